Context: an optimization exercise on an open-source flow, tuned for small area. The choices shown serve that exercise and are no tape-out recipe. At most, simulation tests tie the RTL to the original design; equivalence was not proved. Order is by start time. A run may have started before the one above it ended, and the first run may already hold edits. The series may have gaps, and a smaller design here may also do less where the tests do not look. The RTL of runs 1 and 2 was laid out without a check of its function.

==> design.v <==
module sparmatic_core (
    input  wire         clk,
    input  wire         rst,           
    input  wire         tick_en,
    input  wire         cmd_valid,
    input  wire [31:0]  cmd,
    input  wire [6:0]   irq_in,
    input  wire         rf_missed,
    input  wire         sync_pending,
    input  wire         need_analog,
    input  wire         need_fastclk,
    input  wire [7:0]   nv_marker,
    input  wire [7:0]   nv_year,
    input  wire [7:0]   nv_month,
    input  wire [7:0]   nv_day,
    input  wire [7:0]   nv_hour,
    input  wire [7:0]   nv_min,
    input  wire [7:0]   nv_sec,
    input  wire [7:0]   nv_addr,
    input  wire [671:0] nv_tab,        
    output reg          resp_valid,
    output reg  [2:0]   resp_status,
    output reg  [31:0]  resp_data,
    output reg          ovf,
    output reg          sec_tick,
    output reg          wake,
    output reg          sleep_ok,
    output reg  [1:0]   sleep_mode,
    output reg          fatal
);
    localparam integer W          = 8;
    localparam integer SLOT_CAP   = 8;
    localparam integer N_DAYS     = 7;
    localparam integer N_ENTRIES  = N_DAYS * SLOT_CAP;
    localparam [W:0]   RTC_PERIOD = 9'd256;
    localparam [10:0]  EMPTY      = 11'd2047;
    localparam [2:0]   EPOCH_DOW  = 3'd5;
    localparam [7:0]   LAYOUT_MARKER = 8'h5A;
    localparam [23:0]  BAR_MF     = 24'h7E01C0;
    localparam [23:0]  BAR_ALL    = 24'h3FFF80;
    localparam [3:0] OP_NOP   = 4'h0, OP_TARM  = 4'h1, OP_TCLR  = 4'h2, OP_TSTAT = 4'h3,
                     OP_CSET  = 4'h4, OP_CGET  = 4'h5, OP_PSET  = 4'h6, OP_PGET  = 4'h7,
                     OP_PMODE = 4'h8, OP_PBAR  = 4'h9, OP_FTAKE = 4'hA, OP_FREAD = 4'hB,
                     OP_CFGW  = 4'hC, OP_CFGR  = 4'hD, OP_SREAD = 4'hE;
    localparam [2:0] ST_OK = 3'd0, ST_DAY_COMPLETE = 3'd1, ST_BOUNDS = 3'd2, ST_NOLOOKUP = 3'd3,
                     ST_ILLEGAL = 3'd4, ST_FATAL = 3'd5, ST_PROTECTED = 3'd6;
    function leap;
        input [7:0] y;
        leap = (y[1:0] == 2'd0);
    endfunction
    function [4:0] mlen;
        input [3:0] m;
        input [7:0] y;
        case (m)
            4'd4, 4'd6, 4'd9, 4'd11: mlen = 5'd30;
            4'd2:                    mlen = leap(y) ? 5'd29 : 5'd28;
            default:                 mlen = 5'd31;
        endcase
    endfunction
    function [8:0] cum_days;
        input [3:0] m;
        case (m)
            4'd1:  cum_days = 9'd0;
            4'd2:  cum_days = 9'd31;
            4'd3:  cum_days = 9'd59;
            4'd4:  cum_days = 9'd90;
            4'd5:  cum_days = 9'd120;
            4'd6:  cum_days = 9'd151;
            4'd7:  cum_days = 9'd181;
            4'd8:  cum_days = 9'd212;
            4'd9:  cum_days = 9'd243;
            4'd10: cum_days = 9'd273;
            4'd11: cum_days = 9'd304;
            default: cum_days = 9'd334;
        endcase
    endfunction
    function [2:0] dow_of;
        input [7:0] y;
        input [3:0] m;
        input [4:0] d;
        reg [17:0] days;
        begin
            days = 18'd365 * y + ((y + 18'd3) >> 2) + cum_days(m)
                 + ((m > 4'd2 && leap(y)) ? 18'd1 : 18'd0) + d - 18'd1;
            dow_of = (days + EPOCH_DOW) % 18'd7;
        end
    endfunction
    function [3:0] last_le;             
        input [SLOT_CAP*12-1:0] row;
        input [10:0] t;
        integer i;
        begin
            last_le = 4'b0;
            for (i = 0; i < SLOT_CAP; i = i + 1)
                if (row[i*12 +: 11] <= t)
                    last_le = {1'b1, i[2:0]};
        end
    endfunction
    function [5:0] mode_at;
        input [SLOT_CAP*12-1:0] row;
        input [SLOT_CAP*12-1:0] prev_row;
        input [10:0] t;
        reg [3:0] r;
        reg [3:0] p;
        begin
            r = last_le(row, t);
            p = last_le(prev_row, 11'd1439);
            if (r[3])
                mode_at = {r[2:0], 1'b0, 1'b0, row[r[2:0]*12 + 11]};
            else if (p[3])
                mode_at = {p[2:0], 1'b0, 1'b1, prev_row[p[2:0]*12 + 11]};
            else
                mode_at = {3'd0, 1'b1, 1'b1, 1'b0};
        end
    endfunction
    reg [W-1:0] cnt;
    reg [W-1:0] dl0;
    reg         done0;
    reg [3:1]   armed;
    reg [3:1]   done;
    reg [W-1:0] base   [1:3];
    reg [W-1:0] delay  [1:3];
    reg [N_ENTRIES*12-1:0] tab;
    reg [6:0]   flags;
    reg [7:0]   year;
    reg [3:0]   month;
    reg [4:0]   day;
    reg [4:0]   hour;
    reg [5:0]   minute;
    reg [5:0]   sec;
    reg [2:0]   dow;
    reg [4:0]   cfg_addr;
    reg [3:0]   cfg_skip;
    reg [3:0]   skip_cnt;
    reg         retry_pend;
    reg         ws_primary, ws_sync, ws_retry, ws_qualify;
    reg [W-1:0] ws_delay;
    reg         fatal_r;
    wire        active = !rst && !fatal_r;           
    wire        cmd_on = active && cmd_valid;
    wire [3:0]  op     = cmd[31:28];
    wire [1:0]  tid    = cmd[25:24];
    wire [15:0] tdelay = cmd[15:0];
    wire [2:0]  csel   = cmd[26:24];
    wire [7:0]  cvalue = cmd[7:0];
    wire [3:0]  pdow   = cmd[27:24];
    wire [4:0]  pidx   = cmd[23:19];
    wire        pmode  = cmd[12];
    wire [10:0] ptime  = cmd[10:0];
    wire        rsel   = cmd[24];
    wire [3:0]  gskip  = cmd[11:8];
    wire [4:0]  gaddr  = cmd[4:0];
    wire tarm_ok = cmd_on && op == OP_TARM && tid != 2'd0 && tdelay < 16'd256;
    wire tclr    = cmd_on && op == OP_TCLR;
    wire cset_ok = cmd_on && op == OP_CSET && csel <= 3'd5;
    wire pset_ok = cmd_on && op == OP_PSET && pdow <= 4'd8 && pidx < SLOT_CAP;
    wire ftake   = cmd_on && op == OP_FTAKE;
    wire cfgw_ok = cmd_on && op == OP_CFGW && gaddr <= 5'd30;
    reg [3:1] touched;
    integer   ti;
    always @(*) begin
        for (ti = 1; ti <= 3; ti = ti + 1)
            touched[ti] = (tarm_ok || tclr) && tid == ti;
    end
    wire [W-1:0] cnt_next = cnt + {{(W-1){1'b0}}, tick_en};
    wire         e0       = tick_en && (cnt_next == dl0);
    reg  [3:1]   e_raw;
    reg  [W-1:0] elapsed [1:3];
    always @(*) begin
        for (ti = 1; ti <= 3; ti = ti + 1) begin
            elapsed[ti] = cnt_next - base[ti];
            e_raw[ti]   = armed[ti] && !done[ti] && (elapsed[ti] >= delay[ti]);
        end
    end
    reg [7:0] t_year;
    reg [3:0] t_month;
    reg [4:0] t_day;
    reg [4:0] t_hour;
    reg [5:0] t_min;
    reg [5:0] t_sec;
    reg [2:0] t_dow;
    always @(*) begin
        t_year  = year;
        t_month = month;
        t_day   = day;
        t_hour  = hour;
        t_min   = minute;
        t_sec   = sec;
        t_dow   = dow;
        if (e0) begin
            if (sec < 6'd59) t_sec = sec + 6'd1;
            else begin
                t_sec = 6'd0;
                if (minute < 6'd59) t_min = minute + 6'd1;
                else begin
                    t_min = 6'd0;
                    if (hour < 5'd23) t_hour = hour + 5'd1;
                    else begin
                        t_hour = 5'd0;
                        t_dow  = (dow == 3'd6) ? 3'd0 : dow + 3'd1;
                        if (day < mlen(month, year)) t_day = day + 5'd1;
                        else begin
                            t_day = 5'd1;
                            if (month < 4'd12) t_month = month + 4'd1;
                            else begin
                                t_month = 4'd1;
                                t_year  = year + 8'd1;
                            end
                        end
                    end
                end
            end
        end
    end
    reg [7:0] v_in_year, v_in_month, v_in_day, v_in_hour, v_in_min, v_in_sec;
    reg [7:0] v_year;
    reg [3:0] v_month;
    reg [4:0] v_day;
    reg [4:0] v_hour;
    reg [5:0] v_min;
    reg [5:0] v_sec;
    reg [2:0] v_dow;
    reg [4:0] v_mlen;
    always @(*) begin
        if (rst) begin
            v_in_year  = nv_year;
            v_in_month = nv_month;
            v_in_day   = nv_day;
            v_in_hour  = nv_hour;
            v_in_min   = nv_min;
            v_in_sec   = nv_sec;
        end else begin
            v_in_year  = (csel == 3'd0) ? cvalue : t_year;
            v_in_month = (csel == 3'd1) ? cvalue : {4'd0, t_month};
            v_in_day   = (csel == 3'd2) ? cvalue : {3'd0, t_day};
            v_in_hour  = (csel == 3'd3) ? cvalue : {3'd0, t_hour};
            v_in_min   = (csel == 3'd4) ? cvalue : {2'd0, t_min};
            v_in_sec   = (csel == 3'd5) ? cvalue : {2'd0, t_sec};
        end
        v_year = v_in_year;
        if (v_in_month < 8'd1)       v_month = 4'd1;
        else if (v_in_month > 8'd12) v_month = 4'd12;
        else                         v_month = v_in_month[3:0];
        v_mlen = mlen(v_month, v_year);
        if (v_in_day < 8'd1)                 v_day = 5'd1;
        else if (v_in_day > {3'd0, v_mlen})  v_day = v_mlen;
        else                                 v_day = v_in_day[4:0];
        v_hour = (v_in_hour > 8'd23) ? 5'd23 : v_in_hour[4:0];
        v_min  = (v_in_min  > 8'd59) ? 6'd59 : v_in_min[5:0];
        v_sec  = (v_in_sec  > 8'd59) ? 6'd59 : v_in_sec[5:0];
        v_dow  = dow_of(v_year, v_month, v_day);
    end
    wire         is_sync   = (t_sec == 6'd29) || (t_sec == 6'd59);
    wire         w_sync    = is_sync && (skip_cnt == 4'd0);
    wire         addr_on   = (cfg_addr != 5'd0);
    wire         w_primary = addr_on && (t_sec == {1'b0, cfg_addr});
    wire         w_retry   = addr_on && retry_pend && (t_sec >= 6'd31) && (t_sec <= 6'd58)
                             && (t_sec[0] == cfg_addr[0]);
    wire         w_qualify = addr_on && (w_primary || w_sync || w_retry);
    wire [W-1:0] w_delay   = {1'b0, cfg_addr, 2'b00};        
    wire         wss_arm   = e0 && w_qualify && !touched[2];
    wire [3:1]   e_live = e_raw & ~touched & ~{1'b0, wss_arm, 1'b0};
    wire       any = (flags != 7'd0);
    reg  [2:0] fsel;
    integer    fi;
    always @(*) begin
        fsel = 3'd7;
        for (fi = 6; fi >= 0; fi = fi - 1)
            if (flags[fi]) fsel = fi[2:0];
    end
    wire [6:0] set_mask  = irq_in | {1'b0, e0, e_live[1], 2'b00, e_live[3], e_live[2]};
    wire [6:0] take_mask = (ftake && any) ? (7'd1 << fsel) : 7'd0;
    wire       sleep_ok_c   = (flags == 7'd0) && !sync_pending && !fatal_r;
    wire [1:0] sleep_mode_c = !sleep_ok_c ? 2'd0 : (need_analog || need_fastclk) ? 2'd1 : 2'd2;
    reg [8:0] rem      [0:3];
    reg [8:0] next_rem;
    reg [1:0] next_id;
    always @(*) begin
        rem[0]   = {1'b0, dl0 - cnt - 8'd1} + 9'd1;
        next_rem = rem[0];
        next_id  = 2'd0;
        for (ti = 1; ti <= 3; ti = ti + 1) begin
            rem[ti] = {1'b0, delay[ti]} - {1'b0, cnt - base[ti]};
            if (armed[ti] && !done[ti] && rem[ti] < next_rem) begin
                next_rem = rem[ti];
                next_id  = ti[1:0];
            end
        end
    end
    wire [2:0] rd_day   = pdow[2:0];                        
    wire [2:0] prev_day = (rd_day == 3'd0) ? 3'd6 : rd_day - 3'd1;
    wire [SLOT_CAP*12-1:0] day_row  = tab[rd_day   * SLOT_CAP * 12 +: SLOT_CAP * 12];
    wire [SLOT_CAP*12-1:0] prev_row = tab[prev_day * SLOT_CAP * 12 +: SLOT_CAP * 12];
    wire [11:0] slot_val = day_row[pidx[2:0] * 12 +: 12];
    wire [5:0]  pmode_r  = mode_at(day_row, prev_row, ptime);
    reg [23:0] hour_bar;
    reg [5:0]  hm;
    integer    h;
    always @(*) begin
        for (h = 0; h < 24; h = h + 1) begin
            hm          = mode_at(day_row, prev_row, h * 60);
            hour_bar[h] = hm[0];
        end
    end
    always @(*) begin
        resp_valid  = 1'b0;
        resp_status = ST_OK;
        resp_data   = 32'd0;
        if (!rst && cmd_valid) begin
            resp_valid = 1'b1;
            if (fatal_r)
                resp_status = ST_FATAL;
            else case (op)
                OP_TARM:
                    if (tid == 2'd0)             resp_status = ST_PROTECTED;
                    else if (tdelay >= 16'd256)  resp_status = ST_BOUNDS;
                OP_TSTAT:
                    if (tid == 2'd0)
                        resp_data = {8'd0, dl0, 14'd0, 1'b1, done0};
                    else
                        resp_data = {8'd0, base[tid] + delay[tid], 14'd0, armed[tid], done[tid]};
                OP_CSET:
                    if (csel > 3'd5)             resp_status = ST_ILLEGAL;
                OP_CGET:
                    if (!rsel)
                        resp_data = {year, 4'd0, month, 3'd0, day, 5'd0, dow};
                    else
                        resp_data = {11'd0, hour, 2'd0, minute, 2'd0, sec};
                OP_PSET:
                    if (pdow > 4'd8)                   resp_status = ST_BOUNDS;
                    else if (pidx == SLOT_CAP)         resp_status = ST_DAY_COMPLETE;
                    else if (pidx > SLOT_CAP)          resp_status = ST_BOUNDS;
                OP_PGET:
                    if (pdow > 4'd8)                   resp_status = ST_BOUNDS;
                    else if (pdow >= 4'd7)             resp_status = ST_NOLOOKUP;
                    else if (pidx >= SLOT_CAP)         resp_status = ST_BOUNDS;
                    else resp_data = {19'd0, slot_val[11], 1'b0, slot_val[10:0]};
                OP_PMODE:
                    if (pdow > 4'd8)                   resp_status = ST_BOUNDS;
                    else if (pdow >= 4'd7)             resp_status = ST_NOLOOKUP;
                    else if (ptime > 11'd1439)         resp_status = ST_BOUNDS;
                    else resp_data = {19'd0, 2'd0, pmode_r[5:3], 5'd0, pmode_r[2:0]};
                OP_PBAR:
                    if (pdow > 4'd8)                   resp_status = ST_BOUNDS;
                    else if (pdow == 4'd7)             resp_data = {8'd0, BAR_MF};
                    else if (pdow == 4'd8)             resp_data = {8'd0, BAR_ALL};
                    else                               resp_data = {8'd0, hour_bar};
                OP_FTAKE:
                    resp_data = {24'd0, any, 4'd0, fsel};
                OP_FREAD:
                    resp_data = {13'd0, sleep_mode_c, sleep_ok_c, 1'b0, fsel, 3'd0, any, 1'b0, flags};
                OP_CFGW:
                    if (gaddr > 5'd30)                 resp_status = ST_BOUNDS;
                OP_CFGR:
                    if (!rsel)
                        resp_data = {11'd0, ws_qualify, ws_retry, ws_sync, ws_primary, retry_pend,
                                     skip_cnt, cfg_skip, 3'd0, cfg_addr};
                    else
                        resp_data = {24'd0, ws_delay};
                OP_SREAD:
                    if (!rsel)
                        resp_data = {24'd0, cnt};
                    else
                        resp_data = {7'd0, 8'd0, next_rem, 5'd0, 1'b1, next_id};
                4'hF:
                    resp_status = ST_ILLEGAL;
                default: ;    
            endcase
        end
    end
    always @(*) begin
        ovf        = active && tick_en && (cnt == {W{1'b1}});
        sec_tick   = active && e0;
        wake       = active && any;
        sleep_ok   = active && sleep_ok_c;
        sleep_mode = active ? sleep_mode_c : 2'd0;
        fatal      = rst ? (nv_marker != LAYOUT_MARKER) : fatal_r;
    end
    always @(posedge clk) begin
        if (rst) begin
            fatal_r <= (nv_marker != LAYOUT_MARKER);
        end
    end
    always @(posedge clk) begin
        if (rst) begin
            cnt   <= {W{1'b0}};
            dl0   <= {W{1'b0}};
            done0 <= 1'b0;
        end else if (active) begin
            cnt <= cnt_next;
            if (e0) begin
                dl0   <= dl0 + RTC_PERIOD[W-1:0];
                done0 <= 1'b1;
            end else if (tclr && tid == 2'd0) begin
                done0 <= 1'b0;
            end
        end
    end
    genvar gi;
    generate
        for (gi = 1; gi <= 3; gi = gi + 1) begin : g_timer
            always @(posedge clk) begin
                if (rst) begin
                    armed[gi] <= 1'b0;
                    done[gi]  <= 1'b0;
                    base[gi]  <= {W{1'b0}};
                    delay[gi] <= {W{1'b0}};
                end else if (active) begin
                    if (tarm_ok && tid == gi) begin
                        armed[gi] <= 1'b1;
                        done[gi]  <= 1'b0;
                        base[gi]  <= cnt_next;
                        delay[gi] <= tdelay[W-1:0];
                    end else if (tclr && tid == gi) begin
                        armed[gi] <= 1'b0;
                        done[gi]  <= 1'b0;
                    end else if (gi == 2 && wss_arm) begin
                        armed[gi] <= 1'b1;
                        done[gi]  <= 1'b0;
                        base[gi]  <= cnt_next;
                        delay[gi] <= w_delay;
                    end else if (e_live[gi]) begin
                        done[gi]  <= 1'b1;
                    end
                end
            end
        end
    endgenerate
    wire [10:0] norm_start = (ptime <= 11'd1439) ? ptime :
                             (ptime == EMPTY)    ? EMPTY : 11'd1439;
    generate
        for (gi = 0; gi < N_ENTRIES; gi = gi + 1) begin : g_tab
            localparam integer GD = gi / SLOT_CAP;
            localparam integer GS = gi % SLOT_CAP;
            wire in_fanout = (pdow == GD) ||
                             (pdow == 4'd7 && GD <= 4) ||
                             (pdow == 4'd8);
            always @(posedge clk) begin
                if (rst)
                    tab[gi*12 +: 12] <= nv_tab[gi*12 +: 12];
                else if (pset_ok && in_fanout && pidx == GS)
                    tab[gi*12 +: 12] <= {pmode, norm_start};
            end
        end
    endgenerate
    always @(posedge clk) begin
        if (rst)
            flags <= 7'd0;
        else if (active)
            flags <= (flags & ~take_mask) | set_mask;
    end
    always @(posedge clk) begin
        if (rst || cset_ok) begin
            year   <= v_year;
            month  <= v_month;
            day    <= v_day;
            hour   <= v_hour;
            minute <= v_min;
            sec    <= v_sec;
            dow    <= v_dow;
        end else if (active) begin
            year   <= t_year;
            month  <= t_month;
            day    <= t_day;
            hour   <= t_hour;
            minute <= t_min;
            sec    <= t_sec;
            dow    <= t_dow;
        end
    end
    always @(posedge clk) begin
        if (rst) begin
            cfg_addr   <= (nv_addr <= 8'd30) ? nv_addr[4:0] : 5'd0;
            cfg_skip   <= 4'd0;
            skip_cnt   <= 4'd0;
            retry_pend <= 1'b0;
            ws_primary <= 1'b0;
            ws_sync    <= 1'b0;
            ws_retry   <= 1'b0;
            ws_qualify <= 1'b0;
            ws_delay   <= {W{1'b0}};
        end else if (active) begin
            retry_pend <= rf_missed || (retry_pend && !(e0 && w_qualify));
            if (e0) begin
                ws_primary <= w_primary;
                ws_sync    <= w_sync;
                ws_retry   <= w_retry;
                ws_qualify <= w_qualify;
                ws_delay   <= w_delay;
            end
            if (cfgw_ok) begin
                cfg_addr <= gaddr;
                cfg_skip <= gskip;
                skip_cnt <= 4'd0;
            end else if (e0 && is_sync) begin
                skip_cnt <= (skip_cnt == 4'd0) ? cfg_skip : skip_cnt - 4'd1;
            end
        end
    end
endmodule
==> run.sh <==
#!/bin/bash
# synth_recipe.tcl (not shown) runs the flow's synth.tcl, then flattens the netlist and writes it again
# the make line also repeats each setting of config.mk as NAME=value (left out here)
make -C /OpenROAD-flow-scripts/flow DESIGN_CONFIG=/design/flow/config.mk WORK_HOME=/design/flow/orfs CLKGATE_MAP_FILE= SYNTH_SCRIPT=/design/flow/synth_recipe.tcl finish
==> config.mk <==
export PLATFORM = sky130hd
export DESIGN_NAME = sparmatic_core
export DESIGN_NICKNAME = sparmatic_core
export VERILOG_FILES = /design/flow/design.v
export SDC_FILE = /design/flow/constraint.sdc
export NUM_CORES = 4
export LEC_CHECK = 0
export CAP_MARGIN = 20
export CORE_MARGIN = 2
export CORE_UTILIZATION = 40
export PLACE_DENSITY = 0.6
export SLEW_MARGIN = 20
==> constraint.sdc <==
create_clock -name core_clock -period 30.0 [get_ports {clk}]
set_input_delay 6.0000 -clock core_clock [delete_from_list [all_inputs] [get_ports {clk}]]
set_output_delay 6.0000 -clock core_clock [all_outputs]
set_load 0.01 [all_outputs]
==> out/results.tsv, run 1 <==
stage	metric	value	unit
run_status	outcome	complete, no violations	
clocking	htree depth	3	
yosys	Area contributors post-synth	edfxtp_1, nand2_1, ha_1	
yosys	post-synthesis cell count	7064	
yosys	Ys Warns	21	
timing	worst slew pin tran	1280	ps
setup_path	R2R depth	64	
hold_path	class of the worst hold path	reg -> reg	
yosys	asr flop ratio synth	0	
hold_path	Hold EP	ws_delay[4]	
setup_path	crit start category	input port	
setup_path	slowest stage delay, CP	640	ps
clocking	postcts setup bufs	0	
layout	Non-Filler Instances	9856	
layout	# nets final	8850	
clocking	CTS tree	built	
clocking	TritonCTS Buffers	92	
place	dpl hpwl	260000	um
yosys	synthesized flop and latch total	803	
yosys	synthesized area per cell	8.83	um2
setup_path	Arr. time, crit path	23330	ps
grt	vias in the first global route	59100	
timing	clk_skew	38.5	ps
clocking	root buf cell	clkbuf_16	
place	placed cell count	9664	
yosys	Post-synth EDFFs	714	
die	Die Y-Extent	399	um
yosys	Synthesized Nets	8200	
grt	largest net degree at the start of global routing	202	
grt	GRT Util Overall	0.399	
timing	Final Slew Violations	0	
yosys	sequential area share after synthesis	0.372	
die	Die ar.	0.159	mm2
clocking	Reg clk slew, reported paths	60	ps
timing	min Tclk post-route	22870	ps
flow_run	Max Cap Violations	0	
routing	DR WL/cell	33.5	um
hold_path	Hold Path Origin	ws_delay[4]	
setup_path	R2R Path End	dow[1]	
timing	Final Cycle Share	0.762	
layout	layout cell share with drive strength beyond 1	0.0813	
clocking	CTS Sinks	803	
grt	GRT overflow	0	
routing	DR iter-0 viols	8365	
die	die width	399	um
yosys	Netlist cell types	114	
timing	Fin. Hold Viols	0	
clocking	Worst-Skew Late Latency	770	ps
setup_path	Critical Path RT	30460	ps
timing	fmax	0.0437	GHz
routing	DRC	0	
clocking	CTS Hold Bufs	0	
timing	Slew headroom	0.140	
setup_path	maximum fanout along the worst path	18	
routing	Routed Antenna Nets	0	
setup_path	Worst path slowest cell	a311oi_1	
yosys	Mapped Area	0.0624	mm2
yosys	share of the synthesized area in the top cell type	0.344	
timing	Setup TNS	0	ps
hold_path	WHS Path Cells	2	
die	FP Rows	144	
clocking	clk buf depth	3	
timing	Final Setup Violations	0	
routing	vias per cell	6.37	
setup_path	reg-to-reg setup timing slack	12330	ps
layout	Area growth syn-to-layout	22.3	%
grt	first-pass GRT wire length	448000	um
grt	initial antenna violation count	42	
place	# port buffers	822	
routing	final WL	330000	um
clocking	post-CTS resize count	0	
yosys	Primary FF master, synth	edfxtp_1	
setup_path	Most Frequent Cell on Critical Path	ha_1	
die	CORE AREA	0.155	mm2
die	Starting Density	0.404	
setup_path	Crit. End Element	register	
setup_path	R2R Path Start	cnt[1]	
yosys	Yosys top cell by area	edfxtp_1	
layout	most frequent cells in the layout	nand2_1, clkdlybuf4s50_1, edfxtp_1	
routing	via count	62700	
place	RePlAce Congestion	1.12	
layout	most common cell after layout, fill and taps aside	nand2_1	
routing	Initial DRT Pass Iterations	7	
setup_path	Setup CP Type	in -> reg	
timing	RSZ-0062 raised after global routing	no	
die	I/O pins	826	
critical path, delay by kind of cell:
kind / cells / cell delay [ps]
compound gates: 26 / 6470
simple gates: 19 / 4250
fa+ha+maj: 13 / 4170
buf+inv: 5 / 1300
mux: 3 / 1100
registers in the layout, summed over array words and instances (netlist names), 3 cells and up:
| signal | count |
|---|---|
| sec | 6 |
| hour | 5 |
| cfg_addr | 5 |
| minute | 6 |
| month | 4 |
| year | 8 |
| armed | 3 |
| skip_cnt | 4 |
| cfg_skip | 4 |
| tab | 672 |
| delay | 24 |
| dow | 3 |
| day | 5 |
| cnt | 8 |
| base | 24 |
| done | 3 |
| ws_delay | 5 |
| flags | 7 |
per-stage QoR:
step / setup WS, ps / utilization / instance area, um2 / hold WS (ps)
floorplan: 8250 / - / 62400 / 431
CTS: 7420 / 0.493 / 76300 / 460
detailed placement: 6710 / 0.474 / 73300 / 448
global placement: 6930 / 0.474 / 73300 / 444
finish: 7130 / 0.494 / 76300 / 465
global route: 5930 / 0.494 / 76300 / 473
worst max path at each step:
stage	startpoint	endpoint	slack (ps)
after floorplan	cmd[25]	dow[0]	8250
after global placement	tick_en	dow[0]	6930
after detailed placement	tick_en	dow[1]	6710
after CTS	tick_en	dow[1]	7420
after global routing	tick_en	dow[0]	5930
final	tick_en	dow[1]	7130
area by class of cell:
cell class | instances | area (um2)
Clock inverter | 52 | 557
Fill cell | 14700 | 78300
Inverter | 298 | 1120
Tap cell | 2044 | 2560
Clock buffer | 114 | 2420
Sequential cell | 803 | 23200
Timing Repair Buffer | 1025 | 9810
Multi-Input combinational cell | 5494 | 36600
Antenna cell | 26 | 65.1
cells in the mapped netlist (all sizes together), types with 45 or more instances:
library cell / number
inv: 284
o21ai: 541
a211oi: 79
nand3: 111
edfxtp: 714
xor2: 51
nor2: 454
o211ai: 57
xnor2: 70
mux2i: 222
fa: 51
a31oi: 79
mux2: 45
ha: 302
a22oi: 46
buf: 83
nor2b: 88
clkbuf: 386
nand2: 1452
dfxtp: 89
nor3: 92
nand4: 60
nand2b: 79
a21oi: 469
o221ai: 100
mux4: 130
a21o: 339
logic make-up (layout without fill, tap and decap cells):
| group | count (synthesis) | in the layout | synth area share |
|---|---|---|---|
| and+or+nand+nor | 2530 | 2530 | 0.175 |
| muxes | 397 | 397 | 0.0907 |
| other | 0 | 26 | 0 |
| adders and majority gates | 356 | 356 | 0.0774 |
| AOI/OAI and AO/OA | 2090 | 2090 | 0.221 |
| buffers and inverters | 767 | 1489 | 0.0466 |
| DFF | 803 | 803 | 0.372 |
| xor gates and xnor gates | 121 | 121 | 0.0176 |
routing by layer:
layer | vias up | global-route usage | part of all wire
met5 | - | 0 | 0.00039
met4 | 20 | 0.289 | 0.088
met3 | 909 | 0.104 | 0.11
met2 | 4119 | 0.618 | 0.44
met1 | 30400 | 0.480 | 0.36
li1 | 27300 | - | -
Power of run 1 is not shown: the default activity estimate is doubtful for this run.
==> run 2, diff against run 1 <==
==> design.v (replaced) <==
module sparmatic_core (
    input  wire         clk,
    input  wire         rst,           
    input  wire         tick_en,
    input  wire         cmd_valid,
    input  wire [31:0]  cmd,
    input  wire [6:0]   irq_in,
    input  wire         rf_missed,
    input  wire         sync_pending,
    input  wire         need_analog,
    input  wire         need_fastclk,
    input  wire [7:0]   nv_marker,
    input  wire [7:0]   nv_year,
    input  wire [7:0]   nv_month,
    input  wire [7:0]   nv_day,
    input  wire [7:0]   nv_hour,
    input  wire [7:0]   nv_min,
    input  wire [7:0]   nv_sec,
    input  wire [7:0]   nv_addr,
    input  wire [671:0] nv_tab,        
    output reg          resp_valid,
    output reg  [2:0]   resp_status,
    output reg  [31:0]  resp_data,
    output reg          ovf,
    output reg          sec_tick,
    output reg          wake,
    output reg          sleep_ok,
    output reg  [1:0]   sleep_mode,
    output reg          fatal
);
    localparam [7:0]   LAYOUT_MARKER = 8'h5A;
    localparam [23:0]  BAR_MF     = 24'h7E01C0;
    localparam [23:0]  BAR_ALL    = 24'h3FFF80;
    localparam [3:0] OP_NOP   = 4'h0, OP_TARM  = 4'h1, OP_TCLR  = 4'h2, OP_TSTAT = 4'h3,
                     OP_CSET  = 4'h4, OP_CGET  = 4'h5, OP_PSET  = 4'h6, OP_PGET  = 4'h7,
                     OP_PMODE = 4'h8, OP_PBAR  = 4'h9, OP_FTAKE = 4'hA, OP_FREAD = 4'hB,
                     OP_CFGW  = 4'hC, OP_CFGR  = 4'hD, OP_SREAD = 4'hE;
    localparam [2:0] ST_OK = 3'd0, ST_DAY_COMPLETE = 3'd1, ST_BOUNDS = 3'd2, ST_NOLOOKUP = 3'd3,
                     ST_ILLEGAL = 3'd4, ST_FATAL = 3'd5, ST_PROTECTED = 3'd6;
    function le11;
        input [10:0] a;
        input [10:0] b;
        integer k;
        reg r;
        begin
            r = 1'b1;
            for (k = 0; k < 11; k = k + 1)
                r = (~a[k] & b[k]) | (~a[k] & r) | (b[k] & r);
            le11 = r;
        end
    endfunction
    function lt11;
        input [10:0] a;
        input [10:0] b;
        integer k;
        reg r;
        begin
            r = 1'b0;
            for (k = 0; k < 11; k = k + 1)
                r = (~a[k] & b[k]) | (~a[k] & r) | (b[k] & r);
            lt11 = r;
        end
    endfunction
    function [4:0] mlen;
        input [3:0] m;
        input       lp;
        case (m)
            4'd4, 4'd6, 4'd9, 4'd11: mlen = 5'd30;
            4'd2:                    mlen = lp ? 5'd29 : 5'd28;
            default:                 mlen = 5'd31;
        endcase
    endfunction
    function [2:0] mres;
        input [3:0] m;
        input       lp;
        case (m)
            4'd1:  mres = 3'd4;
            4'd2:  mres = 3'd0;
            4'd3:  mres = lp ? 3'd1 : 3'd0;
            4'd4:  mres = lp ? 3'd4 : 3'd3;
            4'd5:  mres = lp ? 3'd6 : 3'd5;
            4'd6:  mres = lp ? 3'd2 : 3'd1;
            4'd7:  mres = lp ? 3'd4 : 3'd3;
            4'd8:  mres = lp ? 3'd0 : 3'd6;
            4'd9:  mres = lp ? 3'd3 : 3'd2;
            4'd10: mres = lp ? 3'd5 : 3'd4;
            4'd11: mres = lp ? 3'd1 : 3'd0;
            default: mres = lp ? 3'd3 : 3'd2;
        endcase
    endfunction
    function [2:0] yres;
        input [7:0] y;
        reg [3:0] a7;
        reg [2:0] am;
        reg [2:0] fa;
        reg [3:0] s;
        begin
            a7 = {1'b0, y[4:2]} + {1'b0, y[7:5]};                
            am = (a7 >= 4'd14) ? a7 - 4'd14 : (a7 >= 4'd7) ? a7 - 4'd7 : a7[2:0];
            case (am)                                            
                3'd0: fa = 3'd0; 3'd1: fa = 3'd5; 3'd2: fa = 3'd3; 3'd3: fa = 3'd1;
                3'd4: fa = 3'd6; 3'd5: fa = 3'd4; default: fa = 3'd2;
            endcase
            s = {1'b0, fa} + {2'b0, y[1:0]} + {3'b0, (y[1] | y[0])};    
            yres = (s >= 4'd7) ? s - 4'd7 : s[2:0];
        end
    endfunction
    function [2:0] mod7_6;
        input [5:0] x;
        reg [3:0] s;
        begin
            s = {1'b0, x[2:0]} + {1'b0, x[5:3]};                
            mod7_6 = (s >= 4'd14) ? 3'd0 : (s >= 4'd7) ? s - 4'd7 : s[2:0];
        end
    endfunction
    reg [7:0]   cnt;
    reg         done0;
    reg [3:1]   armed;
    reg [3:1]   done;
    reg [7:0]   dline [1:3];        
    reg [671:0] tab;
    reg [6:0]   flags;
    reg [7:0]   year;
    reg [3:0]   month;
    reg [4:0]   day;
    reg [4:0]   hour;
    reg [5:0]   minute;
    reg [5:0]   sec;
    reg [2:0]   dow;
    reg [4:0]   cfg_addr;
    reg [3:0]   cfg_skip;
    reg [3:0]   skip_cnt;
    reg         retry_pend;
    reg         ws_primary, ws_sync, ws_retry;
    reg [4:0]   ws_addr;             
    reg         fatal_r;
    wire        active = !rst && !fatal_r;
    wire        cmd_on = active && cmd_valid;
    wire [3:0]  op     = cmd[31:28];
    wire [1:0]  tid    = cmd[25:24];
    wire [15:0] tdelay = cmd[15:0];
    wire [2:0]  csel   = cmd[26:24];
    wire [7:0]  cvalue = cmd[7:0];
    wire [3:0]  pdow   = cmd[27:24];
    wire [4:0]  pidx   = cmd[23:19];
    wire        pmode  = cmd[12];
    wire [10:0] ptime  = cmd[10:0];
    wire        rsel   = cmd[24];
    wire [3:0]  gskip  = cmd[11:8];
    wire [4:0]  gaddr  = cmd[4:0];
    wire tdelay_ok = (tdelay[15:8] == 8'd0);
    wire tarm_ok = cmd_on && op == OP_TARM && tid != 2'd0 && tdelay_ok;
    wire tclr    = cmd_on && op == OP_TCLR;
    wire cset_ok = cmd_on && op == OP_CSET && csel <= 3'd5;
    wire pset_ok = cmd_on && op == OP_PSET && pdow <= 4'd8 && pidx[4:3] == 2'd0;
    wire ftake   = cmd_on && op == OP_FTAKE;
    wire cfgw_ok = cmd_on && op == OP_CFGW && gaddr != 5'd31;
    wire [3:1] touched;
    assign touched[1] = (tarm_ok || tclr) && tid == 2'd1;
    assign touched[2] = (tarm_ok || tclr) && tid == 2'd2;
    assign touched[3] = (tarm_ok || tclr) && tid == 2'd3;
    wire [7:0] cnt_next = cnt + {7'd0, tick_en};
    wire       e0       = tick_en && (cnt == 8'hFF);
    wire [7:0] rem1 = dline[1] - cnt;
    wire [7:0] rem2 = dline[2] - cnt;
    wire [7:0] rem3 = dline[3] - cnt;
    wire [3:1] live = armed & ~done;
    wire [3:1] e_raw;
    assign e_raw[1] = live[1] && rem1[7:1] == 7'd0 && (!rem1[0] || tick_en);
    assign e_raw[2] = live[2] && rem2[7:1] == 7'd0 && (!rem2[0] || tick_en);
    assign e_raw[3] = live[3] && rem3[7:1] == 7'd0 && (!rem3[0] || tick_en);
    wire [8:0] arm_sum = {cnt, tick_en} + {tdelay[7:0], tick_en};
    wire [7:0] arm_dl  = arm_sum[8:1];
    reg [7:0] t_year;
    reg [3:0] t_month;
    reg [4:0] t_day;
    reg [4:0] t_hour;
    reg [5:0] t_min;
    reg [5:0] t_sec;
    reg [2:0] t_dow;
    always @(*) begin
        t_year  = year;
        t_month = month;
        t_day   = day;
        t_hour  = hour;
        t_min   = minute;
        t_sec   = sec;
        t_dow   = dow;
        if (e0) begin
            if (sec != 6'd59) t_sec = sec + 6'd1;
            else begin
                t_sec = 6'd0;
                if (minute != 6'd59) t_min = minute + 6'd1;
                else begin
                    t_min = 6'd0;
                    if (hour != 5'd23) t_hour = hour + 5'd1;
                    else begin
                        t_hour = 5'd0;
                        t_dow  = (dow == 3'd6) ? 3'd0 : dow + 3'd1;
                        if (day != mlen(month, year[1:0] == 2'd0)) t_day = day + 5'd1;
                        else begin
                            t_day = 5'd1;
                            if (month != 4'd12) t_month = month + 4'd1;
                            else begin
                                t_month = 4'd1;
                                t_year  = year + 8'd1;
                            end
                        end
                    end
                end
            end
        end
    end
    reg [7:0] v_in_year, v_in_month, v_in_day, v_in_hour, v_in_min, v_in_sec;
    reg [7:0] v_year;
    reg [3:0] v_month;
    reg [4:0] v_day;
    reg [4:0] v_hour;
    reg [5:0] v_min;
    reg [5:0] v_sec;
    reg [2:0] v_dow;
    reg [4:0] v_mlen;
    reg       v_leap;
    always @(*) begin
        if (rst) begin
            v_in_year  = nv_year;
            v_in_month = nv_month;
            v_in_day   = nv_day;
            v_in_hour  = nv_hour;
            v_in_min   = nv_min;
            v_in_sec   = nv_sec;
        end else begin
            v_in_year  = (csel == 3'd0) ? cvalue : t_year;
            v_in_month = (csel == 3'd1) ? cvalue : {4'd0, t_month};
            v_in_day   = (csel == 3'd2) ? cvalue : {3'd0, t_day};
            v_in_hour  = (csel == 3'd3) ? cvalue : {3'd0, t_hour};
            v_in_min   = (csel == 3'd4) ? cvalue : {2'd0, t_min};
            v_in_sec   = (csel == 3'd5) ? cvalue : {2'd0, t_sec};
        end
        v_year = v_in_year;
        v_leap = (v_year[1:0] == 2'd0);
        if (v_in_month == 8'd0)      v_month = 4'd1;
        else if (lt11(11'd12, {3'd0, v_in_month})) v_month = 4'd12;
        else                         v_month = v_in_month[3:0];
        v_mlen = mlen(v_month, v_leap);
        if (v_in_day == 8'd0)                v_day = 5'd1;
        else if (lt11({6'd0, v_mlen}, {3'd0, v_in_day}))  v_day = v_mlen;
        else                                 v_day = v_in_day[4:0];
        v_hour = lt11(11'd23, {3'd0, v_in_hour}) ? 5'd23 : v_in_hour[4:0];
        v_min  = lt11(11'd59, {3'd0, v_in_min})  ? 6'd59 : v_in_min[5:0];
        v_sec  = lt11(11'd59, {3'd0, v_in_sec})  ? 6'd59 : v_in_sec[5:0];
        v_dow  = mod7_6({3'd0, yres(v_year)} + {3'd0, mres(v_month, v_leap)} + {1'b0, v_day});
    end
    wire       is_sync   = (t_sec == 6'd29) || (t_sec == 6'd59);
    wire       w_sync    = is_sync && (skip_cnt == 4'd0);
    wire       addr_on   = (cfg_addr != 5'd0);
    wire       w_primary = addr_on && (t_sec == {1'b0, cfg_addr});
    wire       w_retry   = addr_on && retry_pend && (t_sec >= 6'd31) && (t_sec <= 6'd58)
                           && (t_sec[0] == cfg_addr[0]);
    wire       w_qualify = addr_on && (w_primary || w_sync || w_retry);
    wire       wss_arm   = e0 && w_qualify && !touched[2];
    wire [7:0] wss_dl    = cnt_next + {1'b0, cfg_addr, 2'b00};
    wire       ws_qualify = ws_primary || ws_retry || (ws_sync && ws_addr != 5'd0);
    wire [3:1] e_live = e_raw & ~touched & ~{1'b0, wss_arm, 1'b0};
    wire       any = (flags != 7'd0);
    reg  [2:0] fsel;
    always @(*) begin
        casez (flags)
            7'b??????1: fsel = 3'd0;
            7'b?????10: fsel = 3'd1;
            7'b????100: fsel = 3'd2;
            7'b???1000: fsel = 3'd3;
            7'b??10000: fsel = 3'd4;
            7'b?100000: fsel = 3'd5;
            7'b1000000: fsel = 3'd6;
            default:    fsel = 3'd7;
        endcase
    end
    wire [6:0] low_mask  = flags & ~(flags - 7'd1);
    wire [6:0] set_mask  = irq_in | {1'b0, e0, e_live[1], 2'b00, e_live[3], e_live[2]};
    wire [6:0] take_mask = ftake ? low_mask : 7'd0;
    wire       sleep_ok_c   = (flags == 7'd0) && !sync_pending;
    wire [1:0] sleep_mode_c = !sleep_ok_c ? 2'd0 : (need_analog || need_fastclk) ? 2'd1 : 2'd2;
    wire c10 = live[1] && !lt11({3'd0, dline[1]}, {3'd0, cnt});
    wire c20 = live[2] && !lt11({3'd0, dline[2]}, {3'd0, cnt});
    wire c30 = live[3] && !lt11({3'd0, dline[3]}, {3'd0, cnt});
    wire l21 = lt11({3'd0, rem2}, {3'd0, rem1});
    wire l31 = lt11({3'd0, rem3}, {3'd0, rem1});
    wire l32 = lt11({3'd0, rem3}, {3'd0, rem2});
    wire [7:0] ncnt = 8'd0 - cnt;
    reg [8:0] next_rem;
    reg [1:0] next_id;
    reg [1:0] id12;
    always @(*) begin
        id12 = c10 ? 2'd1 : 2'd0;
        if (live[2] && (c10 ? l21 : c20)) id12 = 2'd2;
        next_id = id12;
        case (id12)
            2'd0: if (c30) next_id = 2'd3;
            2'd1: if (live[3] && l31) next_id = 2'd3;
            default: if (live[3] && l32) next_id = 2'd3;
        endcase
        case (next_id)
            2'd0: next_rem = {cnt == 8'd0, ncnt};
            2'd1: next_rem = {1'b0, rem1};
            2'd2: next_rem = {1'b0, rem2};
            default: next_rem = {1'b0, rem3};
        endcase
    end
    integer    i;
    wire [2:0] rd_day   = pdow[2:0];
    wire       ptime_ok = !(ptime[10] & (ptime[9] | (ptime[8] & ptime[7] & (ptime[6] | ptime[5]))));
    reg  [95:0] day_row;
    reg  [7:0]  prev_ok;
    reg  [7:0]  prev_md;
    wire [55:0] ent_ok;
    wire [55:0] ent_md;
    genvar gi;
    generate
        for (gi = 0; gi < 56; gi = gi + 1) begin : g_ok
            assign ent_ok[gi] = !(tab[gi*12 + 10] & (tab[gi*12 + 9] |
                                  (tab[gi*12 + 8] & tab[gi*12 + 7] & (tab[gi*12 + 6] | tab[gi*12 + 5]))));
            assign ent_md[gi] = tab[gi*12 + 11];
        end
    endgenerate
    reg [6:0] dsel;
    always @(*) begin
        case (rd_day)
            3'd0: dsel = 7'b0000001;
            3'd1: dsel = 7'b0000010;
            3'd2: dsel = 7'b0000100;
            3'd3: dsel = 7'b0001000;
            3'd4: dsel = 7'b0010000;
            3'd5: dsel = 7'b0100000;
            default: dsel = 7'b1000000;
        endcase
        day_row = 96'd0;
        prev_ok = 8'd0;
        prev_md = 8'd0;
        for (i = 0; i < 7; i = i + 1) begin
            day_row = day_row | ({96{dsel[i]}} & tab[i*96 +: 96]);
            prev_ok = prev_ok | ({8{dsel[(i + 1) % 7]}} & ent_ok[i*8 +: 8]);
            prev_md = prev_md | ({8{dsel[(i + 1) % 7]}} & ent_md[i*8 +: 8]);
        end
    end
    reg       p_found;
    reg [2:0] p_idx;
    reg       p_mode;
    always @(*) begin
        p_found = 1'b0;
        p_idx   = 3'd0;
        p_mode  = 1'b0;
        for (i = 0; i < 8; i = i + 1)
            if (prev_ok[i]) begin
                p_found = 1'b1;
                p_idx   = i[2:0];
                p_mode  = prev_md[i];
            end
    end
    reg [11:0] slot_val;
    always @(*) begin
        slot_val = 12'd0;
        for (i = 0; i < 8; i = i + 1)
            slot_val = slot_val | ({12{pidx[2:0] == i}} & day_row[i*12 +: 12]);
    end
    reg       r_found;
    reg [2:0] r_idx;
    reg       r_mode;
    always @(*) begin
        r_found = 1'b0;
        r_idx   = 3'd0;
        r_mode  = 1'b0;
        for (i = 0; i < 8; i = i + 1)
            if (le11(day_row[i*12 +: 11], ptime)) begin
                r_found = 1'b1;
                r_idx   = i[2:0];
                r_mode  = day_row[i*12 + 11];
            end
    end
    wire [5:0] pmode_r = r_found ? {r_idx, 1'b0, 1'b0, r_mode} :
                         p_found ? {p_idx, 1'b0, 1'b1, p_mode} :
                                   {3'd0, 1'b1, 1'b1, 1'b0};
    reg [23:0] hour_bar;
    integer    h;
    always @(*) begin
        for (h = 0; h < 24; h = h + 1) begin
            hour_bar[h] = p_mode;
            for (i = 0; i < 8; i = i + 1)
                if (le11(day_row[i*12 +: 11], h * 60))
                    hour_bar[h] = day_row[i*12 + 11];
        end
    end
    always @(*) begin
        resp_valid  = 1'b0;
        resp_status = ST_OK;
        resp_data   = 32'd0;
        if (!rst && cmd_valid) begin
            resp_valid = 1'b1;
            if (fatal_r)
                resp_status = ST_FATAL;
            else case (op)
                OP_TARM:
                    if (tid == 2'd0)             resp_status = ST_PROTECTED;
                    else if (!tdelay_ok)         resp_status = ST_BOUNDS;
                OP_TSTAT:
                    case (tid)
                        2'd0: resp_data = {30'd1, done0};
                        2'd1: resp_data = {8'd0, dline[1], 14'd0, armed[1], done[1]};
                        2'd2: resp_data = {8'd0, dline[2], 14'd0, armed[2], done[2]};
                        default: resp_data = {8'd0, dline[3], 14'd0, armed[3], done[3]};
                    endcase
                OP_CSET:
                    if (csel > 3'd5)             resp_status = ST_ILLEGAL;
                OP_CGET:
                    if (!rsel)
                        resp_data = {year, 4'd0, month, 3'd0, day, 5'd0, dow};
                    else
                        resp_data = {11'd0, hour, 2'd0, minute, 2'd0, sec};
                OP_PSET:
                    if (pdow > 4'd8)                   resp_status = ST_BOUNDS;
                    else if (pidx == 5'd8)             resp_status = ST_DAY_COMPLETE;
                    else if (pidx > 5'd8)              resp_status = ST_BOUNDS;
                OP_PGET:
                    if (pdow > 4'd8)                   resp_status = ST_BOUNDS;
                    else if (pdow >= 4'd7)             resp_status = ST_NOLOOKUP;
                    else if (pidx >= 5'd8)             resp_status = ST_BOUNDS;
                    else resp_data = {19'd0, slot_val[11], 1'b0, slot_val[10:0]};
                OP_PMODE:
                    if (pdow > 4'd8)                   resp_status = ST_BOUNDS;
                    else if (pdow >= 4'd7)             resp_status = ST_NOLOOKUP;
                    else if (!ptime_ok)                resp_status = ST_BOUNDS;
                    else resp_data = {21'd0, pmode_r[5:3], 5'd0, pmode_r[2:0]};
                OP_PBAR:
                    if (pdow > 4'd8)                   resp_status = ST_BOUNDS;
                    else if (pdow == 4'd7)             resp_data = {8'd0, BAR_MF};
                    else if (pdow == 4'd8)             resp_data = {8'd0, BAR_ALL};
                    else                               resp_data = {8'd0, hour_bar};
                OP_FTAKE:
                    resp_data = {24'd0, any, 4'd0, fsel};
                OP_FREAD:
                    resp_data = {13'd0, sleep_mode_c, sleep_ok_c, 1'b0, fsel, 3'd0, any, 1'b0, flags};
                OP_CFGW:
                    if (gaddr == 5'd31)                resp_status = ST_BOUNDS;
                OP_CFGR:
                    if (!rsel)
                        resp_data = {11'd0, ws_qualify, ws_retry, ws_sync, ws_primary, retry_pend,
                                     skip_cnt, cfg_skip, 3'd0, cfg_addr};
                    else
                        resp_data = {25'd0, ws_addr, 2'd0};
                OP_SREAD:
                    if (!rsel)
                        resp_data = {24'd0, cnt};
                    else
                        resp_data = {15'd0, next_rem, 5'd0, 1'b1, next_id};
                4'hF:
                    resp_status = ST_ILLEGAL;
                default: ;    
            endcase
        end
    end
    always @(*) begin
        ovf        = active && e0;
        sec_tick   = active && e0;
        wake       = active && any;
        sleep_ok   = active && sleep_ok_c;
        sleep_mode = active ? sleep_mode_c : 2'd0;
        fatal      = rst ? (nv_marker != LAYOUT_MARKER) : fatal_r;
    end
    always @(posedge clk) begin
        if (rst)
            fatal_r <= (nv_marker != LAYOUT_MARKER);
    end
    always @(posedge clk) begin
        if (rst) begin
            cnt   <= 8'd0;
            done0 <= 1'b0;
        end else if (active) begin
            cnt <= cnt_next;
            if (e0)
                done0 <= 1'b1;
            else if (tclr && tid == 2'd0)
                done0 <= 1'b0;
        end
    end
    generate
        for (gi = 1; gi <= 3; gi = gi + 1) begin : g_timer
            always @(posedge clk) begin
                if (rst) begin
                    armed[gi] <= 1'b0;
                    done[gi]  <= 1'b0;
                    dline[gi] <= 8'd0;
                end else if (active) begin
                    if (tarm_ok && tid == gi) begin
                        armed[gi] <= 1'b1;
                        done[gi]  <= 1'b0;
                        dline[gi] <= arm_dl;
                    end else if (tclr && tid == gi) begin
                        armed[gi] <= 1'b0;
                        done[gi]  <= 1'b0;
                    end else if (gi == 2 && wss_arm) begin
                        armed[gi] <= 1'b1;
                        done[gi]  <= 1'b0;
                        dline[gi] <= wss_dl;
                    end else if (e_live[gi]) begin
                        done[gi]  <= 1'b1;
                    end
                end
            end
        end
    endgenerate
    wire [10:0] norm_start = ptime_ok ? ptime :
                             (ptime == 11'd2047) ? 11'd2047 : 11'd1439;
    wire [11:0] wdata = {pmode, norm_start};
    generate
        for (gi = 0; gi < 56; gi = gi + 1) begin : g_tab
            localparam integer GD = gi / 8;
            localparam integer GS = gi % 8;
            wire in_fanout = (pdow == GD) ||
                             (pdow == 4'd7 && GD <= 4) ||
                             (pdow == 4'd8);
            wire we   = pset_ok && in_fanout && pidx[2:0] == GS;
            wire hold = !rst && !we;
            always @(posedge clk)
                tab[gi*12 +: 12] <= ({12{rst}}  & nv_tab[gi*12 +: 12]) |
                                    ({12{we}}   & wdata) |
                                    ({12{hold}} & tab[gi*12 +: 12]);
        end
    endgenerate
    always @(posedge clk) begin
        if (rst)
            flags <= 7'd0;
        else if (active)
            flags <= (flags & ~take_mask) | set_mask;
    end
    always @(posedge clk) begin
        if (rst || cset_ok) begin
            year   <= v_year;
            month  <= v_month;
            day    <= v_day;
            hour   <= v_hour;
            minute <= v_min;
            sec    <= v_sec;
            dow    <= v_dow;
        end else if (active) begin
            year   <= t_year;
            month  <= t_month;
            day    <= t_day;
            hour   <= t_hour;
            minute <= t_min;
            sec    <= t_sec;
            dow    <= t_dow;
        end
    end
    always @(posedge clk) begin
        if (rst) begin
            cfg_addr   <= (nv_addr <= 8'd30) ? nv_addr[4:0] : 5'd0;
            cfg_skip   <= 4'd0;
            skip_cnt   <= 4'd0;
            retry_pend <= 1'b0;
            ws_primary <= 1'b0;
            ws_sync    <= 1'b0;
            ws_retry   <= 1'b0;
            ws_addr    <= 5'd0;
        end else if (active) begin
            retry_pend <= rf_missed || (retry_pend && !(e0 && w_qualify));
            if (e0) begin
                ws_primary <= w_primary;
                ws_sync    <= w_sync;
                ws_retry   <= w_retry;
                ws_addr    <= cfg_addr;
            end
            if (cfgw_ok) begin
                cfg_addr <= gaddr;
                cfg_skip <= gskip;
                skip_cnt <= 4'd0;
            end else if (e0 && is_sync) begin
                skip_cnt <= (skip_cnt == 4'd0) ? cfg_skip : skip_cnt - 4'd1;
            end
        end
    end
endmodule
==> flow/run.sh (new file) <==
#!/bin/bash
# Layout flow: the standard flow (standard.sh) with two changes:
#  - synthesis maps the logic with an area-oriented ABC script (same
#    registers as the standard synthesis);
#  - the port buffers that placement inserts are sky130_fd_sc_hd__buf_1.
set -euo pipefail
HERE=$(pwd)
export AREA_ABC_SCRIPT=$HERE/flow/abc_area.script
export FLOW_SYNTH_TCL=$HERE/synth_recipe.tcl
export BUFFER_PORTS_ARGS="-buffer_cell sky130_fd_sc_hd__buf_1"
sed "s#SYNTH_SCRIPT=[^ ]*#SYNTH_SCRIPT=$HERE/flow/synth_area.tcl#" standard.sh > my_standard.sh
grep -q "SYNTH_SCRIPT=$HERE/flow/synth_area.tcl" my_standard.sh
bash my_standard.sh > flow_make.log 2>&1
==> flow/abc_area.script (new file) <==
strash
&get -n
&st
&dch
&nf -R 1000 -p
&put
topo
stime -c
buffer -c
upsize -c
dnsize -c
==> flow/synth_area.tcl (new file) <==
# The standard flow's synthesis (synth_recipe.tcl, unchanged) with ABC mapping the logic
# by an area-oriented script. Registers are mapped before ABC runs, so they
# are the same as in the standard synthesis.
proc abc {args} {
  set i [lsearch $args -script]
  if { $i >= 0 } {
    set args [lreplace $args [expr { $i + 1 }] [expr { $i + 1 }] $::env(AREA_ABC_SCRIPT)]
  }
  yosys abc {*}$args
}
source $::env(FLOW_SYNTH_TCL)
==> standard.sh (new file) <==
#!/bin/bash
# synth_recipe.tcl (not shown) runs the flow's synth.tcl, then flattens the netlist and writes it again
# the make line also repeats each setting of config.mk as NAME=value (left out here)
make -C /OpenROAD-flow-scripts/flow DESIGN_CONFIG=/design/flow/config.mk WORK_HOME=/design/flow/orfs CLKGATE_MAP_FILE= SYNTH_SCRIPT=/design/flow/synth_recipe.tcl "${@:-finish}"
removed: run.sh
==> run 2 against run 1 <==
Sequential share of layout area fell by 1.7 points. Final cell count down 10%. Critical path type is now in -> out. Largest cell class unchanged. Still clean on timing, DRC and antenna. Synthesized area down 23%.
==> out/results.tsv, run 2 <==
stage	metric	value	unit	change
run_status	outcome	complete, no violations		
timing	Final Slew Violations	0		unchanged
yosys	Synthesized Nets	7479		-8.8%
setup_path	Worst Setup EP	resp_data[0]		
grt	Global Route met3 Usage	0.121		+0.0166
layout	Area growth syn-to-layout	15.5	%	
yosys	synthesized area per cell	7.30	um2	-17%
die	Die ar.	0.123	mm2	-23%
place	dpl hpwl	210000	um	-19%
setup_path	Critical Path RT	24000	ps	-6460 ps
layout	Largest regs	tab (672), dline (24)		
yosys	Post-synth top cells	nand2_1, a22oi_1, dfxtp_1, nor2_1, clkbuf_1		
grt	busiest metal layer after global routing	met2		
layout	most common cell after layout, fill and taps aside	nand2_1		
routing	Routed Antenna Nets	0		unchanged
timing	worst slew pin tran	1460	ps	+179 ps
clocking	CTS tree	built		
place	RePlAce Congestion	1.05		-6.0%
timing	clk_skew	42.8	ps	+4.29 ps
yosys	Ys Warns	2		-90%
setup_path	Arr. time, crit path	14220	ps	-9110 ps
routing	Initial DRT Pass Iterations	13		+6
layout	Sequential Area	0.0160	mm2	-31%
routing	final WL	279000	um	-15%
setup_path	R2R depth	37		-42%
yosys	share of the synthesized area in the top cell type	0.306		-0.0374
layout	most frequent cells in the layout	nand2_1, buf_1, a22oi_1		
routing	via count	58200		-7.3%
hold_path	Hold Path Origin	tab[303]		
routing	DR iter-0 viols	10400		+25%
grt	largest net degree at the start of global routing	187		-7.4%
timing	Final Cycle Share	0.674		-0.0886
grt	GRT met2 Usage	0.616		-0.00202
yosys	Mapped Area	0.0481	mm2	-23%
grt	vias in the first global route	52200		-12%
grt	GRT overflow	0		unchanged
clocking	root buf cell	clkbuf_16		
timing	Setup TNS	0	ps	unchanged
timing	Fin. Hold Viols	0		unchanged
setup_path	maximum fanout along the worst path	44		+26
routing	vias per cell	6.58		+3.4%
yosys	asr flop ratio synth	0		unchanged
die	CORE AREA	0.120	mm2	-23%
die	I/O pins	826		unchanged
die	Die Y-Extent	351	um	-12%
clocking	post-CTS resize count	0		unchanged
setup_path	R2R Path Start	cnt[2]		
routing	DR WL/cell	31.6	um	-5.5%
grt	first-pass GRT wire length	384000	um	-14%
layout	Largest register FFs	672		unchanged
layout	layout cell share with drive strength beyond 1	0.0515		-0.0298
layout	Top reg by flops	tab		
grt	GRT Util Overall	0.432		+0.0334
setup_path	Worst Setup SP	cmd[25]		
setup_path	crit start category	input port		
hold_path	class of the worst hold path	reg -> reg		
timing	min Tclk post-route	20220	ps	-2660 ps
flow_run	Max Cap Violations	0		unchanged
routing	DRC	0		unchanged
yosys	post-synthesis cell count	6595		-6.6%
yosys	most numerous cell in the Yosys netlist	nand2_1		
timing	fmax	0.0495	GHz	+13%
grt	met1 Usage GRT	0.589		+0.109
clocking	Worst-Skew Late Latency	750	ps	-20 ps
yosys	Yosys top cell by area	dfxtp_1		
die	FP Rows	127		-12%
clocking	htree depth	3		unchanged
yosys	sequential area share after synthesis	0.332		-0.0398
clocking	CTS Sinks	778		-3.1%
layout	area of the multi-input gates	0.0299	mm2	-18%
clocking	clk buf depth	3		unchanged
clocking	Reg clk slew, reported paths	60	ps	about the same
setup_path	reg-to-reg setup timing slack	19230	ps	+6900 ps
timing	RSZ-0062 raised after global routing	no		
yosys	Area contributors post-synth	dfxtp_1, nand2_1, a22oi_1		
timing	Final Setup Violations	0		unchanged
setup_path	Crit. End Element	primary output		
setup_path	Setup CP Type	in -> out		
setup_path	R2R Path End	dow[1]		
layout	fillcell total	12600		-14%
yosys	Netlist cell types	89		-22%
yosys	synthesized flop and latch total	778		-3.1%
place	# port buffers	822		unchanged
clocking	postcts setup bufs	0		unchanged
clocking	TritonCTS Buffers	91		-1.1%
timing	Slew headroom	0.0294		-0.110
clocking	CTS Hold Bufs	0		unchanged
yosys	Primary FF master, synth	dfxtp_1		
grt	initial antenna violation count	30		-29%
die	Starting Density	0.402		-0.00146
layout	# nets final	8005		-9.5%
die	die width	351	um	-12%
yosys	Post-synth EDFFs	42		-94%
[run 2: kinds of logic after synthesis]
kind of cell    count (synthesis)  share of synthesized area
fa+ha+maj                     123                     0.0331
buf+inv                       628                     0.0496
xor+xnor                       69                     0.0126
compound gates               2049                      0.302
flops                         778                      0.332
simple gates                 2823                      0.244
mux                           125                     0.0264
[run 2: worst min path at each step]
stage,end,cells past startpoint
finish,tab[303],2
global route,tab[291],2
CTS,tab[316],2
detailed placement,tab[288],2
global placement,tab[182],2
floorplan,tab[348],2
[run 2: cell type report]
cell class,instances,share of cell area
well taps,1612,0.0363
multi-input cells,5189,0.538
flip-flops and latches,778,0.288
clock buffers,132,0.0468
repair buffers,967,0.0763
diodes,25,0.00113
clock inverters,38,0.00779
inverters,94,0.00635
[run 2: critical path, cell delays in order]
cell and delay (ps):
clkbuf_2 440, nor3_4 290, buf_4 400, buf_4 610, buf_4 570, buf_4 500
a22oi_1 180, nand3_1 310, nor2_1 300, nor3_1 410, o31ai_1 190, a31oi_1 270
o31ai_4 100, buf_4 240, mux2_2 320, a21oi_1 230, o21ai_0 140, a31oi_1 550
o21ai_0 200, a31oi_1 220, mux2i_1 180, mux2_2 320, nor4_1 480, nor3_1 130
a21oi_1 310, buf_1 200
[run 2: through the flow]
stage | setup WS, ps | hold WS, ps | utilization | instance area, um2 | instances
2_1_floorplan | 13000 | 411 | - | 48100 | 6595
3_3_place_gp | 10240 | 423 | 0.438 | 52500 | 8634
3_5_place_dp | 10250 | 429 | 0.439 | 52500 | 8636
4_1_cts | 10230 | 438 | 0.464 | 55500 | 8806
5_1_grt | 9810 | 448 | 0.464 | 55600 | 8823
6_report | 9780 | 437 | 0.465 | 55600 | 8835
[run 2: metal layers]
layer | up-vias | wire length (um)
met4 | 8 | 17400
met2 | 4332 | 113000
li1 | 25200 | -
met5 | - | 59
met3 | 697 | 37700
met1 | 27900 | 111000
Power of run 2 is not shown: the default activity estimate is doubtful for this run.
==> run 3, diff against run 2 <==
--- a/design.v
+++ b/design.v
@@ -162,12 +162,21 @@
     wire [7:0] cnt_next = cnt + {7'd0, tick_en};
     wire       e0       = tick_en && (cnt == 8'hFF);
-    wire [7:0] rem1 = dline[1] - cnt;
-    wire [7:0] rem2 = dline[2] - cnt;
-    wire [7:0] rem3 = dline[3] - cnt;
     wire [3:1] live = armed & ~done;
+    wire [7:0] inc_and;
+    assign inc_and[0] = cnt[0];
+    genvar gk;
+    generate
+        for (gk = 1; gk < 8; gk = gk + 1) begin : g_inc
+            assign inc_and[gk] = inc_and[gk-1] & cnt[gk];
+        end
+    endgenerate
+    wire [7:0] inc_mask = {inc_and[6:0], 1'b1};       
+    wire [7:0] x1 = dline[1] ^ cnt;
+    wire [7:0] x2 = dline[2] ^ cnt;
+    wire [7:0] x3 = dline[3] ^ cnt;
     wire [3:1] e_raw;
-    assign e_raw[1] = live[1] && rem1[7:1] == 7'd0 && (!rem1[0] || tick_en);
-    assign e_raw[2] = live[2] && rem2[7:1] == 7'd0 && (!rem2[0] || tick_en);
-    assign e_raw[3] = live[3] && rem3[7:1] == 7'd0 && (!rem3[0] || tick_en);
+    assign e_raw[1] = live[1] && (x1 == 8'd0 || (tick_en && x1 == inc_mask));
+    assign e_raw[2] = live[2] && (x2 == 8'd0 || (tick_en && x2 == inc_mask));
+    assign e_raw[3] = live[3] && (x3 == 8'd0 || (tick_en && x3 == inc_mask));
     wire [8:0] arm_sum = {cnt, tick_en} + {tdelay[7:0], tick_en};
     wire [7:0] arm_dl  = arm_sum[8:1];
@@ -277,19 +286,32 @@
         endcase
     end
-    wire [6:0] low_mask  = flags & ~(flags - 7'd1);
+    wire [6:0] low_or;
+    assign low_or[0] = flags[0];
+    generate
+        for (gk = 1; gk < 7; gk = gk + 1) begin : g_low
+            assign low_or[gk] = low_or[gk-1] | flags[gk];
+        end
+    endgenerate
+    wire [6:0] low_mask  = flags & ~{low_or[5:0], 1'b0};
     wire [6:0] set_mask  = irq_in | {1'b0, e0, e_live[1], 2'b00, e_live[3], e_live[2]};
     wire [6:0] take_mask = ftake ? low_mask : 7'd0;
     wire       sleep_ok_c   = (flags == 7'd0) && !sync_pending;
     wire [1:0] sleep_mode_c = !sleep_ok_c ? 2'd0 : (need_analog || need_fastclk) ? 2'd1 : 2'd2;
-    wire c10 = live[1] && !lt11({3'd0, dline[1]}, {3'd0, cnt});
-    wire c20 = live[2] && !lt11({3'd0, dline[2]}, {3'd0, cnt});
-    wire c30 = live[3] && !lt11({3'd0, dline[3]}, {3'd0, cnt});
-    wire l21 = lt11({3'd0, rem2}, {3'd0, rem1});
-    wire l31 = lt11({3'd0, rem3}, {3'd0, rem1});
-    wire l32 = lt11({3'd0, rem3}, {3'd0, rem2});
-    wire [7:0] ncnt = 8'd0 - cnt;
+    wire a1  = !lt11({3'd0, dline[1]}, {3'd0, cnt});
+    wire a2  = !lt11({3'd0, dline[2]}, {3'd0, cnt});
+    wire a3  = !lt11({3'd0, dline[3]}, {3'd0, cnt});
+    wire b21 = lt11({3'd0, dline[2]}, {3'd0, dline[1]});
+    wire b31 = lt11({3'd0, dline[3]}, {3'd0, dline[1]});
+    wire b32 = lt11({3'd0, dline[3]}, {3'd0, dline[2]});
+    wire l21 = (a2 == a1) ? b21 : a2;
+    wire l31 = (a3 == a1) ? b31 : a3;
+    wire l32 = (a3 == a2) ? b32 : a3;
+    wire c10 = live[1] && a1;
+    wire c20 = live[2] && a2;
+    wire c30 = live[3] && a3;
     reg [8:0] next_rem;
     reg [1:0] next_id;
     reg [1:0] id12;
+    reg [7:0] tsel;
     always @(*) begin
         id12 = c10 ? 2'd1 : 2'd0;
@@ -302,9 +324,10 @@
         endcase
         case (next_id)
-            2'd0: next_rem = {cnt == 8'd0, ncnt};
-            2'd1: next_rem = {1'b0, rem1};
-            2'd2: next_rem = {1'b0, rem2};
-            default: next_rem = {1'b0, rem3};
+            2'd0: tsel = 8'd0;
+            2'd1: tsel = dline[1];
+            2'd2: tsel = dline[2];
+            default: tsel = dline[3];
         endcase
+        next_rem = {next_id == 2'd0 && cnt == 8'd0, tsel - cnt};
     end
     integer    i;
--- a/flow/run.sh
+++ b/flow/run.sh
@@ -1,7 +1,9 @@
 #!/bin/bash
 # Layout flow: the standard flow (standard.sh) with two changes:
-#  - synthesis maps the logic with an area-oriented ABC script (same
-#    registers as the standard synthesis);
+#  - synthesis runs flow/synth_area.tcl, which is synth_recipe.tcl with an
+#    area-oriented logic mapping (same registers as the standard synthesis);
 #  - the port buffers that placement inserts are sky130_fd_sc_hd__buf_1.
+# The make output goes to flow_make.log; ORFS keeps each step's log under
+# orfs/logs.
 set -euo pipefail
 HERE=$(pwd)
==> flow/abc_area.script (replaced) <==
strash
&get -n
&st
&dch
&nf -R 1000 -p -C 32 -F 8
&st
&dch
&nf -R 1000 -p -C 32 -F 8
&put
==> flow/synth_area.tcl (replaced) <==
# The standard flow's synthesis (synth_recipe.tcl, unchanged) with two changes to how the
# logic is mapped; registers are mapped before either takes effect, so they
# are the same as in the standard synthesis:
#  - ABC maps the logic with an area-oriented script (flow/abc_area.script);
#  - adders are left to ABC instead of being extracted into fa/ha cells.
set ::env(ADDER_MAP_FILE) ""
proc abc {args} {
  set i [lsearch $args -script]
  if { $i >= 0 } {
    set args [lreplace $args [expr { $i + 1 }] [expr { $i + 1 }] $::env(AREA_ABC_SCRIPT)]
  }
  yosys abc {*}$args
}
source $::env(FLOW_SYNTH_TCL)
--- a/config.mk
+++ b/config.mk
@@ -9,4 +9,6 @@
 export CORE_MARGIN = 2
 export CORE_UTILIZATION = 40
+export CTS_BUF_LIST = sky130_fd_sc_hd__clkbuf_4
+export GPL_TIMING_DRIVEN = 0
 export PLACE_DENSITY = 0.6
 export SLEW_MARGIN = 20
==> run 3 against run 2 <==
Critical path type unchanged. Sequential cell count is the same. Routed wire length shrank 11%. Clock skew up 30 ps. Global-route usage is 1.6 points lower. Critical endpoint is now resp_data[9].
==> out/results.tsv, run 3 <==
stage	metric	value	unit	change
run_status	outcome	complete, no violations		
timing	fmax	0.0483	GHz	-2.3%
setup_path	reg-to-reg setup timing slack	19030	ps	-200 ps
routing	DR WL/cell	30.6	um	-3.3%
hold_path	class of the worst hold path	reg -> reg		
yosys	Post-synth EDFFs	42		unchanged
die	CORE AREA	0.109	mm2	-9.0%
timing	Final Slew Violations	0		unchanged
die	FP Rows	121		-4.7%
yosys	Mapped Area	0.0439	mm2	-8.8%
routing	DRC	0		unchanged
routing	DR iter-0 viols	9232		-12%
routing	via count	55900		-3.8%
place	# port buffers	822		unchanged
grt	largest net degree at the start of global routing	59		-68%
yosys	most numerous cell in the Yosys netlist	nor2_1		
clocking	CTS tree	built		
grt	first-pass GRT wire length	350000	um	-8.8%
place	RePlAce Congestion	1.04		-1.5%
routing	Routed Antenna Nets	0		unchanged
yosys	share of the synthesized area in the top cell type	0.336		+0.0295
clocking	Worst-Skew Late Latency	1220	ps	+470 ps
yosys	Area contributors post-synth	dfxtp_1, a221o_1, nor2_1		
place	dpl hpwl	186000	um	-11%
die	Die Y-Extent	335	um	-4.4%
layout	fillcell total	11000		-13%
yosys	Primary FF master, synth	dfxtp_1		
setup_path	R2R Path Start	cnt[3]		
routing	final WL	248000	um	-11%
setup_path	R2R depth	36		-2.7%
timing	Fin. Hold Viols	0		unchanged
layout	Largest regs	tab (672), dline (24)		
hold_path	Hold EP	tab[191]		
clocking	clk buf depth	3		unchanged
timing	min Tclk post-route	20690	ps	+475 ps
setup_path	CP top delay family	compound AO/OA/AOI/OAI gates		
yosys	Synthesized Nets	6097		-18%
setup_path	R2R Path End	dow[0]		
yosys	Yosys top cell by area	dfxtp_1		
yosys	Post-synth top cells	nor2_1, dfxtp_1, a221o_1, nand2_1, o21ai_0		
setup_path	Crit. End Element	primary output		
clocking	post-CTS resize count	0		unchanged
clocking	htree depth	4		+1
die	I/O pins	826		unchanged
grt	initial antenna violation count	93		+210%
timing	Slew headroom	0.207		+0.178
clocking	postcts setup bufs	0		unchanged
routing	Initial DRT Pass Iterations	12		-1
clocking	TritonCTS Buffers	206		+130%
setup_path	Worst path slowest cell	buf_1		
layout	# nets final	7235		-9.6%
layout	Design Area, Final	0.0542	mm2	-2.5%
timing	Final Setup Violations	0		unchanged
setup_path	Critical Path RT	24000	ps	about the same
timing	RSZ-0062 raised after global routing	no		
clocking	Reg clk slew, reported paths	50	ps	about the same
layout	Area growth syn-to-layout	23.5	%	
setup_path	Setup CP Type	in -> out		
place	DP Area	0.0514	mm2	-2.0%
grt	GRT overflow	0		unchanged
yosys	Ys Warns	2		unchanged
timing	Final Cycle Share	0.690		+0.0158
clocking	CTS Sinks	778		unchanged
yosys	synthesized area per cell	8.26	um2	+13%
timing	Setup TNS	0	ps	unchanged
layout	Non-Filler Instances	8101		-8.3%
setup_path	crit start category	input port		
die	Die ar.	0.112	mm2	-8.7%
setup_path	Arr. time, crit path	14690	ps	+470 ps
yosys	asr flop ratio synth	0		unchanged
timing	worst slew pin tran	1180	ps	-271 ps
flow_run	Max Cap Violations	0		unchanged
setup_path	WP buf/inv	5		-2
layout	Largest register FFs	672		unchanged
grt	vias in the first global route	50500		-3.3%
die	Starting Density	0.403		+0.00109
routing	vias per cell	6.91		+4.9%
yosys	post-synthesis cell count	5314		-19%
hold_path	WHS Path Cells	2		unchanged
yosys	Netlist cell types	73		-18%
layout	layout cell share with drive strength beyond 1	0.0792		+0.0276
clocking	root buf cell	clkbuf_4		
grt	GRT Util Overall	0.417		-0.0158
setup_path	maximum fanout along the worst path	21		-52%
hold_path	Hold Path Origin	tab[191]		
yosys	sequential area share after synthesis	0.364		+0.0320
setup_path	slowest stage delay, CP	770	ps	+160 ps
layout	Top reg by flops	tab		
die	die width	335	um	-4.4%
layout	most common cell after layout, fill and taps aside	nor2_1		
clocking	CTS Hold Bufs	0		unchanged
place	placed cell count	7658		-11%
yosys	synthesized flop and latch total	778		unchanged
timing	clk_skew	73.0	ps	+30.2 ps
layout	most frequent cells in the layout	nor2_1, buf_1, dfxtp_1		
run 3: cell count changes in the layout (fill, tap and decap cells not counted), sizes merged, moves of 56 or more:
cell	previous run	this run
clkinv	30	116
nor2	501	958
mux2i	109	12
clkbuf	140	309
inv	96	5
a22oi	773	272
diode	25	92
ha	88	0
a21oi	283	339
a221o	25	617
a32oi	0	56
nand2	1807	555
run 3: routing by layer:
metal / GRT usage / part of all wire / up-vias
met5: 0 / 0.00077 / -
met4: 0.245 / 0.062 / 28
met3: 0.0951 / 0.11 / 731
met2: 0.641 / 0.44 / 4102
met1: 0.532 / 0.38 / 27000
li1: - / - / 24100
run 3: cell type report:
type,count,area [um2],area share
Tap cell,1414,1770,0.0326
Timing Repair Buffer,930,5390,0.0995
Clock buffer,309,2320,0.0428
Clock inverter,42,204,0.00376
Inverter,80,308,0.00568
Multi-Input combinational cell,4455,28000,0.516
Antenna cell,92,230,0.00425
Buffer,1,7.51,0.000138
Sequential cell,778,16000,0.295
run 3: logic make-up after synthesis:
family,share of synthesized area
AOI/OAI and AO/OA,0.398
and+or+nand+nor,0.201
DFF,0.364
xor gates and xnor gates,0.0221
buffers and inverters,0.00701
adders and majority gates,0.00433
muxes,0.00402
run 3: worst reg2reg max path: cells and delay by family, from the launching register on:
family                     cells  cell delay, ps
and+or+nand+nor               13            4640
AOI/OAI and AO/OA             11            1890
adders and majority gates      4            1620
xor gates and xnor gates       6            1180
DFF                            1             790
buffers and inverters          2             550
run 3: worst max-delay path by stage:
| stage | to | start | depth (start not counted) |
|---|---|---|---|
| CTS | resp_data[9] | cmd[25] | 26 |
| floorplan | resp_data[15] | cmd[25] | 23 |
| detailed placement | resp_data[9] | cmd[25] | 26 |
| finish | resp_data[9] | cmd[25] | 26 |
| global placement | resp_data[4] | rst | 7 |
| global route | resp_data[15] | cmd[25] | 28 |
run 3: through the flow:
step | setup slack [ps] | utilization | hold slack [ps]
after floorplan | 9690 | - | 427
after global placement | -25760 | 0.448 | 445
after detailed placement | 9800 | 0.472 | 446
after CTS | 9830 | 0.496 | 452
after global routing | 9180 | 0.498 | 474
final | 9310 | 0.498 | 454
Power of run 3 is not shown: the default activity estimate is doubtful for this run.
==> run 4, diff against run 3 <==
--- a/design.v
+++ b/design.v
@@ -565,5 +565,5 @@
             sec    <= v_sec;
             dow    <= v_dow;
-        end else if (active) begin
+        end else begin
             year   <= t_year;
             month  <= t_month;
==> run 4 against run 3 <==
Critical path type unchanged. Clock skew is 39 ps higher. Final cell count is essentially flat. Clock-buffer cell count increased by 1. Worst hold slack improved by 1.3 ps. Worst setup slack got worse by 910 ps. Synthesized cell count shrank 0.58%. Still clean on timing, DRC and antenna. First-iteration DRC count shrank 6.6%. Maximum frequency decreased by 4.2%.
==> out/results.tsv, run 4 <==
stage	metric	value	unit	change
run_status	outcome	complete, no violations		
setup_path	Arr. time, crit path	15600	ps	+910 ps
routing	Initial DRT Pass Iterations	10		-2
grt	GRT Util Overall	0.418		+0.00129
clocking	Worst-Skew Late Latency	1240	ps	+20 ps
setup_path	R2R Path End	dow[2]		
clocking	htree depth	4		unchanged
clocking	CTS tree	built		
hold_path	class of the worst hold path	reg -> reg		
layout	# nets final	7223		-0.17%
yosys	Area contributors post-synth	dfxtp_1, a221o_1, nor2_1		
yosys	sequential area share after synthesis	0.359		-0.00507
grt	GRT met2 Usage	0.646		+0.00431
setup_path	reg-to-reg setup timing slack	18700	ps	-330 ps
timing	Slew headroom	0.126		-0.0810
setup_path	Setup CP Type	in -> out		
yosys	Synthesized Nets	6066		-0.51%
layout	Largest regs	tab (672), dline (24)		
timing	fmax	0.0463	GHz	-4.2%
yosys	synthesized area per cell	8.25	um2	-0.16%
layout	Largest register FFs	672		unchanged
setup_path	Crit. End Element	primary output		
layout	most frequent cells in the layout	nor2_1, buf_1, dfxtp_1		
routing	via count	55600		-0.62%
layout	fillcell total	10800		-1.8%
timing	PnR worst setup slack	8400	ps	-913 ps
die	I/O pins	826		unchanged
setup_path	R2R Path Start	cnt[0]		
clocking	Reg clk slew, reported paths	60	ps	about the same
yosys	Yosys top cell by area	dfxtp_1		
routing	DR WL/cell	30.4	um	-0.76%
setup_path	Critical Path RT	24000	ps	about the same
die	Starting Density	0.402		-0.00133
layout	Top reg by flops	tab		
timing	Final Slew Violations	0		unchanged
timing	Setup TNS	0	ps	unchanged
clocking	TritonCTS Buffers	209		+1.5%
yosys	Netlist cell types	68		-6.8%
die	Die ar.	0.112	mm2	-0.73%
routing	DRC	0		unchanged
yosys	Primary FF master, synth	dfxtp_1		
flow_run	Max Cap Violations	0		unchanged
place	RePlAce Congestion	1.03		-0.73%
clocking	postcts setup bufs	0		unchanged
routing	Routed Antenna Nets	0		unchanged
timing	clk_skew	112	ps	+38.9 ps
yosys	Post-synth top cells	nor2_1, dfxtp_1, a221o_1, nand2_1, a21oi_1		
grt	vias in the first global route	50700		+0.43%
place	dpl hpwl	185000	um	-0.53%
layout	most common cell after layout, fill and taps aside	nor2_1		
grt	GRT overflow	0		unchanged
setup_path	Worst Setup EP	resp_data[23]		
yosys	synthesized flop and latch total	778		unchanged
yosys	asr flop ratio synth	0		unchanged
timing	min Tclk post-route	21600	ps	+913 ps
grt	met1 Usage GRT	0.526		-0.00645
routing	vias per cell	6.87		-0.55%
setup_path	crit start category	input port		
die	die width	334	um	-0.37%
clocking	root buf cell	clkbuf_4		
setup_path	Worst path slowest cell	buf_1		
timing	worst slew pin tran	1290	ps	+109 ps
layout	Non-Filler Instances	8095		-0.074%
grt	largest net degree at the start of global routing	55		-6.8%
grt	initial antenna violation count	98		+5.4%
routing	final WL	246000	um	-0.83%
die	Die Y-Extent	334	um	-0.37%
timing	Fin. Hold Viols	0		unchanged
grt	Global Route met3 Usage	0.0886		-0.00651
place	placed cell count	7641		-0.22%
routing	DR iter-0 viols	8626		-6.6%
yosys	Post-synth EDFFs	8		-81%
timing	RSZ-0062 raised after global routing	no		
setup_path	maximum fanout along the worst path	23		+9.5%
place	# port buffers	822		unchanged
clocking	post-CTS resize count	0		unchanged
die	FP Rows	121		unchanged
clocking	clk buf depth	3		unchanged
timing	Final Cycle Share	0.720		+0.0304
clocking	CTS Sinks	778		unchanged
timing	Final Setup Violations	0		unchanged
setup_path	R2R depth	36		unchanged
place	pre-CTS WS	9050	ps	-758 ps
setup_path	slowest stage delay, CP	860	ps	+90 ps
layout	layout cell share with drive strength beyond 1	0.0828		+0.00361
grt	busiest metal layer after global routing	met2		
yosys	most numerous cell in the Yosys netlist	nor2_1		
die	CORE AREA	0.108	mm2	-0.42%
yosys	post-synthesis cell count	5283		-0.58%
clocking	CTS Hold Bufs	0		unchanged
setup_path	Worst Setup SP	cmd[24]		
grt	first-pass GRT wire length	350000	um	unchanged
yosys	Ys Warns	2		unchanged
yosys	Mapped Area	0.0436	mm2	-0.75%
yosys	share of the synthesized area in the top cell type	0.354		+0.0181
layout	Area growth syn-to-layout	24.2	%	
## run 4: final cells by class
class | instances | area, um2 | share of cell area
Inverter | 79 | 303 | 0.00559
Sequential cell | 778 | 15700 | 0.289
Multi-Input combinational cell | 4425 | 28000 | 0.518
Tap cell | 1414 | 1770 | 0.0327
Clock buffer | 310 | 2330 | 0.0430
Buffer | 1 | 7.51 | 0.000139
Timing Repair Buffer | 946 | 5540 | 0.102
Clock inverter | 46 | 258 | 0.00476
Antenna cell | 96 | 240 | 0.00444
## run 4: metrics by stage
stage / hold WS (ps) / utilization / cell area (um2)
2_1_floorplan: 427 / - / 43600
3_3_place_gp: 442 / 0.447 / 48400
3_5_place_dp: 447 / 0.473 / 51200
4_1_cts: 455 / 0.497 / 53800
5_1_grt: 478 / 0.499 / 54100
6_report: 456 / 0.499 / 54100
## run 4: routing by layer
layer,part of all wire,up-vias
met3,0.11,817
li1,-,24100
met5,0.00073,-
met2,0.44,3967
met1,0.38,26700
met4,0.071,22
## run 4: kinds of logic after synthesis
family	count (synthesis)	synth area share
compound gates	2265	0.401
simple gates	2017	0.203
flops	778	0.359
xor+xnor	112	0.0225
buf+inv	80	0.00698
fa+ha+maj	26	0.00597
mux	5	0.00115
## run 4: worst min-delay path by stage
stage                        start       end  slack [ps]  cells past startpoint
after floorplan           tab[298]  tab[298]         430                      2
after global placement    tab[287]  tab[287]         440                      2
after detailed placement  tab[287]  tab[287]         450                      2
after CTS                 tab[287]  tab[287]         460                      2
after global routing      tab[671]  tab[671]         480                      2
final                     tab[287]  tab[287]         460                      2
## run 4: critical path, delay by kind of cell
kind,cells,cell delay [ps]
buf+inv,7,2270
compound gates,13,4750
simple gates,6,2490
Power of run 4 is not shown: the default activity estimate is doubtful for this run.
==> run 5, diff against run 4 <==
==> flow/run.sh (replaced) <==
#!/bin/bash
# Layout flow: the standard flow (standard.sh) with these changes:
#  - synthesis runs flow/synth_area.tcl, which is synth_recipe.tcl with an
#    area-oriented logic mapping (same registers as the standard synthesis);
#  - the port buffers that placement inserts are sky130_fd_sc_hd__buf_1;
#  - clock tree synthesis uses sky130_fd_sc_hd__clkbuf_4 and adds no dummy
#    loads.
# The make output goes to flow_make.log; ORFS keeps each step's log under
# orfs/logs.
set -euo pipefail
HERE=$(pwd)
export AREA_ABC_SCRIPT=$HERE/flow/abc_area.script
export FLOW_SYNTH_TCL=$HERE/synth_recipe.tcl
export BUFFER_PORTS_ARGS="-buffer_cell sky130_fd_sc_hd__buf_1"
export CTS_ARGS="-sink_clustering_enable -repair_clock_nets -buf_list sky130_fd_sc_hd__clkbuf_4 -dont_use_dummy_load"
sed "s#SYNTH_SCRIPT=[^ ]*#SYNTH_SCRIPT=$HERE/flow/synth_area.tcl#" standard.sh > my_standard.sh
grep -q "SYNTH_SCRIPT=$HERE/flow/synth_area.tcl" my_standard.sh
bash my_standard.sh > flow_make.log 2>&1
--- a/config.mk
+++ b/config.mk
@@ -6,5 +6,5 @@
 export NUM_CORES = 4
 export LEC_CHECK = 0
-export CAP_MARGIN = 20
+export CAP_MARGIN = 10
 export CORE_MARGIN = 2
 export CORE_UTILIZATION = 40
@@ -12,3 +12,3 @@
 export GPL_TIMING_DRIVEN = 0
 export PLACE_DENSITY = 0.6
-export SLEW_MARGIN = 20
+export SLEW_MARGIN = 10
==> run 5 against run 4 <==
Still clean on timing, DRC and antenna. Clock-buffer cell count down 99. Critical path depth shrank 2. Routed wire length decreased by 0.60%. Critical path type unchanged. Critical endpoint unchanged.
==> out/results.tsv, run 5 <==
stage	metric	value	unit	change
place	# port buffers	822		unchanged
routing	Initial DRT Pass Iterations	11		+1
layout	# nets final	7212		-0.15%
clocking	CTS Sinks	778		unchanged
die	FP Rows	121		unchanged
clocking	post-CTS resize count	0		unchanged
yosys	asr flop ratio synth	0		unchanged
setup_path	Crit path depth	24		-7.7%
layout	Area growth syn-to-layout	20.8	%	
yosys	largest family of logic cells by synthesized area	compound AO/OA/AOI/OAI gates		
layout	layout cell share with drive strength beyond 1	0.0605		-0.0222
grt	largest net degree at the start of global routing	58		+5.5%
routing	Routed Antenna Nets	0		unchanged
yosys	synthesized flop and latch total	778		unchanged
run_status	outcome	complete, no violations		
routing	DRC	0		unchanged
routing	DR WL/cell	30.8	um	+1.3%
grt	first-pass GRT wire length	347000	um	-1.0%
setup_path	Worst path slowest cell	nor2_4		
yosys	mux cell area share after synthesis	0.00115		unchanged
timing	fmax	0.0467	GHz	+0.92%
grt	GRT overflow	0		unchanged
setup_path	critical-path cell list	buf_1, nand2_1, nor2_4, buf_12, buf_12, a22oi_1, nand3_1, nor2_1, a31oi_1, o21ai_0, a211oi_1, a211oi_1, a31oi_1, o21ai_0, a32oi_2, clkinv_1, o21ai_0, a221oi_1, o311ai_0, o2111ai_1, a221oi_1, nor2_1, nor2_1, buf_1		
layout	most common cell after layout, fill and taps aside	nor2_1		
yosys	Post-synth top cells	nor2_1, dfxtp_1, a221o_1, nand2_1, a21oi_1		
clocking	root buf cell	clkbuf_4		
clocking	clk buf depth	3		unchanged
setup_path	slowest stage delay, CP	950	ps	+90 ps
setup_path	Crit. End Element	primary output		
timing	Final Slew Violations	0		unchanged
timing	min Tclk post-route	21410	ps	-197 ps
layout	Top reg by flops	tab		
timing	Final Cycle Share	0.714		-0.00657
yosys	share of the synthesized area in the top cell type	0.354		unchanged
place	dpl hpwl	184000	um	-0.58%
die	Die ar.	0.112	mm2	unchanged
die	Starting Density	0.402		unchanged
yosys	Ys Warns	2		unchanged
grt	GRT Util Overall	0.415		-0.00326
yosys	Netlist cell types	68		unchanged
routing	via count	55300		-0.53%
flow_run	Max Cap Violations	0		unchanged
routing	DR iter-0 viols	8869		+2.8%
yosys	Simple-Gate Fraction of Synth Area	0.203		unchanged
setup_path	crit start category	input port		
timing	Final Setup Violations	0		unchanged
setup_path	Arr. time, crit path	15410	ps	-190 ps
clocking	htree depth	4		unchanged
routing	final WL	244000	um	-0.60%
clocking	postcts setup bufs	0		unchanged
timing	clk_skew	102	ps	-9.49 ps
hold_path	WHS Path Cells	2		unchanged
hold_path	class of the worst hold path	reg -> reg		
setup_path	Setup CP Type	in -> out		
setup_path	R2R depth	36		unchanged
layout	Largest regs	tab (672), dline (24)		
yosys	Primary FF master, synth	dfxtp_1		
clocking	Worst-Skew Late Latency	1140	ps	-100 ps
clocking	TritonCTS Buffers	211		+0.96%
yosys	Adder-Cell Fraction of Synth Area	0.00597		unchanged
setup_path	WP buf/inv	5		-2
yosys	Area contributors post-synth	dfxtp_1, a221o_1, nor2_1		
timing	worst slew pin tran	1300	ps	+10.0 ps
place	RePlAce Congestion	1.03		unchanged
yosys	post-synthesis compound-gate area fraction	0.401		unchanged
timing	Fin. Hold Viols	0		unchanged
setup_path	Critical Path RT	24000	ps	about the same
yosys	synthesized area per cell	8.25	um2	unchanged
setup_path	CP top delay family	compound AO/OA/AOI/OAI gates		
timing	Setup TNS	0	ps	unchanged
yosys	Post-synth EDFFs	8		unchanged
timing	RSZ-0062 raised after global routing	no		
yosys	sequential area share after synthesis	0.359		unchanged
yosys	Yosys top cell by area	dfxtp_1		
yosys	post-synthesis cell count	5283		unchanged
layout	Largest register FFs	672		unchanged
clocking	CTS Hold Bufs	0		unchanged
clocking	Reg clk slew, reported paths	60	ps	about the same
setup_path	maximum fanout along the worst path	27		+17%
grt	initial antenna violation count	100		+2.0%
die	Die Y-Extent	334	um	unchanged
die	die width	334	um	unchanged
layout	most frequent cells in the layout	nor2_1, buf_1, dfxtp_1		
clocking	CTS tree	built		
yosys	Synthesized Nets	6066		unchanged
die	CORE AREA	0.108	mm2	unchanged
routing	vias per cell	6.97		+1.4%
yosys	Mapped Area	0.0436	mm2	unchanged
yosys	XOR/XNOR Fraction of Synth Area	0.0225		unchanged
yosys	most numerous cell in the Yosys netlist	nor2_1		
grt	vias in the first global route	49900		-1.7%
die	I/O pins	826		unchanged
timing	Slew headroom	0.128		+0.00140
## run 5: cell counts after synthesis
No cell type changed its count.
## run 5: final timing paths
kind                        end  slack, ps     start
setup reg to reg         dow[2]      18350    cnt[0]
hold reg to reg        tab[287]        450  tab[287]
hold / removal         tab[287]        450  tab[287]
setup / recovery  resp_data[23]       8590   cmd[24]
## run 5: logic make-up (layout without fill, tap and decap cells)
kind of cell | after synthesis | after routing
other | 0 | 99
buffers and inverters | 80 | 1224
multiplexers | 5 | 5
XOR/XNOR | 112 | 112
AND/OR/NAND/NOR | 2017 | 2017
AO/OA/AOI/OAI | 2265 | 2265
adder cells (fa/ha/maj) | 26 | 26
flip-flops | 778 | 778
## run 5: cell type report
cell class                 instances  area, um2
fill                           10800      55700
multi-input combinational       4425      27900
timing repair buffer             933       5150
sequential                       778      15700
tap                             1414       1770
clock buffer                     211       1580
buffer                             1       7.51
inverter                          79        299
antenna                           99        248
## run 5: tightest hold or removal path: stages, from the launching register on
cell	delay (ps)
dfxtp_1	320
nand2_1	60
nand2_1	40
## run 5: metal layers
| metal | GRT usage | vias to the layer above | part of all wire |
|---|---|---|---|
| li1 | - | 23900 | - |
| met1 | 0.527 | 26600 | 0.38 |
| met2 | 0.638 | 4084 | 0.45 |
| met3 | 0.0877 | 749 | 0.11 |
| met4 | 0.265 | 24 | 0.066 |
| met5 | 0 | - | 0.00069 |
## run 5: through the flow
stage	hold slack, ps	worst slack, ps	instance area, um2	std cells	util
4_1_cts	453	9040	52400	7837	0.483
3_5_place_dp	445	9040	50800	7626	0.468
2_1_floorplan	427	6960	43600	5283	-
3_3_place_gp	442	-26170	48400	7519	0.447
6_report	454	8590	52700	7940	0.486
5_1_grt	462	8590	52600	7935	0.486
Power of run 5 is not shown: the default activity estimate is doubtful for this run.
==> run 6, diff against run 5 <==
==> flow/run.sh (replaced) <==
#!/bin/bash
# Layout flow: the standard flow (standard.sh) with these changes:
#  - synthesis runs flow/synth_area.tcl, which is synth_recipe.tcl with an
#    area-oriented logic mapping (same registers as the standard synthesis);
#  - the port buffers that placement inserts are sky130_fd_sc_hd__buf_1;
#  - clock tree synthesis uses sky130_fd_sc_hd__clkbuf_4 in clusters of at
#    most 8 sinks within 35 um, and adds no dummy loads.
# The make output goes to flow_make.log; ORFS keeps each step's log under
# orfs/logs.
set -euo pipefail
HERE=$(pwd)
export AREA_ABC_SCRIPT=$HERE/flow/abc_area.script
export FLOW_SYNTH_TCL=$HERE/synth_recipe.tcl
export BUFFER_PORTS_ARGS="-buffer_cell sky130_fd_sc_hd__buf_1"
export CTS_ARGS="-sink_clustering_enable -repair_clock_nets -buf_list sky130_fd_sc_hd__clkbuf_4 -dont_use_dummy_load -sink_clustering_size 8 -sink_clustering_max_diameter 35"
sed "s#SYNTH_SCRIPT=[^ ]*#SYNTH_SCRIPT=$HERE/flow/synth_area.tcl#" standard.sh > my_standard.sh
grep -q "SYNTH_SCRIPT=$HERE/flow/synth_area.tcl" my_standard.sh
bash my_standard.sh > flow_make.log 2>&1
==> flow/abc_area.script (replaced) <==
strash
&get -n
&st
&dch
&nf -R 1000 -p -C 32 -F 8 -E 50
&st
&dch
&nf -R 1000 -p -C 32 -F 8 -E 50
&put
==> run 6 against run 5 <==
Still clean on timing, DRC and antenna. Routed wire length increased by 1.1%. Critical path depth up 4. Design area decreased by 2.1%. Global-route usage up 0.91 points. Die area decreased by 1.1%. Worst hold slack improved by 8.5 ps. Via count fell by 0.86%. Sequential cell count is the same.
==> out/results.tsv, run 6 <==
stage	metric	value	unit	change
yosys	Primary FF master, synth	dfxtp_1		
yosys	Post-synth top cells	dfxtp_1, nor2_1, o21ai_0, a22oi_1, nand2_1		
grt	GRT overflow	0		unchanged
clocking	Worst-Skew Late Latency	1160	ps	+20 ps
timing	Final Setup Violations	0		unchanged
layout	Largest regs	tab (672), dline (24)		
timing	Final Slew Violations	0		unchanged
yosys	sequential area share after synthesis	0.363		+0.00403
routing	vias per cell	7.01		+0.70%
yosys	Area contributors post-synth	dfxtp_1, a22oi_1, a221o_1		
grt	GRT Util Overall	0.424		+0.00907
timing	fmax	0.0479	GHz	+2.5%
yosys	Netlist cell types	68		unchanged
clocking	Reg clk slew, reported paths	50	ps	about the same
yosys	most numerous cell in the Yosys netlist	dfxtp_1		
yosys	share of the synthesized area in the top cell type	0.358		+0.00396
place	# port buffers	822		unchanged
hold_path	class of the worst hold path	reg -> reg		
hold_path	WHS Path Cells	2		unchanged
layout	most common cell after layout, fill and taps aside	buf_1		
setup_path	maximum fanout along the worst path	24		-11%
clocking	CTS Sinks	778		unchanged
routing	DRC	0		unchanged
yosys	post-synthesis cell count	5253		-0.57%
timing	Fin. Hold Viols	0		unchanged
setup_path	R2R Path End	dow[1]		
routing	Initial DRT Pass Iterations	14		+3
yosys	synthesized area per cell	8.20	um2	-0.54%
yosys	mux cell area share after synthesis	0.00168		+0.000535
yosys	Adder-Cell Fraction of Synth Area	0.00302		-0.00295
setup_path	crit start category	input port		
yosys	asr flop ratio synth	0		unchanged
clocking	root buf cell	clkbuf_4		
timing	RSZ-0062 raised after global routing	no		
layout	most frequent cells in the layout	buf_1, dfxtp_1, nor2_1		
grt	initial antenna violation count	86		-14%
routing	via count	54800		-0.86%
yosys	largest family of logic cells by synthesized area	compound AO/OA/AOI/OAI gates		
yosys	Synthesized Nets	6036		-0.49%
yosys	synthesized flop and latch total	778		unchanged
clocking	htree depth	4		unchanged
layout	Top reg by flops	tab		
die	die width	332	um	-0.55%
setup_path	R2R Path Start	cnt[2]		
setup_path	reg-to-reg setup timing slack	19060	ps	+710 ps
setup_path	Arr. time, crit path	14890	ps	-520 ps
grt	first-pass GRT wire length	350000	um	+0.95%
routing	DR WL/cell	31.6	um	+2.7%
setup_path	Critical Path RT	24000	ps	about the same
routing	Routed Antenna Nets	0		unchanged
setup_path	Setup CP Type	in -> out		
yosys	Ys Warns	2		unchanged
die	FP Rows	120		-0.83%
timing	min Tclk post-route	20890	ps	-517 ps
grt	largest net degree at the start of global routing	66		+14%
clocking	clk buf depth	3		unchanged
hold_path	Hold Path Origin	armed[3]		
clocking	CTS tree	built		
layout	Largest register FFs	672		unchanged
yosys	XOR/XNOR Fraction of Synth Area	0.0230		+0.000456
die	Die ar.	0.110	mm2	-1.1%
timing	clk_skew	109	ps	+6.23 ps
clocking	CTS Hold Bufs	0		unchanged
hold_path	Hold EP	armed[3]		
yosys	post-synthesis compound-gate area fraction	0.426		+0.0251
layout	layout cell share with drive strength beyond 1	0.0526		-0.00795
grt	vias in the first global route	49700		-0.27%
flow_run	Max Cap Violations	0		unchanged
routing	DR iter-0 viols	8979		+1.2%
clocking	TritonCTS Buffers	156		-26%
clocking	post-CTS resize count	0		unchanged
yosys	Mapped Area	0.0431	mm2	-1.1%
layout	Area growth syn-to-layout	19.6	%	
routing	final WL	247000	um	+1.1%
yosys	Post-synth EDFFs	8		unchanged
setup_path	Crit. End Element	primary output		
die	I/O pins	826		unchanged
timing	worst slew pin tran	1360	ps	+60.9 ps
place	RePlAce Congestion	1.04		+1.2%
timing	Setup TNS	0	ps	unchanged
die	Die Y-Extent	332	um	-0.55%
die	Starting Density	0.403		+0.00111
run_status	outcome	complete, no violations		
yosys	Simple-Gate Fraction of Synth Area	0.174		-0.0290
die	CORE AREA	0.107	mm2	-1.4%
clocking	postcts setup bufs	0		unchanged
timing	Final Cycle Share	0.696		-0.0172
setup_path	R2R depth	35		-2.8%
place	dpl hpwl	185000	um	+0.22%
yosys	Yosys top cell by area	dfxtp_1		
layout	# nets final	7119		-1.3%
timing	Slew headroom	0.0901		-0.0374
[run 6: area by class of cell]
type / instances / area [um2]
tap: 1403 / 1760
sequential: 778 / 15700
inverter: 99 / 379
buffer: 1 / 7.51
clock buffer: 156 / 1170
multi-input combinational: 4375 / 27400
fill: 10800 / 55300
timing repair buffer: 925 / 4970
antenna: 80 / 200
[run 6: cell families after synthesis]
group                      Yosys count
adders and majority gates           13
and+or+nand+nor                   1669
muxes                                7
buffers and inverters              100
xor gates and xnor gates           113
DFF                                778
AOI/OAI and AO/OA                 2573
[run 6: worst max-delay path by stage]
stage            start       endpoint  slack (ps)  cells after the start
6_report       cmd[24]  resp_data[22]        9110                     28
5_1_grt        cmd[24]  resp_data[22]        8910                     28
4_1_cts        cmd[24]  resp_data[22]        9620                     28
3_5_place_dp   cmd[24]  resp_data[22]        9650                     28
3_3_place_gp       rst   resp_data[0]      -27640                      7
2_1_floorplan  cmd[24]  resp_data[22]        6890                     22
[run 6: through the flow]
step / instances / hold WS, ps / area (um2) / utilization / setup WS [ps]
3_5_place_dp: 7579 / 453 / 50100 / 0.469 / 9650
2_1_floorplan: 5253 / 431 / 43100 / - / 6890
6_report: 7817 / 463 / 51600 / 0.482 / 9110
4_1_cts: 7735 / 458 / 51300 / 0.480 / 9620
3_3_place_gp: 7478 / 447 / 47900 / 0.448 / -27640
5_1_grt: 7811 / 494 / 51500 / 0.482 / 8910
[run 6: metal layers]
metal  part of all wire  routed length, um  vias up  track usage
li1                   -                  -    23600            -
met1               0.39              95100    26300        0.549
met2               0.43             107000     4071        0.636
met3               0.11              28000      766       0.0944
met4              0.066              16400       22        0.269
met5            0.00056                138        -            0
[run 6: critical path, stage by stage]
cell	delay, ps
buf_1	880
clkinv_1	830
nand2_1	410
nor2_4	150
buf_12	280
buf_12	180
a222oi_1	310
nand3_1	450
a41o_1	410
a21oi_1	170
o22ai_1	220
nand2_1	140
nand3_1	130
a32oi_2	370
buf_6	240
clkinv_1	260
or3_1	430
a311oi_1	280
a21oi_1	130
nor3_1	420
nor3_1	120
a21oi_1	160
a22o_1	180
a21oi_1	80
a222oi_1	680
o21ai_0	300
a21oi_1	400
buf_1	200
Power of run 6 is not shown: the default activity estimate is doubtful for this run.
==> run 7, diff against run 6 <==
--- a/config.mk
+++ b/config.mk
@@ -8,7 +8,7 @@
 export CAP_MARGIN = 10
 export CORE_MARGIN = 2
-export CORE_UTILIZATION = 40
+export CORE_UTILIZATION = 45
 export CTS_BUF_LIST = sky130_fd_sc_hd__clkbuf_4
 export GPL_TIMING_DRIVEN = 0
-export PLACE_DENSITY = 0.6
+export PLACE_DENSITY = 0.65
 export SLEW_MARGIN = 10
==> run 7 against run 6 <==
Largest cell class unchanged. Still clean on timing, DRC and antenna. Final cell count down 1.9%. Highest routed layer unchanged. First-iteration DRC count is 22% higher. Clock-buffer cell count down 10.
==> out/results.tsv, run 7 <==
stage	metric	value	unit	change
yosys	Yosys top cell by area	dfxtp_1		
setup_path	Setup CP Type	in -> out		
die	die width	313	um	-5.7%
layout	Largest regs	tab (672), dline (24)		
setup_path	Critical Path RT	24000	ps	about the same
timing	Final Setup Violations	0		unchanged
layout	Largest register FFs	672		unchanged
yosys	Synthesized Nets	6036		unchanged
layout	most frequent cells in the layout	buf_1, dfxtp_1, nor2_1		
die	CORE AREA	0.0950	mm2	-11%
grt	initial antenna violation count	63		-27%
routing	Initial DRT Pass Iterations	11		-3
timing	Setup TNS	0	ps	unchanged
hold_path	Hold Path Origin	armed[3]		
yosys	Ys Warns	2		unchanged
yosys	Netlist cell types	68		unchanged
clocking	htree depth	4		unchanged
die	Die ar.	0.0983	mm2	-11%
layout	most common cell after layout, fill and taps aside	buf_1		
yosys	share of the synthesized area in the top cell type	0.358		unchanged
setup_path	Arr. time, crit path	15280	ps	+390 ps
routing	vias per cell	7.21		+2.8%
clocking	clk buf depth	3		unchanged
yosys	post-synthesis cell count	5253		unchanged
timing	Final Cycle Share	0.709		+0.0129
place	# port buffers	822		unchanged
clocking	Worst-Skew Late Latency	1170	ps	about the same
routing	final WL	241000	um	-2.3%
layout	Top reg by flops	tab		
clocking	Reg clk slew, reported paths	90	ps	+40 ps
hold_path	WHS Path Cells	2		unchanged
grt	vias in the first global route	49700		+0.044%
timing	RSZ-0062 raised after global routing	no		
clocking	post-CTS resize count	0		unchanged
timing	Final Slew Violations	0		unchanged
clocking	TritonCTS Buffers	146		-6.4%
die	Starting Density	0.454		+0.0505
yosys	Post-synth EDFFs	8		unchanged
setup_path	crit start category	input port		
yosys	most numerous cell in the Yosys netlist	dfxtp_1		
grt	first-pass GRT wire length	342000	um	-2.1%
die	FP Rows	113		-5.8%
die	I/O pins	826		unchanged
layout	Area growth syn-to-layout	19.0	%	
setup_path	R2R Path Start	cnt[2]		
yosys	Post-synth top cells	dfxtp_1, nor2_1, o21ai_0, a22oi_1, nand2_1		
timing	min Tclk post-route	21280	ps	+386 ps
clocking	CTS tree	built		
routing	DRC	0		unchanged
yosys	Primary FF master, synth	dfxtp_1		
timing	clk_skew	119	ps	+10.4 ps
setup_path	R2R depth	36		+2.9%
hold_path	class of the worst hold path	reg -> reg		
timing	Slew headroom	0.0836		-0.00648
timing	worst slew pin tran	1370	ps	+9.73 ps
hold_path	Hold EP	armed[3]		
yosys	sequential area share after synthesis	0.363		unchanged
yosys	synthesized area per cell	8.20	um2	unchanged
yosys	Area contributors post-synth	dfxtp_1, a22oi_1, a221o_1		
clocking	CTS Sinks	778		unchanged
grt	GRT overflow	0		unchanged
die	Die Y-Extent	313	um	-5.7%
yosys	asr flop ratio synth	0		unchanged
grt	GRT Util Overall	0.465		+0.0410
place	RePlAce Congestion	1.09		+4.2%
timing	Fin. Hold Viols	0		unchanged
yosys	synthesized flop and latch total	778		unchanged
routing	DR WL/cell	31.5	um	-0.39%
layout	layout cell share with drive strength beyond 1	0.0501		-0.00243
setup_path	R2R Path End	dow[1]		
routing	Routed Antenna Nets	0		unchanged
layout	# nets final	7107		-0.17%
setup_path	reg-to-reg setup timing slack	18600	ps	-460 ps
place	dpl hpwl	178000	um	-3.8%
layout	fillcell total	9467		-12%
timing	fmax	0.0470	GHz	-1.8%
run_status	outcome	complete, no violations		
flow_run	Max Cap Violations	0		unchanged
clocking	CTS Hold Bufs	0		unchanged
clocking	root buf cell	clkbuf_4		
routing	DR iter-0 viols	10900		+22%
setup_path	maximum fanout along the worst path	25		+4.2%
grt	largest net degree at the start of global routing	66		unchanged
routing	via count	55300		+0.80%
clocking	postcts setup bufs	0		unchanged
yosys	Mapped Area	0.0431	mm2	unchanged
setup_path	Crit. End Element	primary output		
-- run 7: cell counts after synthesis --
Identical to the previous run, type by type.
-- run 7: how the worst max path moves through the flow --
stage / from / endpoint / depth (start not counted)
2_1_floorplan: cmd[24] / resp_data[22] / 22
3_3_place_gp: rst / resp_data[23] / 7
3_5_place_dp: cmd[24] / resp_data[22] / 28
4_1_cts: cmd[24] / resp_data[22] / 28
5_1_grt: cmd[24] / resp_data[22] / 28
6_report: cmd[24] / resp_data[22] / 28
-- run 7: critical path, cell delays in order --
cell and delay (ps):
buf_1 890, nand2_1 830, nor2_4 800, buf_16 260, buf_12 200, a22oi_1 120
nand3_1 500, a21oi_1 270, a41o_1 360, a21oi_1 200, o22ai_1 210, nand2_1 130
nand3_1 100, a32oi_2 420, buf_6 260, clkinv_1 260, or3_1 430, a311oi_1 260
a21oi_1 170, nor3_1 420, nor3_1 120, a21oi_1 160, a22o_1 180, a21oi_1 80
a222oi_1 710, o21ai_0 270, a21oi_1 380, buf_1 190
-- run 7: metal layers --
layer | global-route usage | vias up | share of wire
li1 | - | 23600 | -
met1 | 0.598 | 26200 | 0.37
met2 | 0.691 | 4555 | 0.42
met3 | 0.119 | 930 | 0.13
met4 | 0.300 | 12 | 0.075
met5 | 0 | - | 0.00034
-- run 7: final cells by class --
type                    count  area (um2)  area share
flip-flops and latches    778       15700       0.305
plain buffers               1        7.51    0.000146
well taps                1265        1580      0.0309
repair buffers            923        4950      0.0966
clock buffers             146        1100      0.0214
multi-input cells        4375       27400       0.534
diodes                     78         195     0.00381
inverters                  99         379     0.00739
-- run 7: stage by stage --
| step | hold slack, ps | util | instance area (um2) | setup WS [ps] | std cells |
|---|---|---|---|---|---|
| after CTS | 469 | 0.537 | 51000 | 9390 | 7584 |
| after global routing | 496 | 0.539 | 51200 | 8990 | 7646 |
| final | 473 | 0.540 | 51300 | 8720 | 7665 |
| after floorplan | 431 | - | 43100 | 6890 | 5253 |
| after detailed placement | 458 | 0.525 | 49900 | 9420 | 7438 |
| after global placement | 449 | 0.503 | 47800 | -26200 | 7340 |
-- run 7: cell families (layout without fill, tap and decap cells) --
| group | after synthesis | count (layout) | synth area share |
|---|---|---|---|
| other | 0 | 78 | 0 |
| DFF | 778 | 778 | 0.363 |
| and+or+nand+nor | 1669 | 1669 | 0.174 |
| AOI/OAI and AO/OA | 2573 | 2573 | 0.426 |
| muxes | 7 | 7 | 0.00168 |
| xor gates and xnor gates | 113 | 113 | 0.0230 |
| adders and majority gates | 13 | 13 | 0.00302 |
| buffers and inverters | 100 | 1169 | 0.00880 |
Power of run 7 is not shown: the default activity estimate is doubtful for this run.
==> run 8, diff against run 7 <==
==> flow/abc_area.script (replaced) <==
strash
&get -n
&st
&dc2
&dch
&nf -R 1000 -p -C 32 -F 8 -E 50
&st
&dch
&nf -R 1000 -p -C 32 -F 8 -E 50
&put
--- a/config.mk
+++ b/config.mk
@@ -8,7 +8,7 @@
 export CAP_MARGIN = 10
 export CORE_MARGIN = 2
-export CORE_UTILIZATION = 45
+export CORE_UTILIZATION = 48
 export CTS_BUF_LIST = sky130_fd_sc_hd__clkbuf_4
 export GPL_TIMING_DRIVEN = 0
-export PLACE_DENSITY = 0.65
+export PLACE_DENSITY = 0.68
 export SLEW_MARGIN = 10
==> run 8 against run 7 <==
Non-clock buffer count rose by 2. Sequential cell count did not move. Synthesized cell count up 0.69%. Final cell count decreased by 1.0%. Design area down 1.1%. Worst setup slack improved by 100 ps.
==> out/results.tsv, run 8 <==
stage	metric	value	unit	change
routing	vias per cell	7.31		+1.4%
clocking	CTS tree	built		
die	I/O pins	826		unchanged
routing	Routed Antenna Nets	0		unchanged
yosys	Primary FF master, synth	dfxtp_1		
run_status	outcome	complete, no violations		
clocking	root buf cell	clkbuf_4		
clocking	postcts setup bufs	0		unchanged
yosys	post-synthesis cell count	5289		+0.69%
place	# port buffers	822		unchanged
layout	# nets final	7143		+0.51%
grt	initial antenna violation count	66		+4.8%
setup_path	slowest stage delay, CP	880	ps	about the same
yosys	Netlist cell types	70		+2.9%
timing	Fin. Hold Viols	0		unchanged
clocking	CTS Sinks	778		unchanged
timing	fmax	0.0472	GHz	+0.48%
yosys	synthesized flop and latch total	778		unchanged
yosys	Post-synth EDFFs	8		unchanged
die	Die Y-Extent	303	um	-3.4%
timing	Final Slew Violations	0		unchanged
place	DP Area	0.0494	mm2	-0.95%
timing	Final Cycle Share	0.706		-0.00336
yosys	Post-synth top cells	o21ai_0, dfxtp_1, a22oi_1, nor2_1, nand2_1		
routing	DR iter-0 viols	9702		-11%
grt	first-pass GRT wire length	332000	um	-2.9%
layout	Area growth syn-to-layout	18.2	%	
yosys	asr flop ratio synth	0		unchanged
setup_path	Setup CP Type	in -> out		
flow_run	Max Cap Violations	0		unchanged
setup_path	R2R Path Start	cnt[2]		
setup_path	Critical Path RT	24000	ps	about the same
timing	RSZ-0062 raised after global routing	no		
timing	Slew headroom	0.0702		-0.0135
hold_path	WHS Path Cells	2		unchanged
setup_path	maximum fanout along the worst path	15		-40%
setup_path	R2R depth	37		+2.8%
setup_path	Worst Setup SP	cmd[24]		
layout	Largest regs	tab (672), dline (24)		
clocking	Reg clk slew, reported paths	50	ps	-40 ps
setup_path	crit start category	input port		
clocking	TritonCTS Buffers	144		-1.4%
grt	GRT overflow	0		unchanged
setup_path	Worst Setup EP	resp_data[9]		
setup_path	Crit. End Element	primary output		
layout	layout cell share with drive strength beyond 1	0.0505		+0.000345
die	FP Rows	109		-3.5%
routing	DR WL/cell	31.0	um	-1.5%
timing	worst slew pin tran	1390	ps	+20.2 ps
layout	Design Area, Final	0.0507	mm2	-1.1%
yosys	synthesized area per cell	8.11	um2	-1.1%
layout	most common cell after layout, fill and taps aside	buf_1		
layout	Top reg by flops	tab		
setup_path	R2R Path End	dow[1]		
yosys	share of the synthesized area in the top cell type	0.359		+0.00168
timing	clk_skew	142	ps	+23.4 ps
layout	Largest register FFs	672		unchanged
grt	largest net degree at the start of global routing	59		-11%
hold_path	Hold Path Origin	armed[3]		
routing	DRC	0		unchanged
clocking	CTS Hold Bufs	0		unchanged
routing	final WL	235000	um	-2.5%
yosys	Yosys top cell by area	dfxtp_1		
clocking	Worst-Skew Late Latency	1200	ps	+30 ps
yosys	sequential area share after synthesis	0.365		+0.00171
clocking	post-CTS resize count	0		unchanged
place	RePlAce Congestion	1.07		-1.5%
setup_path	Arr. time, crit path	15180	ps	-100 ps
layout	final core occ	0.573		+0.0334
layout	most frequent cells in the layout	buf_1, o21ai_0, dfxtp_1		
setup_path	reg-to-reg setup timing slack	19810	ps	+1210 ps
timing	Setup TNS	0	ps	unchanged
die	CORE AREA	0.0885	mm2	-6.8%
routing	via count	55500		+0.38%
routing	Initial DRT Pass Iterations	25		+14
grt	GRT Util Overall	0.485		+0.0203
setup_path	Worst path slowest cell	nor3_2		
die	die width	303	um	-3.4%
yosys	most numerous cell in the Yosys netlist	o21ai_0		
timing	hold slack final	464	ps	-8.94 ps
die	Die ar.	0.0918	mm2	-6.6%
clocking	htree depth	4		unchanged
yosys	Mapped Area	0.0429	mm2	-0.47%
timing	Final Setup Violations	0		unchanged
yosys	Synthesized Nets	6072		+0.60%
clocking	clk buf depth	3		unchanged
die	Starting Density	0.485		+0.0310
yosys	Ys Warns	2		unchanged
yosys	Area contributors post-synth	dfxtp_1, a22oi_1, o21ai_0		
grt	vias in the first global route	49900		+0.31%
hold_path	class of the worst hold path	reg -> reg		
place	dpl hpwl	173000	um	-2.7%
timing	min Tclk post-route	21180	ps	-101 ps
[run 8: cell count changes in the layout (fill, tap and decap cells not counted), sizes merged, moves of 10 or more]
cell    delta
a22oi    +191
a221o    -162
nor2     -145
o21ai    +137
nand2     +52
a222oi    -47
nand3     +21
diode     -16
nand2b    -15
nor3      -12
a22o      +10
o22ai     +10
[run 8: worst max-delay path: cells and delay by family]
family	cells	cell delay, ps
buf+inv	9	2940
compound gates	16	4360
simple gates	4	1790
[run 8: layout make-up]
cell class / instances / area (um2)
Buffer: 1 / 7.51
Clock buffer: 144 / 1080
Sequential cell: 778 / 15700
Tap cell: 1165 / 1460
Timing Repair Buffer: 925 / 4800
Antenna cell: 62 / 155
Inverter: 90 / 342
Multi-Input combinational cell: 4420 / 27200
Fill cell: 8540 / 37800
[run 8: how the worst min path moves through the flow]
| stage | endpoint |
|---|---|
| floorplan | armed[3] |
| global placement | armed[3] |
| detailed placement | armed[3] |
| CTS | armed[3] |
| global route | armed[1] |
| finish | armed[3] |
[run 8: metrics by stage]
step | std cells | setup slack [ps]
final | 7585 | 8820
after global routing | 7578 | 8910
after global placement | 7276 | -24320
after CTS | 7520 | 9390
after floorplan | 5289 | 7250
after detailed placement | 7376 | 9410
[run 8: cell families after synthesis]
group,count (synthesis),share of synthesized area
buf+inv,91,0.00805
xor+xnor,104,0.0212
compound gates,2735,0.436
flops,778,0.365
fa+ha+maj,15,0.00350
mux,12,0.00283
simple gates,1554,0.163
[run 8: layer usage]
layer | part of all wire | GRT usage
met1 | 0.36 | 0.617
met2 | 0.43 | 0.717
met3 | 0.13 | 0.120
met4 | 0.082 | 0.344
met5 | 0.00089 | 0.00725
Power of run 8 is not shown: the default activity estimate is doubtful for this run.
==> run 9, diff against run 8 <==
--- a/config.mk
+++ b/config.mk
@@ -6,9 +6,9 @@
 export NUM_CORES = 4
 export LEC_CHECK = 0
-export CAP_MARGIN = 10
+export CAP_MARGIN = 20
 export CORE_MARGIN = 2
-export CORE_UTILIZATION = 48
+export CORE_UTILIZATION = 45
 export CTS_BUF_LIST = sky130_fd_sc_hd__clkbuf_4
 export GPL_TIMING_DRIVEN = 0
-export PLACE_DENSITY = 0.68
-export SLEW_MARGIN = 10
+export PLACE_DENSITY = 0.65
+export SLEW_MARGIN = 20
==> run 9 against run 8 <==
Still clean. Global-route usage decreased by 2.3 points. Core utilization decreased by 2.6 points. Synthesized cell count unchanged. Final cell count increased by 2.3%. Non-clock buffer count increased by 33. First-iteration DRC count decreased by 4.9%. Clock-buffer cell count increased by 5. Worst setup slack improved by 570 ps. Design area increased by 2.2%. Routed wire length increased by 1.6%.
==> out/results.tsv, run 9 <==
stage	metric	value	unit	change
yosys	share of the synthesized area in the top cell type	0.359		unchanged
setup_path	slowest stage delay, CP	760	ps	-120 ps
clocking	CTS Sinks	778		unchanged
die	Starting Density	0.453		-0.0318
routing	Routed Antenna Nets	0		unchanged
grt	GRT met2 Usage	0.689		-0.0274
yosys	Mapped Area	0.0429	mm2	unchanged
layout	fillcell total	9348		+9.5%
routing	Initial DRT Pass Iterations	10		-60%
clocking	clk buf depth	3		unchanged
layout	most frequent cells in the layout	buf_1, o21ai_0, dfxtp_1		
timing	min Tclk post-route	20610	ps	-567 ps
clocking	Worst-Skew Late Latency	1210	ps	about the same
timing	Slew headroom	0.121		+0.0506
routing	vias per cell	7.14		-2.4%
clocking	root buf cell	clkbuf_4		
place	dpl hpwl	177000	um	+2.6%
routing	final WL	239000	um	+1.6%
grt	vias in the first global route	50200		+0.55%
yosys	Primary FF master, synth	dfxtp_1		
hold_path	class of the worst hold path	reg -> reg		
setup_path	Critical Path RT	24000	ps	about the same
setup_path	Worst path slowest cell	a32oi_2		
clocking	TritonCTS Buffers	149		+3.5%
layout	Top reg by flops	tab		
timing	worst slew pin tran	1290	ps	-109 ps
clocking	CTS tree	built		
run_status	outcome	complete, no violations		
timing	Final Cycle Share	0.687		-0.0189
grt	busiest metal layer after global routing	met2		
grt	GRT overflow	0		unchanged
yosys	Ys Warns	2		unchanged
yosys	asr flop ratio synth	0		unchanged
die	Die Y-Extent	313	um	+3.2%
routing	via count	55400		-0.096%
die	Die ar.	0.0978	mm2	+6.6%
yosys	Synthesized Nets	6072		unchanged
yosys	most numerous cell in the Yosys netlist	o21ai_0		
flow_run	Max Cap Violations	0		unchanged
yosys	sequential area share after synthesis	0.365		unchanged
setup_path	Setup CP Type	in -> out		
yosys	synthesized area per cell	8.11	um2	unchanged
layout	layout cell share with drive strength beyond 1	0.0636		+0.0131
yosys	Netlist cell types	70		unchanged
clocking	CTS Hold Bufs	0		unchanged
layout	Area growth syn-to-layout	20.8	%	
routing	DR iter-0 viols	9229		-4.9%
clocking	htree depth	4		unchanged
grt	met1 Usage GRT	0.587		-0.0303
yosys	Area contributors post-synth	dfxtp_1, a22oi_1, o21ai_0		
layout	Largest regs	tab (672), dline (24)		
layout	# nets final	7181		+0.53%
layout	Largest register FFs	672		unchanged
timing	RSZ-0062 raised after global routing	no		
die	I/O pins	826		unchanged
routing	DR WL/cell	30.8	um	-0.67%
routing	DRC	0		unchanged
grt	largest net degree at the start of global routing	64		+8.5%
timing	Final Setup Violations	0		unchanged
die	FP Rows	113		+3.7%
yosys	Yosys top cell by area	dfxtp_1		
setup_path	Arr. time, crit path	14610	ps	-570 ps
die	die width	313	um	+3.2%
layout	most common cell after layout, fill and taps aside	buf_1		
grt	GRT Util Overall	0.462		-0.0232
place	RePlAce Congestion	1.08		+1.1%
yosys	Post-synth EDFFs	8		unchanged
timing	clk_skew	117	ps	-25.6 ps
timing	Final Slew Violations	0		unchanged
grt	Global Route met3 Usage	0.106		-0.0140
timing	fmax	0.0485	GHz	+2.8%
die	CORE AREA	0.0947	mm2	+7.0%
timing	Setup TNS	0	ps	unchanged
clocking	post-CTS resize count	0		unchanged
clocking	postcts setup bufs	0		unchanged
yosys	Post-synth top cells	o21ai_0, dfxtp_1, a22oi_1, nor2_1, nand2_1		
yosys	synthesized flop and latch total	778		unchanged
setup_path	crit start category	input port		
grt	initial antenna violation count	95		+44%
place	# port buffers	822		unchanged
timing	Fin. Hold Viols	0		unchanged
setup_path	maximum fanout along the worst path	16		+1
grt	first-pass GRT wire length	340000	um	+2.4%
clocking	Reg clk slew, reported paths	90	ps	+40 ps
yosys	post-synthesis cell count	5289		unchanged
setup_path	Crit. End Element	primary output		
==> run 9: cells by family (layout without fill, tap and decap cells) <==
group,count (synthesis),count (layout),share of synthesized area
muxes,12,12,0.00283
buffers and inverters,91,1198,0.00805
xor gates and xnor gates,104,104,0.0212
other,0,100,0
DFF,778,778,0.365
adders and majority gates,15,15,0.00350
and+or+nand+nor,1554,1554,0.163
AOI/OAI and AO/OA,2735,2735,0.436
==> run 9: worst paths after layout <==
check / from / end / slack, ps / depth (start not counted)
max reg2reg: cnt[2] / dow[0] / 20070 / 37
max: cmd[26] / resp_data[6] / 9390 / 31
min reg2reg: armed[2] / armed[2] / 480 / 2
min: armed[2] / armed[2] / 480 / 2
==> run 9: worst max-delay path: cells and delay by family <==
kind | cells | cell delay, ps
compound gates | 18 | 4940
buf+inv | 8 | 2400
simple gates | 5 | 1240
==> run 9: layer usage <==
| layer | vias up | routed length, um |
|---|---|---|
| li1 | 23800 | - |
| met5 | - | 114 |
| met2 | 4523 | 103000 |
| met3 | 939 | 28600 |
| met1 | 26200 | 88400 |
| met4 | 22 | 18900 |
==> run 9: through the flow <==
stage | cell area, um2 | setup slack [ps] | utilization | hold slack, ps | std cells
2_1_floorplan | 42900 | 7250 | - | 431 | 5289
6_report | 51800 | 9390 | 0.547 | 480 | 7761
4_1_cts | 51500 | 9660 | 0.544 | 471 | 7658
5_1_grt | 51800 | 9270 | 0.547 | 483 | 7745
3_5_place_dp | 50400 | 9670 | 0.532 | 460 | 7509
3_3_place_gp | 47600 | -25060 | 0.502 | 454 | 7376
==> run 9: area by class of cell <==
type | count | area, um2 | share of cell area
inverters | 90 | 345 | 0.00666
diodes | 100 | 250 | 0.00483
plain buffers | 1 | 7.51 | 0.000145
flip-flops and latches | 778 | 15700 | 0.302
multi-input cells | 4420 | 27400 | 0.529
well taps | 1265 | 1580 | 0.0305
repair buffers | 958 | 5460 | 0.105
clock buffers | 149 | 1120 | 0.0216
Power of run 9 is not shown: the default activity estimate is doubtful for this run.

[re-timing with driven ports]
Ports are ideal in the flow. The routed layouts listed here were re-timed in OpenROAD. Step 1 sets driving cells, clkbuf_16 on the clock port and buf_2 on the other inputs (assumed; they add their load-dependent delay and slew). Step 2 times the ports against the registers' clock, not the clock port: input delays grow and output delays shrink by t, the midpoint of the rising clock arrivals with the driver on. Three values: ideal ports, drivers, drivers and shift; two values: the first two.
| run | t, ns | setup WS [ns] | worst hold slack (ns) | worst register clock-pin slew, ns | worst slew at a driven data input, ns |
|---|---|---|---|---|---|
| run 1 | 0.830 | 7.127 / 7.190 / 6.361 | 0.465 / 0.465 / 0.465 | 0.06 / 0.06 | 0.31 |
| run 2 | 0.812 | 9.784 / 9.761 / 9.761 | 0.437 / 0.437 / 0.437 | 0.07 / 0.07 | 0.16 |
| run 3 | 1.272 | 9.309 / 9.275 / 9.275 | 0.454 / 0.454 / 0.454 | 0.08 / 0.08 | 0.13 |
| run 4 | 1.268 | 8.395 / 8.365 / 8.365 | 0.456 / 0.456 / 0.456 | 0.08 / 0.08 | 0.14 |
| run 5 | 1.200 | 8.592 / 8.560 / 8.560 | 0.454 / 0.454 / 0.454 | 0.07 / 0.07 | 0.15 |
| run 6 | 1.196 | 9.109 / 9.075 / 9.075 | 0.463 / 0.463 / 0.463 | 0.10 / 0.10 | 0.13 |
| run 7 | 1.185 | 8.724 / 8.692 / 8.692 | 0.473 / 0.473 / 0.473 | 0.11 / 0.11 | 0.17 |
| run 8 | 1.187 | 8.825 / 8.795 / 8.795 | 0.464 / 0.464 / 0.464 | 0.11 / 0.11 | 0.19 |
| run 9 | 1.210 | 9.392 / 9.358 / 9.358 | 0.480 / 0.480 / 0.480 | 0.09 / 0.09 | 0.19 |
After both steps setup and hold are still met in every run listed. The setup slack of run 1, which loses most, moves by +0.063 ns with the drivers and by -0.766 ns with both steps.
